From an optimization exercise on the open Yosys and OpenROAD flow, aimed at small area; shortcuts taken in it are not production practice.
Where RTL was checked, it was by simulation tests only, not by an equivalence proof against the original.
The runs stand in the order in which they began. Some may have run side by side, so a run need not build on the results above it, and the first need not be the original design.
Not every run is shown, and edits may drop behaviour that the tests do not exercise.
The RTL of runs 1, 3 and 9 to 11 was laid out without a check of its function.
No activity file was given, so power comes from the tool's default toggle rates.

**flow/run.sh**
```bash
#!/bin/bash
# synth_recipe.tcl (not shown) runs the flow's synth.tcl, then flattens the netlist and writes it again
# the make line also repeats each setting of config.mk as NAME=value (left out here)
make -C /OpenROAD-flow-scripts/flow DESIGN_CONFIG=/design/flow/config.mk WORK_HOME=/design/flow/orfs CLKGATE_MAP_FILE= SYNTH_SCRIPT=/design/flow/synth_recipe.tcl finish
```
**flow/config.mk**
```make
export PLATFORM = sky130hd
export DESIGN_NAME = juletre
export DESIGN_NICKNAME = juletre
export VERILOG_FILES = /design/flow/design.v
export SDC_FILE = /design/flow/constraint.sdc
export NUM_CORES = 4
export LEC_CHECK = 0
export CAP_MARGIN = 20
export CORE_MARGIN = 2
export CORE_UTILIZATION = 30
export PLACE_DENSITY = 0.5
export SLEW_MARGIN = 20
```
**flow/constraint.sdc**
```tcl
create_clock -name core_clock -period 12.0 [get_ports {clk}]
set_input_delay 2.4000 -clock core_clock [delete_from_list [all_inputs] [get_ports {clk}]]
set_output_delay 2.4000 -clock core_clock [all_outputs]
set_load 0.01 [all_outputs]
```
**flow/design.v**
```verilog
module juletre_encode (
    input  wire [7:0]  b,
    input  wire        polarity,
    output wire [31:0] word
);
    reg [31:0] pre;
    integer i;
    always @* begin
        for (i = 0; i < 8; i = i + 1)
            pre[4*i +: 4] = b[i] ? 4'hE : 4'h8;
    end
    wire [31:0] swapped = {pre[15:0], pre[31:16]};
    assign word = polarity ? ~swapped : swapped;
endmodule
module juletre_sfd #(
    parameter RING_CAP = 32,
    parameter RING_AW  = 5,
    parameter PKT_MAX  = 16,
    parameter PKT_AW   = 4
) (
    input  wire              clk,
    input  wire              rst,
    input  wire              rx_valid,
    input  wire [7:0]        rx_data,
    input  wire              sig_take,
    input  wire [PKT_AW-1:0] pkt_rd_addr,
    output reg  [7:0]        pkt_rd_data,
    output reg               pkt_rd_ok,
    output reg               new_data,
    output wire              evt_commit,
    output wire              evt_crc_fail,
    output wire              evt_rx_overrun
);
    reg [7:0]         ring [0:RING_CAP-1];
    reg [RING_AW-1:0] head;
    reg [RING_AW-1:0] tail;
    reg [RING_AW:0]   count;
    reg [16:0] hdr_idx;
    reg [15:0] hdr_len;
    reg [7:0]  hdr_crc;
    reg [7:0]         pkt [0:PKT_MAX-1];
    reg [PKT_MAX-1:0] pkt_w;
    wire [7:0] head_byte  = ring[head];
    wire       ring_empty = (count == 0);
    wire       ring_full  = (count == RING_CAP);
    wire       push       = rx_valid && !ring_full;
    assign evt_rx_overrun = rx_valid && ring_full;
    reg [7:0]         peek_xor;
    reg [RING_AW-1:0] offs;
    integer i;
    always @* begin
        peek_xor = 8'h00;
        for (i = 0; i < RING_CAP; i = i + 1) begin
            offs = i[RING_AW-1:0] - head;
            if ({11'd0, offs} < hdr_len)
                peek_xor = peek_xor ^ ring[i];
        end
    end
    wire        hdr_phase = (hdr_idx <= 17'd6);
    wire        chk_phase = (hdr_idx == 17'd7);
    wire        enough    = ({10'd0, count} >= hdr_len);
    wire        crc_ok    = (peek_xor == hdr_crc);
    wire [16:0] total     = (hdr_len > PKT_MAX) ? {1'b0, hdr_len} : PKT_MAX;
    wire        pay_step  = (chk_phase && enough && crc_ok) || (hdr_idx >= 17'd8);
    wire [16:0] k         = chk_phase ? 17'd0 : (hdr_idx - 17'd7);
    wire        k_in_pay  = (k < {1'b0, hdr_len});
    wire        pkt_we    = pay_step && (k < PKT_MAX);
    wire [7:0]  pkt_wdata = k_in_pay ? head_byte : 8'h00;
    wire        last      = pay_step && (k + 17'd1 == total);
    wire hdr_pop = hdr_phase && !ring_empty;
    wire pop     = hdr_pop || (pay_step && k_in_pay);
    assign evt_commit   = last;
    assign evt_crc_fail = chk_phase && enough && !crc_ok;
    reg [7:0] magic;
    always @* begin
        case (hdr_idx[1:0])
            2'd0: magic = 8'h55;   
            2'd1: magic = 8'h41;   
            2'd2: magic = 8'h52;   
            default: magic = 8'h54;   
        endcase
    end
    always @(posedge clk) begin
        if (push)
            ring[tail] <= rx_data;
        if (pkt_we)
            pkt[k[PKT_AW-1:0]] <= pkt_wdata;
        pkt_rd_data <= pkt[pkt_rd_addr];
    end
    always @(posedge clk) begin
        if (rst) begin
            head      <= 0;
            tail      <= 0;
            count     <= 0;
            hdr_idx   <= 17'd0;
            hdr_len   <= 16'd0;
            hdr_crc   <= 8'd0;
            pkt_w     <= 0;
            pkt_rd_ok <= 1'b0;
            new_data  <= 1'b0;
        end else begin
            if (push)
                tail <= tail + 1'b1;
            if (pop)
                head <= head + 1'b1;
            count <= count + push - pop;
            if (hdr_pop) begin
                if (hdr_idx <= 17'd3) begin
                    if (head_byte == magic)
                        hdr_idx <= hdr_idx + 17'd1;
                    else
                        hdr_idx <= 17'd0;   
                end else if (hdr_idx == 17'd4) begin
                    hdr_len[7:0] <= head_byte;
                    hdr_idx      <= 17'd5;
                end else if (hdr_idx == 17'd5) begin
                    hdr_len[15:8] <= head_byte;
                    hdr_idx       <= 17'd6;
                end else begin
                    hdr_crc <= head_byte;
                    hdr_idx <= 17'd7;
                end
            end else if (evt_crc_fail) begin
                hdr_idx <= 17'd0;
                hdr_len <= 16'd0;
                hdr_crc <= 8'd0;
            end else if (pay_step) begin
                if (last) begin
                    hdr_idx <= 17'd0;
                    hdr_len <= 16'd0;
                    hdr_crc <= 8'd0;
                end else begin
                    hdr_idx <= 17'd7 + k + 17'd1;
                end
            end
            if (pkt_we)
                pkt_w[k[PKT_AW-1:0]] <= 1'b1;
            pkt_rd_ok <= pkt_w[pkt_rd_addr];
            new_data  <= last || (new_data && !sig_take);
        end
    end
endmodule
module juletre_bse #(
    parameter NUM_PIXELS  = 8,
    parameter NUM_COLORS  = 3,
    parameter PIX_AW      = 5,    
    parameter MAX_RWORDS  = 13,   
    parameter FB_AW       = 6,
    parameter SLOT_CYCLES = 2
) (
    input  wire                    clk,
    input  wire                    rst,
    input  wire [8*NUM_COLORS-1:0] cfg_chan_map,
    input  wire                    cfg_polarity,
    input  wire [7:0]              cfg_reset_delay_us,
    input  wire                    pix_we,
    input  wire [PIX_AW-1:0]       pix_addr,
    input  wire [7:0]              pix_wdata,
    input  wire                    enc_start,
    input  wire [7:0]              enc_byte,
    output wire [31:0]             enc_word,
    input  wire [FB_AW-1:0]        fb_rd_addr,
    output reg  [31:0]             fb_rd_data,
    output reg                     fb_rd_ok,
    input  wire                    tx_start,
    output wire                    tx_out,
    output reg                     tx_busy,
    output reg                     enc_ready,
    output reg                     enc_busy,
    output reg  [1:0]              enc_status
);
    localparam DATA_WORDS = NUM_COLORS * NUM_PIXELS;
    localparam FB_MAX     = 1 + DATA_WORDS + MAX_RWORDS;
    localparam PIX_LEN    = 4 * NUM_PIXELS;
    localparam [1:0] ST_NONE  = 2'd0;
    localparam [1:0] ST_DONE  = 2'd1;
    localparam [1:0] ST_ABORT = 2'd2;
    reg [8*NUM_COLORS-1:0] chan_map;
    reg                    polarity;
    reg [FB_AW-1:0]        fb_len;
    reg [7:0]         pix   [0:PIX_LEN-1];
    reg [PIX_LEN-1:0] pix_w;
    reg [31:0]        fb    [0:FB_MAX-1];
    reg [FB_MAX-1:0]  fb_w;
    reg [FB_AW-1:0] enc_pos;
    wire [8:0]  cfg_rwords = ({1'b0, cfg_reset_delay_us} + 9'd19) / 9'd20;
    reg         cfg_ok;
    integer c;
    always @* begin
        cfg_ok = 1'b1;
        for (c = 0; c < NUM_COLORS; c = c + 1)
            if (cfg_chan_map[8*c +: 8] >= 8'd4)
                cfg_ok = 1'b0;
    end
    wire [31:0] reset_word = polarity ? 32'hFFFFFFFF : 32'h00000000;
    juletre_encode u_enc_byte (.b(enc_byte), .polarity(polarity), .word(enc_word));
    wire             is_data = (enc_pos >= 1) && (enc_pos <= DATA_WORDS);
    wire [FB_AW-1:0] kk      = enc_pos - 1'b1;
    wire [FB_AW-1:0] px      = kk / NUM_COLORS;
    wire [FB_AW-1:0] ch      = kk % NUM_COLORS;
    wire [7:0]       chan_id = chan_map[8*ch +: 8];
    wire             bad_id  = is_data && (chan_id >= 8'd4);
    wire [PIX_AW-1:0] pj     = {px[PIX_AW-3:0], 2'b00} + chan_id[1:0] - 1'b1;
    wire [7:0]       pval    = (chan_id == 8'd0) ? 8'h00 :
                               (pix_w[pj] ? pix[pj] : 8'h00);
    wire [31:0]      data_word;
    juletre_encode u_enc_pix (.b(pval), .polarity(polarity), .word(data_word));
    wire [31:0]      step_word = is_data ? data_word : reset_word;
    wire             step_wr   = enc_busy && !bad_id;
    wire             step_last = (enc_pos + 1'b1 == fb_len);
    reg [FB_AW-1:0] tx_word;
    reg [4:0]       tx_slot;
    reg [1:0]       tx_div;
    wire [31:0]     tx_w     = fb[tx_word];
    wire [31:0]     tx_unsw  = {tx_w[15:0], tx_w[31:16]};
    wire            tx_level = tx_unsw[5'd31 - tx_slot];
    assign tx_out = tx_busy ? tx_level : polarity;
    always @(posedge clk) begin
        if (pix_we)
            pix[pix_addr] <= pix_wdata;
        if (step_wr)
            fb[enc_pos] <= step_word;
        fb_rd_data <= fb[fb_rd_addr];
    end
    always @(posedge clk) begin
        if (rst) begin
            chan_map   <= cfg_chan_map;
            polarity   <= cfg_polarity;
            fb_len     <= 1 + DATA_WORDS + cfg_rwords[FB_AW-1:0];
            enc_ready  <= cfg_ok;
            pix_w      <= 0;
            fb_w       <= 0;
            enc_busy   <= 1'b0;
            enc_pos    <= 0;
            enc_status <= ST_NONE;
            fb_rd_ok   <= 1'b0;
            tx_busy    <= 1'b0;
            tx_word    <= 0;
            tx_slot    <= 5'd0;
            tx_div     <= 2'd0;
        end else begin
            if (pix_we)
                pix_w[pix_addr] <= 1'b1;
            if (enc_busy) begin
                if (bad_id) begin
                    enc_busy   <= 1'b0;
                    enc_pos    <= 0;
                    enc_status <= ST_ABORT;
                end else begin
                    fb_w[enc_pos] <= 1'b1;
                    if (step_last) begin
                        enc_busy   <= 1'b0;
                        enc_pos    <= 0;
                        enc_status <= ST_DONE;
                    end else begin
                        enc_pos <= enc_pos + 1'b1;
                    end
                end
            end else if (enc_start && enc_ready) begin
                enc_busy   <= 1'b1;
                enc_pos    <= 0;
                enc_status <= ST_NONE;
            end
            fb_rd_ok <= enc_ready && (fb_rd_addr < fb_len) && fb_w[fb_rd_addr];
            if (tx_busy) begin
                if (tx_div == SLOT_CYCLES - 1) begin
                    tx_div <= 2'd0;
                    if (tx_slot == 5'd31) begin
                        tx_slot <= 5'd0;
                        if (tx_word + 1'b1 == fb_len)
                            tx_busy <= 1'b0;
                        else
                            tx_word <= tx_word + 1'b1;
                    end else begin
                        tx_slot <= tx_slot + 1'b1;
                    end
                end else begin
                    tx_div <= tx_div + 1'b1;
                end
            end else if (tx_start && enc_status == ST_DONE) begin
                tx_busy <= 1'b1;
                tx_word <= 0;
                tx_slot <= 5'd0;
                tx_div  <= 2'd0;
            end
        end
    end
endmodule
module juletre (
    input  wire        clk,
    input  wire        rst,
    input  wire [23:0] cfg_chan_map,
    input  wire        cfg_polarity,
    input  wire [7:0]  cfg_reset_delay_us,
    input  wire        rx_valid,
    input  wire [7:0]  rx_data,
    input  wire        sig_take,
    input  wire [3:0]  pkt_rd_addr,
    output wire [7:0]  pkt_rd_data,
    output wire        pkt_rd_ok,
    output wire        new_data,
    output wire        evt_commit,
    output wire        evt_crc_fail,
    output wire        evt_rx_overrun,
    input  wire        pix_we,
    input  wire [4:0]  pix_addr,
    input  wire [7:0]  pix_wdata,
    input  wire        enc_start,
    input  wire [7:0]  enc_byte,
    output wire [31:0] enc_word,
    input  wire [5:0]  fb_rd_addr,
    output wire [31:0] fb_rd_data,
    output wire        fb_rd_ok,
    input  wire        tx_start,
    output wire        tx_out,
    output wire        tx_busy,
    output wire        enc_ready,
    output wire        enc_busy,
    output wire [1:0]  enc_status
);
    juletre_sfd u_sfd (
        .clk(clk), .rst(rst),
        .rx_valid(rx_valid), .rx_data(rx_data), .sig_take(sig_take),
        .pkt_rd_addr(pkt_rd_addr), .pkt_rd_data(pkt_rd_data), .pkt_rd_ok(pkt_rd_ok),
        .new_data(new_data), .evt_commit(evt_commit), .evt_crc_fail(evt_crc_fail),
        .evt_rx_overrun(evt_rx_overrun)
    );
    juletre_bse u_bse (
        .clk(clk), .rst(rst),
        .cfg_chan_map(cfg_chan_map), .cfg_polarity(cfg_polarity),
        .cfg_reset_delay_us(cfg_reset_delay_us),
        .pix_we(pix_we), .pix_addr(pix_addr), .pix_wdata(pix_wdata),
        .enc_start(enc_start), .enc_byte(enc_byte), .enc_word(enc_word),
        .fb_rd_addr(fb_rd_addr), .fb_rd_data(fb_rd_data), .fb_rd_ok(fb_rd_ok),
        .tx_start(tx_start), .tx_out(tx_out), .tx_busy(tx_busy),
        .enc_ready(enc_ready), .enc_busy(enc_busy), .enc_status(enc_status)
    );
endmodule
```
==> results of run 1 <==
## how the worst max path moves through the flow
stage                     start               end  depth (start not counted)
5_1_grt        u_bse.enc_pos[0]   u_bse.fb[16][6]                         36
6_report       u_bse.enc_pos[0]   u_bse.fb[2][26]                         36
2_1_floorplan  u_bse.enc_pos[0]   u_bse.fb[0][10]                         36
3_3_place_gp   u_bse.enc_pos[0]   u_bse.fb[6][14]                         36
4_1_cts        u_bse.enc_pos[0]    u_bse.fb[0][6]                         36
3_5_place_dp   u_bse.enc_pos[0]  u_bse.fb[32][10]                         36
## worst min-delay path, stage by stage, from the launching register on
cell and delay, ns:
dfxtp_1 0.32, a21oi_1 0.04, nor2_1 0.07
## placed cells by master, fill, tap and decap left out, types with 21 or more instances in the layout
| cell type | n |
|---|---|
| edfxtp_1 | 1052 |
| o21ai_0 | 259 |
| a311oi_1 | 22 |
| ha_1 | 142 |
| o22ai_1 | 71 |
| xor2_1 | 58 |
| a21o_1 | 33 |
| nand2b_1 | 33 |
| nand2_1 | 213 |
| a21oi_1 | 283 |
| o21a_1 | 26 |
| nor2_1 | 431 |
| dfxtp_1 | 192 |
| or3_1 | 36 |
| nand4_1 | 43 |
| xnor2_1 | 142 |
| inv_1 | 123 |
| mux4_2 | 351 |
| nand3_1 | 131 |
| clkbuf_16 | 144 |
| mux2_2 | 40 |
| nor2b_1 | 28 |
| clkbuf_1 | 24 |
| and3_1 | 68 |
| o221ai_1 | 25 |
| nor3_1 | 52 |
| a211oi_1 | 56 |
| a31oi_1 | 53 |
| clkdlybuf4s50_1 | 155 |
| o31ai_1 | 21 |
| and2_1 | 30 |
| o21ai_1 | 37 |
| mux2i_1 | 155 |
| xnor3_1 | 31 |
| nor4_1 | 22 |
| buf_4 | 130 |
| clkinv_1 | 27 |
| or2_2 | 24 |
## sequential cells by signal, summed over array words and instances, names as in the netlist, 2 cells and up, named ones only
| name | flops |
|---|---|
| u_bse.fb | 380 |
| u_bse.pix | 256 |
| u_sfd.ring | 256 |
| u_sfd.pkt | 128 |
| u_bse.fb_w | 38 |
| u_bse.pix_w | 32 |
| u_bse.chan_map | 24 |
| u_sfd.hdr_idx | 17 |
| u_sfd.hdr_len | 16 |
| u_sfd.pkt_w | 16 |
| u_bse.fb_rd_data | 10 |
| u_sfd.hdr_crc | 8 |
| u_sfd.pkt_rd_data | 8 |
| u_bse.enc_pos | 6 |
| u_bse.fb_len | 6 |
| u_bse.tx_word | 6 |
| u_sfd.count | 6 |
| u_bse.tx_slot | 5 |
| u_sfd.head | 5 |
| u_sfd.tail | 5 |
| u_bse.enc_status | 2 |
| u_bse.tx_div | 2 |
## per-stage QoR
stage	setup slack, ns	hold WS [ns]
floorplan	2.66	0.429
global placement	1.87	0.441
detailed placement	1.76	0.451
global route	0.684	0.477
CTS	1.72	0.467
finish	1.61	0.464
## Yosys cell counts, types with 23 or more instances
library cell and number:
nor3_1 53, nand4_1 43, o21ai_1 37, nor2b_1 28, nand2b_1 33, a31oi_1 53
inv_1 123, a211oi_1 56, clkbuf_1 159, nor2_1 447, mux2_2 40, nor4_1 23
nand2_1 213, a21oi_1 283, buf_2 47, ha_1 143, xor2_1 58, and2_1 30
dfxtp_1 198, mux2i_1 155, o21a_1 26, xnor2_1 152, edfxtp_1 1052, and3_1 68
a21o_1 33, o21ai_0 260, xnor3_1 31, o221ai_1 25, o22ai_1 71, or3_1 36
buf_4 56, or2_2 24, mux4_2 351, nand3_1 131, buf_1 40, a311oi_1 23
## cell families after synthesis
family | Yosys count
fa+ha+maj | 145
compound gates | 1102
mux | 547
buf+inv | 436
simple gates | 1199
xor+xnor | 241
flops | 1250
## final cells by class
cell class              instances  area (um2)
repair buffers                295        2630
multi-input cells            3234       27400
well taps                    2838        3550
fillers                     20600      140000
flip-flops and latches       1250       35600
clock inverters                85         853
inverters                     126         473
clock buffers                 171        3730
diodes                          3        7.51
## power by group through the flow
stage | Combinational, W | Clock, W | Sequential, W
5_1_grt | 0.00836 | 0.00459 | 0.00545
4_1_cts | 0.00776 | 0.00442 | 0.00543
3_5_place_dp | 0.00774 | 0 | 0.00553
6_report | 0.00777 | 0.00434 | 0.00543
3_3_place_gp | 0.00763 | 0 | 0.00552
2_1_floorplan | 0.00548 | 0 | 0.00546
## routing by layer
layer  part of all wire, %  wire (um)
met1                    43      90200
met2                    45      95100
met3                   7.7      16200
met4                   3.8       7950
met5                 0.019         39
==> flow_summary.ini, run 1 <==
[die]
core-area_um2 = 215000
num_rows = 170
design.portCount = 163
die_w_um = 469
die_y_um = 469
die_area_um2 = 220000
start_util_pct = 30.2

[global_route]
grt_pass1_wl_mm = 302
grt_pass1_vias = 42600
gr-total-overflow = 0
grt.total_usage_pct = 18.7
grt_max_degree = 92
met2_usage_pct = 29.0
use_met1_pct = 25.8
grtUsageMet3_pct = 3.61
antenna_found_initial = 13
grt-busiest-layer = met2

[sta]
min_period_over_period_pct = 86.6
finalCriticalPeriod_ns = 10.39
slew_violations = 0
grt_setup_unrepaired = no
worstMarginPinSlew_ns = 1.16
slew_headroom_pct = 22.2
finalSetupTns_ns = 0
finClkSkew_ns = 0.0347
fmax_mhz = 96.2
setup_viol = 0
finalHoldViolCount = 0

[synthesis]
synth_edf_count = 1052
synth_cell_type_count = 114
synthTopCellsByArea = edfxtp_1, mux4_2, dfxtp_1, ha_1, nor2_1
synth-simple-area-share_pct = 8.98
syn-num-nets = 5143
synth_comb_area_leader = multiplexers
netlist_area_um2 = 64800
syn_area_per_cell_um2 = 13.2
ys_ff_latch = 1250
synth_compound_area_share_pct = 11.1
synthFlopType = edfxtp_1
synthXorXnorAreaFrac_pct = 3.92
synth_adder_area_share_pct = 2.81
syn_inst = 4920
synth_top_area_share_pct = 48.8
yosys_warnings = 3
muxShareOfSynthArea_pct = 15.3
synth_area_leader_cell = edfxtp_1
seq_area_frac_synth_pct = 54.9
async_flop_share_pct = 0

[setup_path]
ff2ff_setup_slack_ns = 1.61
critPathLaunchType = register
slowest_delay_ns = 0.56
critical_path_class = reg -> reg
crit_slowest_cell = a2111oi_2
required_ns = 12.54
reg2reg_depth = 36
critPathMaxFanout = 38
arrival_ns = 10.94
worst_path_most_repeated_cell = ha_1
crit_family = simple AND/OR/NAND/NOR gates
end_kind = register
r2r-end = u_bse.fb[2][26]
cp_num_buf_inv = 7
r2r-start = u_bse.enc_pos[0]

[finish]
fin_area_um2 = 74200
final_cells = 8002
utilization_pct = 34.6
drive_above_1_share_pct = 16.8
area_growth_pct = 14.6
finalNetCount = 5271

[drt]
drt_wl_total_mm = 209
via_per_inst = 5.54
antenna_left = 0
drtPass1Iterations = 6
routedWlPerCell_um = 26.2
drtIter0Drc = 4740
vias = 44300
drc = 0

[worst_hold_path]
hold_depth = 2
whs_endpoint = u_bse.fb_w[6]
hold_path_class = reg -> reg
hp-start = u_bse.fb_w[6]

[clock_network]
clock_sinks = 1250
cts.repair.resized = 0
post-cts-setup-buffer-count = 0
clockBufferDepth = 3
htreeDepth = 4
cts_buffers = 141
cts_root_buffer = clkbuf_16
holdBufCountCts = 0
clk_latency_ns = 0.79
clk_pin_slew_ns = 0.06
cts_tree = done

[placement]
hpwl_mm = 144
routabilityCongestion = 0.905
portBuffers = 162
dp.cells = 7743
place_area_um2 = 69600

[power]
power.total_w = 0.0175
p_per_area_nw_per_um2 = 236
swShare_pct = 38.5
pwr-share-clk_pct = 24.7
pwr-share-seq_pct = 31.0
leakagePower_nw = 24.4
comb_power_share_pct = 44.3
power.internal_w = 0.0108
ir_worst_vdd_mv = 0.637
power.switching_w = 0.00674

[job]
maxCapViolations = 0

[status]
status = timing/DRC/antenna clean
==> run 2: changes to the inputs <==
==> flow/design.v (replaced) <==
module juletre_sfd (
    input  wire       clk,
    input  wire       rst,
    input  wire       rx_valid,
    input  wire [7:0] rx_data,
    input  wire       sig_take,
    input  wire [3:0] pkt_rd_addr,
    output reg  [7:0] pkt_rd_data,
    output reg        pkt_rd_ok,
    output reg        new_data,
    output wire       evt_commit,
    output wire       evt_crc_fail,
    output wire       evt_rx_overrun
);
    reg [7:0] ring [0:31];
    reg [4:0] head;
    reg [5:0] count;
    reg [7:0] x_head;    
    reg [7:0] x_tail;    
    reg [7:0] x_crc;     
    reg       pay;
    reg [4:0] st;
    reg [5:0] len;       
    reg [7:0] pkt [0:15];
    reg       pkt_all;   
    wire [4:0] tail  = head + count[4:0];
    wire       empty = (count == 6'd0);
    wire       full  = count[5];
    wire       push  = rx_valid && !full;
    assign evt_rx_overrun = rx_valid && full;
    wire [7:0] raw_head  = ring[head];
    wire [7:0] head_byte = raw_head ^ x_head;
    wire       hdr_phase = !pay && (st[2:0] != 3'd7);
    wire       chk_phase = !pay && (st[2:0] == 3'd7);
    wire       enough    = (count >= len);
    wire [4:0] last_slot = head + len[4:0] - 5'd1;
    wire [7:0] x_last    = (len == 6'd0) ? x_head : ring[last_slot];
    wire       crc_ok    = (x_last == x_crc);
    wire       chk_pass  = chk_phase && enough && crc_ok;
    wire       pay_step  = chk_pass || pay;
    wire [4:0] k         = pay ? st : 5'd0;
    wire       k_in_pay  = ({1'b0, k} < len);
    wire       pkt_we    = chk_pass || (pay && !st[4]);
    wire [7:0] pkt_wdata = k_in_pay ? head_byte : 8'h00;
    wire       last      = pay && ((len[5:4] == 2'b00 || len == 6'd16) ? (st == 5'd15)
                                                                         : ({1'b0, st} == len - 6'd1));
    wire hdr_pop = hdr_phase && !empty;
    wire pop     = hdr_pop || (pay_step && k_in_pay);
    assign evt_commit   = last;
    assign evt_crc_fail = chk_phase && enough && !crc_ok;
    reg [7:0] magic;
    always @* begin
        case (st[1:0])
            2'd0: magic = 8'h55;   
            2'd1: magic = 8'h41;   
            2'd2: magic = 8'h52;   
            default: magic = 8'h54;   
        endcase
    end
    always @(posedge clk) begin
        if (push)
            ring[tail] <= rx_data ^ x_tail;
        if (pkt_we)
            pkt[k[3:0]] <= pkt_wdata;
        pkt_rd_data <= pkt[pkt_rd_addr];
        if (pop)
            head <= head + 5'd1;
        if (hdr_pop && st[2:0] == 3'd4)
            len <= (head_byte > 8'd32) ? 6'd63 : head_byte[5:0];
        if (hdr_pop && st[2:0] == 3'd5 && head_byte != 8'h00)
            len <= 6'd63;
        if (hdr_pop && st[2:0] == 3'd6)
            x_crc <= x_head;
    end
    always @(posedge clk) begin
        if (rst) begin
            count     <= 6'd0;
            x_head    <= 8'h00;
            x_tail    <= 8'h00;
            pay       <= 1'b0;
            st        <= 5'd0;
            pkt_all   <= 1'b0;
            pkt_rd_ok <= 1'b0;
            new_data  <= 1'b0;
        end else begin
            count <= count + push - pop;
            if (pop)
                x_head <= raw_head;
            if (push)
                x_tail <= rx_data ^ x_tail;
            if (hdr_pop) begin
                if (st[2]) begin
                    st <= st + 5'd1;
                end else if (head_byte == magic) begin
                    st <= st + 5'd1;
                end else begin
                    st <= 5'd0;   
                end
            end else if (evt_crc_fail) begin
                st <= 5'd0;
            end else if (pay_step) begin
                if (last) begin
                    pay <= 1'b0;
                    st  <= 5'd0;
                end else begin
                    pay <= 1'b1;
                    st  <= k + 5'd1;
                end
            end
            pkt_all   <= pkt_all || last;
            pkt_rd_ok <= pkt_all || (pay && ({1'b0, pkt_rd_addr} < st));
            new_data  <= last || (new_data && !sig_take);
        end
    end
endmodule
module juletre_bse (
    input  wire        clk,
    input  wire        rst,
    input  wire [23:0] cfg_chan_map,
    input  wire        cfg_polarity,
    input  wire [7:0]  cfg_reset_delay_us,
    input  wire        pix_we,
    input  wire [4:0]  pix_addr,
    input  wire [7:0]  pix_wdata,
    input  wire        enc_start,
    input  wire [7:0]  enc_byte,
    output wire [31:0] enc_word,
    input  wire [5:0]  fb_rd_addr,
    output wire [31:0] fb_rd_data,
    output reg         fb_rd_ok,
    input  wire        tx_start,
    output wire        tx_out,
    output reg         tx_busy,
    output reg         enc_ready,
    output reg         enc_busy,
    output wire [1:0]  enc_status
);
    reg [1:0] chan [0:2];
    reg       polarity;
    reg [3:0] rwords;
    wire [5:0] fb_last = {rwords[3], ~rwords[3], ~rwords[3], rwords[2:0]};
    reg [7:0]  pix_r [0:7];
    reg [7:0]  pix_g [0:7];
    reg [7:0]  pix_b [0:7];
    reg [7:0]  pw_r, pw_g, pw_b;    
    reg [7:0]  fbd   [1:24];
    reg        fb_all;   
    reg       enc_done;
    reg [5:0] enc_pos;
    assign enc_status = {1'b0, enc_done};
    wire [8:0] cfg_rwords = ({1'b0, cfg_reset_delay_us} + 9'd19) / 9'd20;
    wire       cfg_ok     = (cfg_chan_map[7:2] == 6'd0) && (cfg_chan_map[15:10] == 6'd0) &&
                            (cfg_chan_map[23:18] == 6'd0);
    function [31:0] enc_s;
        input [7:0] s;
        input       b3;
        input       b0;
        integer i;
        reg [31:0] pre;
        begin
            for (i = 0; i < 8; i = i + 1)
                pre[4*i +: 4] = {b3, s[i], s[i], b0};
            enc_s = {pre[15:0], pre[31:16]};
        end
    endfunction
    assign enc_word = enc_s(enc_byte ^ {8{polarity}}, ~polarity, polarity);
    wire       is_data = (enc_pos != 6'd0) && (enc_pos <= 6'd24);
    wire [4:0] kk      = enc_pos[4:0] - 5'd1;
    wire [2:0] px      = kk / 5'd3;
    wire [1:0] ch      = kk % 5'd3;
    wire [1:0] chan_id = chan[ch];
    reg  [7:0] pval;
    always @* begin
        case (chan_id)
            2'd1:    pval = pw_r[px] ? pix_r[px] : 8'h00;
            2'd2:    pval = pw_g[px] ? pix_g[px] : 8'h00;
            2'd3:    pval = pw_b[px] ? pix_b[px] : 8'h00;
            default: pval = 8'h00;
        endcase
    end
    wire       step_last = enc_busy && (enc_pos == fb_last);
    reg  [11:0] tx_cnt;
    wire [5:0]  tx_word = tx_cnt[11:6];
    wire [4:0]  tx_slot = tx_cnt[5:1];
    wire        tx_data = (tx_word != 6'd0) && (tx_word <= 6'd24);
    wire [7:0]  tx_byte = fbd[tx_word];
    reg         tx_level;
    always @* begin
        case (tx_slot[1:0])
            2'd0: tx_level = ~polarity;
            2'd3: tx_level = polarity;
            default: tx_level = tx_byte[3'd7 - tx_slot[4:2]];
        endcase
        if (!tx_data)
            tx_level = polarity;
    end
    assign tx_out = tx_busy ? tx_level : polarity;
    wire tx_end = (tx_cnt == {fb_last, 6'b111111});
    reg [7:0] rd_s;
    reg       rd_b3;
    wire      rd_data = (fb_rd_addr != 6'd0) && (fb_rd_addr <= 6'd24);
    assign fb_rd_data = enc_s(rd_s, rd_b3, polarity);
    always @(posedge clk) begin
        if (pix_we && pix_addr[1:0] == 2'd0)
            pix_r[pix_addr[4:2]] <= pix_wdata;
        if (pix_we && pix_addr[1:0] == 2'd1)
            pix_g[pix_addr[4:2]] <= pix_wdata;
        if (pix_we && pix_addr[1:0] == 2'd2)
            pix_b[pix_addr[4:2]] <= pix_wdata;
        if (enc_busy && is_data)
            fbd[enc_pos] <= pval ^ {8{polarity}};
        rd_s  <= rd_data ? fbd[fb_rd_addr] : {8{polarity}};
        rd_b3 <= rd_data ^ polarity;
        enc_pos <= (enc_busy && !step_last && !rst) ? enc_pos + 6'd1 : 6'd0;
        tx_cnt  <= (tx_busy && !rst) ? tx_cnt + 12'd1 : 12'd0;
    end
    always @(posedge clk) begin
        if (rst) begin
            chan[0]   <= cfg_chan_map[1:0];
            chan[1]   <= cfg_chan_map[9:8];
            chan[2]   <= cfg_chan_map[17:16];
            polarity  <= cfg_polarity;
            rwords    <= cfg_rwords[3:0];
            enc_ready <= cfg_ok;
            pw_r      <= 8'd0;
            pw_g      <= 8'd0;
            pw_b      <= 8'd0;
            fb_all    <= 1'b0;
            enc_busy  <= 1'b0;
            enc_done  <= 1'b0;
            fb_rd_ok  <= 1'b0;
            tx_busy   <= 1'b0;
        end else begin
            if (pix_we && pix_addr[1:0] == 2'd0)
                pw_r[pix_addr[4:2]] <= 1'b1;
            if (pix_we && pix_addr[1:0] == 2'd1)
                pw_g[pix_addr[4:2]] <= 1'b1;
            if (pix_we && pix_addr[1:0] == 2'd2)
                pw_b[pix_addr[4:2]] <= 1'b1;
            if (enc_busy) begin
                if (step_last) begin
                    enc_busy <= 1'b0;
                    enc_done <= 1'b1;
                    fb_all   <= 1'b1;
                end
            end else if (enc_start && enc_ready) begin
                enc_busy <= 1'b1;
                enc_done <= 1'b0;
            end
            fb_rd_ok <= enc_ready && (fb_rd_addr <= fb_last) &&
                        (fb_all || (enc_busy && fb_rd_addr < enc_pos));
            if (tx_busy) begin
                if (tx_end)
                    tx_busy <= 1'b0;
            end else if (tx_start && enc_done) begin
                tx_busy <= 1'b1;
            end
        end
    end
endmodule
module juletre (
    input  wire        clk,
    input  wire        rst,
    input  wire [23:0] cfg_chan_map,
    input  wire        cfg_polarity,
    input  wire [7:0]  cfg_reset_delay_us,
    input  wire        rx_valid,
    input  wire [7:0]  rx_data,
    input  wire        sig_take,
    input  wire [3:0]  pkt_rd_addr,
    output wire [7:0]  pkt_rd_data,
    output wire        pkt_rd_ok,
    output wire        new_data,
    output wire        evt_commit,
    output wire        evt_crc_fail,
    output wire        evt_rx_overrun,
    input  wire        pix_we,
    input  wire [4:0]  pix_addr,
    input  wire [7:0]  pix_wdata,
    input  wire        enc_start,
    input  wire [7:0]  enc_byte,
    output wire [31:0] enc_word,
    input  wire [5:0]  fb_rd_addr,
    output wire [31:0] fb_rd_data,
    output wire        fb_rd_ok,
    input  wire        tx_start,
    output wire        tx_out,
    output wire        tx_busy,
    output wire        enc_ready,
    output wire        enc_busy,
    output wire [1:0]  enc_status
);
    juletre_sfd u_sfd (
        .clk(clk), .rst(rst),
        .rx_valid(rx_valid), .rx_data(rx_data), .sig_take(sig_take),
        .pkt_rd_addr(pkt_rd_addr), .pkt_rd_data(pkt_rd_data), .pkt_rd_ok(pkt_rd_ok),
        .new_data(new_data), .evt_commit(evt_commit), .evt_crc_fail(evt_crc_fail),
        .evt_rx_overrun(evt_rx_overrun)
    );
    juletre_bse u_bse (
        .clk(clk), .rst(rst),
        .cfg_chan_map(cfg_chan_map), .cfg_polarity(cfg_polarity),
        .cfg_reset_delay_us(cfg_reset_delay_us),
        .pix_we(pix_we), .pix_addr(pix_addr), .pix_wdata(pix_wdata),
        .enc_start(enc_start), .enc_byte(enc_byte), .enc_word(enc_word),
        .fb_rd_addr(fb_rd_addr), .fb_rd_data(fb_rd_data), .fb_rd_ok(fb_rd_ok),
        .tx_start(tx_start), .tx_out(tx_out), .tx_busy(tx_busy),
        .enc_ready(enc_ready), .enc_busy(enc_busy), .enc_status(enc_status)
    );
endmodule
==> run 2 against run 1 <==
  * Clock skew up 0.018 ns
  * Setup slack better by 2.1 ns
  * Die area down 34%
  * Sequential share of layout area up 4.4 points
  * Critical path type unchanged
  * Largest cell class unchanged
==> flow_summary.ini, run 2 <==
[status]
status = timing/DRC/antenna clean

[clock_network]
cts_tree = done
clk_latency_ns = 0.74
cts_buffers = 100
post-cts-setup-buffer-count = 0
cts_root_buffer = clkbuf_16
cts.repair.resized = 0
clock_sinks = 899
clk_pin_slew_ns = 0.06
holdBufCountCts = 0
clockBufferDepth = 3
htreeDepth = 3

[synthesis]
ys_ff_latch = 899
yosys_warnings = 3
synth_area_leader_cell = edfxtp_1
seq_area_frac_synth_pct = 61.0
syn-num-nets = 2969
yosys.cell_count.top_type = edfxtp_1
synthTopCellsByArea = edfxtp_1, mux4_2, dfxtp_1, mux2i_1, ha_1
netlist_area_um2 = 42500
synth_edf_count = 793
yosys-top-cells-count = edfxtp_1, mux4_2, nor2_1, nand2_1, clkbuf_1
async_flop_share_pct = 0
synthFlopType = edfxtp_1
synth_cell_type_count = 76
synth_top_area_share_pct = 56.1
syn_area_per_cell_um2 = 15.1
syn_inst = 2812

[power]
p_per_area_nw_per_um2 = 221
power.switching_w = 0.00363
pwr-share-seq_pct = 38.3
power.internal_w = 0.00732
leakagePower_nw = 16.3
swShare_pct = 33.1
comb_power_share_pct = 33.3
ir_worst_vdd_mv = 0.154
pwr-share-clk_pct = 28.4

[sta]
finalCriticalPeriod_ns = 8.31
min_period_over_period_pct = 69.2
finClkSkew_ns = 0.0527
finalHoldViolCount = 0
grt_setup_unrepaired = no
fin_ws_ns = 3.69
whs_ns = 0.453
setup_viol = 0
finalSetupTns_ns = 0
fmax_mhz = 120
worstMarginPinSlew_ns = 1.17
slew_headroom_pct = 21.2
slew_violations = 0

[finish]
drive_above_1_share_pct = 18.9
finalNetCount = 3076
final_common_cell = edfxtp_1
layout_common_cells = edfxtp_1, mux4_2, nand2_1
area_growth_pct = 16.7
regMostFlops = u_sfd.ring
largest_register_ffs = 256
fillers = 13400

[die]
die_area_um2 = 145000
num_rows = 138
die_y_um = 380
start_util_pct = 30.1
core-area_um2 = 141000
design.portCount = 163
die_w_um = 380

[setup_path]
critPathLaunchType = register
ff2ff_setup_slack_ns = 3.69
end_kind = register
critPathMaxFanout = 46
critical_path_class = reg -> reg
required_ns = 12.37
crit_slowest_cell = xnor2_2
arrival_ns = 8.68
cp_num_buf_inv = 5
crit_family = compound AO/OA/AOI/OAI gates
slowest_delay_ns = 0.84

[global_route]
grt-busiest-layer = met2
antenna_found_initial = 5
met2_usage_pct = 24.4
use_met1_pct = 23.3
gr-total-overflow = 0
grt.total_usage_pct = 15.9
grt_max_degree = 61
grt_pass1_vias = 25000
grtUsageMet3_pct = 2.56
grt_pass1_wl_mm = 173

[drt]
antenna_left = 0
drtPass1Iterations = 8
vias = 25200
routedWlPerCell_um = 23.8
drt_wl_total_mm = 117
drtIter0Drc = 2494
via_per_inst = 5.14
drc = 0

[placement]
portBuffers = 161
dp_slack_ns = 3.83
hpwl_mm = 74.5
routabilityCongestion = 0.817

[worst_hold_path]
hold_path_class = reg -> reg

[job]
maxCapViolations = 0
==> run 2: kinds of logic (layout without fill, tap and decap cells) <==
group	after synthesis	after routing	share of synthesized area, %
XOR/XNOR	125	125	2.58
AO/OA/AOI/OAI	392	392	6.28
other	1	2	0.00883
flip-flops	899	899	61.0
AND/OR/NAND/NOR	627	627	6.99
buffers and inverters	298	487	3.23
multiplexers	392	392	17.5
adder cells (fa/ha/maj)	78	78	2.35
==> run 2: tightest hold or removal path, stage by stage, from the launching register on <==
cell and delay [ns]:
dfxtp_1 0.30, inv_1 0.06, a21oi_1 0.05
==> run 2: cell type report <==
type                    instances  area [um2]  share of cell area, %
diodes                          1        2.50                0.00505
inverters                      75         282                  0.568
multi-input cells            1615       15600                   31.4
clock buffers                 126        2650                   5.35
repair buffers                228        2090                   4.22
flip-flops and latches        899       25900                   52.3
well taps                    1890        2360                   4.77
clock inverters                58         681                   1.37
==> run 2: metrics by stage <==
stage	area (um2)	std cells	total power (W)	utilization, %
4_1_cts	49500	4890	0.0111	35.1
2_1_floorplan	42500	2812	0.00672	-
5_1_grt	49600	4891	0.0115	35.1
6_report	49600	4892	0.0109	35.1
3_5_place_dp	46200	4706	0.00791	32.7
3_3_place_gp	46200	4706	0.00790	32.7
==> run 2: path summary, 6_finish.rpt <==
| kind | from | endpoint | cells past startpoint |
|---|---|---|---|
| worst max-delay path | u_bse.enc_pos[0] | u_bse.fbd[1][7] | 30 |
| worst min-delay path | u_sfd.pkt_all | u_sfd.pkt_all | 2 |
| worst max register to register | u_bse.enc_pos[0] | u_bse.fbd[1][7] | 30 |
| worst min register to register | u_sfd.pkt_all | u_sfd.pkt_all | 2 |
==> run 2: metal layers <==
metal	part of all wire, %	routed length [um]
met5	0.039	46
met2	46	53300
met4	1.9	2200
met3	5.8	6780
met1	47	54200
==> run 2: power groups by stage <==
stage	Clock [W]	Sequential, W	Combinational (W)
final	0.00311	0.00419	0.00365
after global routing	0.00330	0.00422	0.00394
after CTS	0.00319	0.00419	0.00367
after detailed placement	0	0.00426	0.00365
after global placement	0	0.00426	0.00364
after floorplan	0	0.00414	0.00258
==> run 3: changes to the inputs <==
--- a/flow/design.v
+++ b/flow/design.v
@@ -14,9 +14,14 @@
 );
     reg [7:0] ring [0:31];
-    reg [4:0] head;
     reg [5:0] count;
     reg [7:0] x_head;    
-    reg [7:0] x_tail;    
     reg [7:0] x_crc;     
+    wire [255:0] ring_flat;
+    genvar g;
+    generate
+        for (g = 0; g < 32; g = g + 1) begin : g_ring
+            assign ring_flat[8*g +: 8] = ring[g];
+        end
+    endgenerate
     reg       pay;
     reg [4:0] st;
@@ -24,16 +29,20 @@
     reg [7:0] pkt [0:15];
     reg       pkt_all;   
-    wire [4:0] tail  = head + count[4:0];
     wire       empty = (count == 6'd0);
     wire       full  = count[5];
     wire       push  = rx_valid && !full;
+    wire       shift = push && !rst;
     assign evt_rx_overrun = rx_valid && full;
-    wire [7:0] raw_head  = ring[head];
+    wire [4:0] head_slot = count[4:0] - 5'd1;
+    wire [7:0] raw_head;
+    juletre_mux32 u_head (.d(ring_flat), .sel(head_slot), .q(raw_head));
     wire [7:0] head_byte = raw_head ^ x_head;
     wire       hdr_phase = !pay && (st[2:0] != 3'd7);
     wire       chk_phase = !pay && (st[2:0] == 3'd7);
     wire       enough    = (count >= len);
-    wire [4:0] last_slot = head + len[4:0] - 5'd1;
-    wire [7:0] x_last    = (len == 6'd0) ? x_head : ring[last_slot];
+    wire [4:0] last_slot = count[4:0] - len[4:0];
+    wire [7:0] x_slot;
+    juletre_mux32 u_last (.d(ring_flat), .sel(last_slot), .q(x_slot));
+    wire [7:0] x_last    = (len == 6'd0) ? x_head : x_slot;
     wire       crc_ok    = (x_last == x_crc);
     wire       chk_pass  = chk_phase && enough && crc_ok;
@@ -58,12 +67,26 @@
         endcase
     end
+    wire [3:0] pkt_done = (pay && !st[4]) ? st[3:0] : 4'd0;
+    wire [127:0] pkt_flat;
+    generate
+        for (g = 0; g < 16; g = g + 1) begin : g_pkt
+            assign pkt_flat[8*g +: 8] = pkt[g];
+        end
+    endgenerate
+    wire [7:0] pkt_rd_q;
+    juletre_mux16 u_pkt (.d(pkt_flat), .sel(pkt_rd_addr - pkt_done), .q(pkt_rd_q));
+    integer i;
     always @(posedge clk) begin
-        if (push)
-            ring[tail] <= rx_data ^ x_tail;
-        if (pkt_we)
-            pkt[k[3:0]] <= pkt_wdata;
-        pkt_rd_data <= pkt[pkt_rd_addr];
-        if (pop)
-            head <= head + 5'd1;
+        if (shift) begin
+            for (i = 31; i > 0; i = i - 1)
+                ring[i] <= ring[i-1];
+            ring[0] <= rx_data ^ ring[0];
+        end
+        if (pkt_we) begin
+            for (i = 0; i < 15; i = i + 1)
+                pkt[i] <= pkt[i+1];
+            pkt[15] <= pkt_wdata;
+        end
+        pkt_rd_data <= pkt_rd_q;
         if (hdr_pop && st[2:0] == 3'd4)
             len <= (head_byte > 8'd32) ? 6'd63 : head_byte[5:0];
@@ -72,10 +95,12 @@
         if (hdr_pop && st[2:0] == 3'd6)
             x_crc <= x_head;
+        if (rst)
+            x_head <= ring[0];
+        else if (pop)
+            x_head <= raw_head;
     end
     always @(posedge clk) begin
         if (rst) begin
             count     <= 6'd0;
-            x_head    <= 8'h00;
-            x_tail    <= 8'h00;
             pay       <= 1'b0;
             st        <= 5'd0;
@@ -85,8 +110,4 @@
         end else begin
             count <= count + push - pop;
-            if (pop)
-                x_head <= raw_head;
-            if (push)
-                x_tail <= rx_data ^ x_tail;
             if (hdr_pop) begin
                 if (st[2]) begin
@@ -114,4 +135,25 @@
     end
 endmodule
+module juletre_mux16 (
+    input  wire [127:0] d,
+    input  wire [3:0]   sel,
+    output wire [7:0]   q
+);
+    wire [63:0] l1 = sel[0] ? {d[127:120], d[111:104], d[95:88], d[79:72], d[63:56], d[47:40], d[31:24], d[15:8]}
+                            : {d[119:112], d[103:96], d[87:80], d[71:64], d[55:48], d[39:32], d[23:16], d[7:0]};
+    wire [31:0] l2 = sel[1] ? {l1[63:56], l1[47:40], l1[31:24], l1[15:8]} : {l1[55:48], l1[39:32], l1[23:16], l1[7:0]};
+    wire [15:0] l3 = sel[2] ? {l2[31:24], l2[15:8]} : {l2[23:16], l2[7:0]};
+    assign q = sel[3] ? l3[15:8] : l3[7:0];
+endmodule
+module juletre_mux32 (
+    input  wire [255:0] d,
+    input  wire [4:0]   sel,
+    output wire [7:0]   q
+);
+    wire [7:0] lo, hi;
+    juletre_mux16 u_lo (.d(d[127:0]),   .sel(sel[3:0]), .q(lo));
+    juletre_mux16 u_hi (.d(d[255:128]), .sel(sel[3:0]), .q(hi));
+    assign q = sel[4] ? hi : lo;
+endmodule
 module juletre_bse (
     input  wire        clk,
@@ -140,8 +182,6 @@
     reg [3:0] rwords;
     wire [5:0] fb_last = {rwords[3], ~rwords[3], ~rwords[3], rwords[2:0]};
-    reg [7:0]  pix_r [0:7];
-    reg [7:0]  pix_g [0:7];
-    reg [7:0]  pix_b [0:7];
-    reg [7:0]  pw_r, pw_g, pw_b;    
+    reg [7:0]  cv    [1:24];
+    reg [24:1] cw;       
     reg [7:0]  fbd   [1:24];
     reg        fb_all;   
@@ -166,16 +206,10 @@
     assign enc_word = enc_s(enc_byte ^ {8{polarity}}, ~polarity, polarity);
     wire       is_data = (enc_pos != 6'd0) && (enc_pos <= 6'd24);
-    wire [4:0] kk      = enc_pos[4:0] - 5'd1;
-    wire [2:0] px      = kk / 5'd3;
-    wire [1:0] ch      = kk % 5'd3;
-    wire [1:0] chan_id = chan[ch];
-    reg  [7:0] pval;
+    wire [7:0] pval    = cw[enc_pos] ? cv[enc_pos] : 8'h00;
+    reg [2:0] ch_hit;
+    integer c;
     always @* begin
-        case (chan_id)
-            2'd1:    pval = pw_r[px] ? pix_r[px] : 8'h00;
-            2'd2:    pval = pw_g[px] ? pix_g[px] : 8'h00;
-            2'd3:    pval = pw_b[px] ? pix_b[px] : 8'h00;
-            default: pval = 8'h00;
-        endcase
+        for (c = 0; c < 3; c = c + 1)
+            ch_hit[c] = pix_we && (pix_addr[1:0] != 2'd3) && (pix_addr[1:0] == chan[c] - 2'd1);
     end
     wire       step_last = enc_busy && (enc_pos == fb_last);
@@ -202,10 +236,7 @@
     assign fb_rd_data = enc_s(rd_s, rd_b3, polarity);
     always @(posedge clk) begin
-        if (pix_we && pix_addr[1:0] == 2'd0)
-            pix_r[pix_addr[4:2]] <= pix_wdata;
-        if (pix_we && pix_addr[1:0] == 2'd1)
-            pix_g[pix_addr[4:2]] <= pix_wdata;
-        if (pix_we && pix_addr[1:0] == 2'd2)
-            pix_b[pix_addr[4:2]] <= pix_wdata;
+        for (c = 0; c < 24; c = c + 1)
+            if (ch_hit[c % 3] && pix_addr[4:2] == c / 3)
+                cv[c + 1] <= pix_wdata;
         if (enc_busy && is_data)
             fbd[enc_pos] <= pval ^ {8{polarity}};
@@ -223,7 +254,5 @@
             rwords    <= cfg_rwords[3:0];
             enc_ready <= cfg_ok;
-            pw_r      <= 8'd0;
-            pw_g      <= 8'd0;
-            pw_b      <= 8'd0;
+            cw        <= 24'd0;
             fb_all    <= 1'b0;
             enc_busy  <= 1'b0;
@@ -232,10 +261,7 @@
             tx_busy   <= 1'b0;
         end else begin
-            if (pix_we && pix_addr[1:0] == 2'd0)
-                pw_r[pix_addr[4:2]] <= 1'b1;
-            if (pix_we && pix_addr[1:0] == 2'd1)
-                pw_g[pix_addr[4:2]] <= 1'b1;
-            if (pix_we && pix_addr[1:0] == 2'd2)
-                pw_b[pix_addr[4:2]] <= 1'b1;
+            for (c = 0; c < 24; c = c + 1)
+                if (ch_hit[c % 3] && pix_addr[4:2] == c / 3)
+                    cw[c + 1] <= 1'b1;
             if (enc_busy) begin
                 if (step_last) begin
--- a/flow/config.mk
+++ b/flow/config.mk
@@ -8,5 +8,6 @@
 export CAP_MARGIN = 20
 export CORE_MARGIN = 2
-export CORE_UTILIZATION = 30
-export PLACE_DENSITY = 0.5
+export CORE_UTILIZATION = 60
+export CTS_BUF_LIST = sky130_fd_sc_hd__clkbuf_4
+export PLACE_DENSITY = 0.7
 export SLEW_MARGIN = 20
==> run 3 against run 2 <==
  * Sequential power decreased by 11%
  * Synthesized cell count decreased by 8.1%
  * Die area fell by 52%
  * Count of clock-buffer cells in the layout is 194 higher
  * Register-to-register slack improved by 0.88 ns
  * Critical endpoint is now evt_crc_fail
  * Largest power group unchanged
  * First-iteration DRC count grew 13%
  * Setup slack worse by 1.1 ns
  * Cell area decreased by 7.6%
  * Non-clock buffer count decreased by 14
==> flow_summary.ini, run 3 <==
[clock_network]
cts_tree = done
holdBufCountCts = 0
htreeDepth = 4
cts_root_buffer = clkbuf_4
clk_latency_ns = 1.04
clockBufferDepth = 3
cts.repair.resized = 0
cts_buffers = 217
clock_sinks = 881
post-cts-setup-buffer-count = 0
clk_pin_slew_ns = 0.08

[power]
leakagePower_nw = 15.2
ir_worst_vdd_mv = 0.331
p_per_area_nw_per_um2 = 212

[synthesis]
yosys-top-cells-count = edfxtp_1, mux4_2, nor2_1, mux2i_1, nand2_1
synth_cell_type_count = 88
synthFlopType = edfxtp_1
synth_comb_area_leader = multiplexers
yosys.cell_count.top_type = edfxtp_1
synth-simple-area-share_pct = 6.28
ys_ff_latch = 881
muxShareOfSynthArea_pct = 17.2
syn_area_per_cell_um2 = 15.7
synth_edf_count = 796
syn_inst = 2584
synth_area_leader_cell = edfxtp_1
seq_area_frac_synth_pct = 63.0
synthTopCellsByArea = edfxtp_1, mux4_2, dfxtp_1, mux2i_1, nor2_1
syn-num-nets = 2723
yosys_warnings = 14
synth_compound_area_share_pct = 6.47
async_flop_share_pct = 0
synth_adder_area_share_pct = 1.93
synth_top_area_share_pct = 58.8
synthXorXnorAreaFrac_pct = 2.17
netlist_area_um2 = 40600

[global_route]
grt_pass1_wl_mm = 148
grt_max_degree = 97
antenna_found_initial = 1
grt.total_usage_pct = 27.8
grt_pass1_vias = 25100
gr-total-overflow = 0

[finish]
drive_above_1_share_pct = 22.9
final_cells = 3882
layout_common_cells = edfxtp_1, clkbuf_4, mux4_2
fin_area_um2 = 45800
regMostFlops = u_sfd.ring
largest_register_ffs = 256
final_common_cell = edfxtp_1
finalNetCount = 2974
area_growth_pct = 12.7

[setup_path]
arrival_ns = 6.98
r2r-end = u_sfd.count[4]
critPathLaunchType = register
r2r-start = u_sfd.count[0]
critPathMaxFanout = 52
critical_path_class = reg -> out
reg2reg_depth = 26
required_ns = 9.60
ff2ff_setup_slack_ns = 4.57
end_kind = output port

[drt]
routedWlPerCell_um = 24.8
antenna_left = 0
drtIter0Drc = 2806
drc = 0
drt_wl_total_mm = 96.4
vias = 25300
via_per_inst = 6.52
drtPass1Iterations = 5

[sta]
finalHoldViolCount = 0
finalSetupTns_ns = 0
slew_violations = 0
grt_setup_unrepaired = no
setup_viol = 0
slew_headroom_pct = 22.7
finalCriticalPeriod_ns = 9.38
min_period_over_period_pct = 78.2
worstMarginPinSlew_ns = 1.16
whs_ns = 0.429
fmax_mhz = 107
finClkSkew_ns = 0.0611
fin_ws_ns = 2.62

[die]
start_util_pct = 60.5
design.portCount = 163
num_rows = 95
die_y_um = 264
die_area_um2 = 69800
core-area_um2 = 67200
die_w_um = 264

[placement]
portBuffers = 161
dp.cells = 3486
hpwl_mm = 61.4
dp_slack_ns = 3.62
routabilityCongestion = 0.868
place_area_um2 = 42900

[job]
maxCapViolations = 0

[worst_hold_path]
whs_endpoint = u_sfd.pkt[14][7]
hold_path_class = reg -> reg
hold_depth = 0
hp-start = u_sfd.pkt[15][7]

[status]
status = timing/DRC/antenna clean
## run 3: area by class of cell
| cell class | instances | area [um2] |
|---|---|---|
| clock inverters | 71 | 410 |
| inverters | 66 | 248 |
| fillers | 4561 | 21400 |
| diodes | 2 | 5.00 |
| multi-input cells | 1455 | 14000 |
| well taps | 873 | 1090 |
| repair buffers | 214 | 2030 |
| clock buffers | 320 | 2400 |
| flip-flops and latches | 881 | 25600 |
## run 3: per-layer routing
layer | vias up | global-route usage [%] | wire length (um)
li1 | 11000 | - | -
met1 | 12800 | 40.5 | 39900
met2 | 1377 | 42.3 | 45400
met3 | 130 | 6.54 | 9330
met4 | 0 | 8.68 | 1700
met5 | - | 0 | 0
## run 3: cells by family (layout without fill, tap and decap cells)
group                      after synthesis  in the layout
other                                    1              3
and+or+nand+nor                        534            534
xor gates and xnor gates                95             95
adders and majority gates               61             61
AOI/OAI and AO/OA                      378            378
muxes                                  386            386
DFF                                    881            881
buffers and inverters                  248            671
## run 3: critical path, cell delays in order, from the launching register on
cell and delay, ns:
dfxtp_4 0.35, clkinv_1 0.31, ha_2 0.27, inv_1 0.05, fa_4 1.39, buf_4 0.62, mux2i_1 0.16, mux4_2 0.48
and3_1 0.19, a311oi_1 0.38, o21ai_0 0.14, a211o_1 0.34, nor4_4 0.51, nor3_1 0.14, clkdlybuf4s50_1 0.59
## run 3: where the power goes
group | internal (W) | switching (W) | total [W]
logic | 0.00162 | 0.00190 | 0.00352
registers | 0.00356 | 0.000149 | 0.00371
clock network | 0.00128 | 0.00122 | 0.00250
## run 3: stage by stage
step                      utilization [%]  power (W)
after global placement               63.9    0.00718
after detailed placement             63.9    0.00728
after global routing                 68.2     0.0102
after CTS                            68.1    0.00978
final                                68.2    0.00973
after floorplan                         -    0.00638
## run 3: how the worst max path moves through the flow
stage | startpoint | endpoint | slack, ns | cells past startpoint
final | u_sfd.count[0] | evt_crc_fail | 2.62 | 14
after global routing | u_sfd.count[0] | evt_crc_fail | 2.24 | 14
after CTS | u_sfd.count[0] | evt_crc_fail | 2.47 | 14
after detailed placement | u_sfd.count[0] | evt_crc_fail | 3.62 | 14
after global placement | u_sfd.count[0] | evt_crc_fail | 3.75 | 14
after floorplan | u_sfd.pay | u_sfd.pkt[0][0] | 1.62 | 2
==> run 4: changes to the inputs <==
--- a/flow/design.v
+++ b/flow/design.v
@@ -184,5 +184,5 @@
     reg [7:0]  cv    [1:24];
     reg [24:1] cw;       
-    reg [7:0]  fbd   [1:24];
+    reg [7:0]  fbd   [0:23];
     reg        fb_all;   
     reg       enc_done;
@@ -214,9 +214,26 @@
     end
     wire       step_last = enc_busy && (enc_pos == fb_last);
+    wire [4:0] fb_done = (enc_busy && is_data) ? enc_pos[4:0] - 5'd1 : 5'd0;
+    function [4:0] fb_slot;
+        input [5:0] a;
+        reg   [5:0] d;
+        begin
+            d = a - 6'd1 - {1'b0, fb_done};
+            fb_slot = d[5] ? d[4:0] + 5'd24 : d[4:0];
+        end
+    endfunction
+    wire [191:0] fbd_flat;
+    genvar g;
+    generate
+        for (g = 0; g < 24; g = g + 1) begin : g_fbd
+            assign fbd_flat[8*g +: 8] = fbd[g];
+        end
+    endgenerate
     reg  [11:0] tx_cnt;
     wire [5:0]  tx_word = tx_cnt[11:6];
     wire [4:0]  tx_slot = tx_cnt[5:1];
     wire        tx_data = (tx_word != 6'd0) && (tx_word <= 6'd24);
-    wire [7:0]  tx_byte = fbd[tx_word];
+    wire [7:0]  tx_byte;
+    juletre_mux24 u_tx (.d(fbd_flat), .sel(fb_slot(tx_word)), .q(tx_byte));
     reg         tx_level;
     always @* begin
@@ -234,4 +251,6 @@
     reg       rd_b3;
     wire      rd_data = (fb_rd_addr != 6'd0) && (fb_rd_addr <= 6'd24);
+    wire [7:0] rd_byte;
+    juletre_mux24 u_rd (.d(fbd_flat), .sel(fb_slot(fb_rd_addr)), .q(rd_byte));
     assign fb_rd_data = enc_s(rd_s, rd_b3, polarity);
     always @(posedge clk) begin
@@ -239,7 +258,10 @@
             if (ch_hit[c % 3] && pix_addr[4:2] == c / 3)
                 cv[c + 1] <= pix_wdata;
-        if (enc_busy && is_data)
-            fbd[enc_pos] <= pval ^ {8{polarity}};
-        rd_s  <= rd_data ? fbd[fb_rd_addr] : {8{polarity}};
+        if (enc_busy && is_data) begin
+            for (c = 0; c < 23; c = c + 1)
+                fbd[c] <= fbd[c + 1];
+            fbd[23] <= pval ^ {8{polarity}};
+        end
+        rd_s  <= rd_data ? rd_byte : {8{polarity}};
         rd_b3 <= rd_data ^ polarity;
         enc_pos <= (enc_busy && !step_last && !rst) ? enc_pos + 6'd1 : 6'd0;
@@ -285,4 +307,24 @@
     end
 endmodule
+module juletre_mux24 (
+    input  wire [191:0] d,
+    input  wire [4:0]   sel,
+    output wire [7:0]   q
+);
+    wire [7:0] g0, g1, g2;
+    juletre_mux8 u_g0 (.d(d[63:0]),    .sel(sel[2:0]), .q(g0));
+    juletre_mux8 u_g1 (.d(d[127:64]),  .sel(sel[2:0]), .q(g1));
+    juletre_mux8 u_g2 (.d(d[191:128]), .sel(sel[2:0]), .q(g2));
+    assign q = sel[4] ? g2 : sel[3] ? g1 : g0;
+endmodule
+module juletre_mux8 (
+    input  wire [63:0] d,
+    input  wire [2:0]  sel,
+    output wire [7:0]  q
+);
+    wire [31:0] l1 = sel[0] ? {d[63:56], d[47:40], d[31:24], d[15:8]} : {d[55:48], d[39:32], d[23:16], d[7:0]};
+    wire [15:0] l2 = sel[1] ? {l1[31:24], l1[15:8]} : {l1[23:16], l1[7:0]};
+    assign q = sel[2] ? l2[15:8] : l2[7:0];
+endmodule
 module juletre (
     input  wire        clk,
--- a/flow/config.mk
+++ b/flow/config.mk
@@ -8,6 +8,7 @@
 export CAP_MARGIN = 20
 export CORE_MARGIN = 2
-export CORE_UTILIZATION = 60
+export CORE_UTILIZATION = 70
 export CTS_BUF_LIST = sky130_fd_sc_hd__clkbuf_4
-export PLACE_DENSITY = 0.7
+export CTS_CLUSTER_SIZE = 20
+export PLACE_DENSITY = 0.8
 export SLEW_MARGIN = 20
==> run 4 against run 3 <==
  * Still clean on timing, DRC and antenna
  * Clock power shrank 2%
  * Register-to-register slack gained 0.21 ns
  * Cell count shrank 4.5%
  * Non-clock buffer count shrank 20
  * Combinational power grew 15%
  * Critical endpoint is now tx_out
  * Largest cell class unchanged
  * Largest power group is now combinational logic
==> flow_summary.ini, run 4 <==
[sta]
finClkSkew_ns = 0.0588
setup_viol = 0
finalCriticalPeriod_ns = 10.01
finalHoldViolCount = 0
fmax_mhz = 99.9
grt_setup_unrepaired = no
fin_ws_ns = 1.99
finalSetupTns_ns = 0
slew_violations = 0
min_period_over_period_pct = 83.4
worstMarginPinSlew_ns = 1.18
slew_headroom_pct = 21.1

[drt]
met1Wirelength_mm = 36.4
route.met3.wl_mm = 9.08
routedWlPerCell_um = 24.9
vias = 25000
drtIter0Drc = 3183
via_per_inst = 6.76
antenna_left = 0
drc = 0
drt_wl_total_mm = 92.1
routed-wl-met2_mm = 44.1
drtPass1Iterations = 6
top_layer = met4

[finish]
regMostFlops = u_sfd.ring
area_growth_pct = 12.1
drive_above_1_share_pct = 22.6
layout_common_cells = edfxtp_1, clkbuf_4, mux4_2
utilization_pct = 78.9
largest_register_ffs = 256
finalNetCount = 2912
final_common_cell = edfxtp_1
fin_area_um2 = 45300

[die]
die_y_um = 244
core-area_um2 = 57500
design.portCount = 163
die_w_um = 244
die_area_um2 = 59700
start_util_pct = 70.4
num_rows = 88

[setup_path]
critPathMaxFanout = 53
critical_path_class = reg -> out
arrival_ns = 7.61
critPathLaunchType = register
required_ns = 9.60
end_kind = output port

[synthesis]
netlist_area_um2 = 40500
synth_cell_type_count = 82
syn-num-nets = 2663
ys_ff_latch = 881
yosys.cell_count.top_type = edfxtp_1
synthFlopType = edfxtp_1
synth_edf_count = 796
synthTopCellsByArea = edfxtp_1, mux4_2, dfxtp_1, mux2i_1, ha_1
syn_inst = 2512
yosys-top-cells-count = edfxtp_1, mux4_2, nor2_1, nand2_1, mux2i_1
syn_area_per_cell_um2 = 16.1
synth_top_area_share_pct = 59.1
yosys_warnings = 15
synth_area_leader_cell = edfxtp_1
async_flop_share_pct = 0
seq_area_frac_synth_pct = 63.3

[clock_network]
clk_latency_ns = 1.04
clock_sinks = 881
holdBufCountCts = 0
clockBufferDepth = 3
clk_pin_slew_ns = 0.06
cts_tree = done
cts_buffers = 211
cts_root_buffer = clkbuf_4
htreeDepth = 4
cts.repair.resized = 0
post-cts-setup-buffer-count = 0

[worst_hold_path]
hold_path_class = reg -> reg

[global_route]
grt.total_usage_pct = 31.5
grt_pass1_vias = 25400
grt_max_degree = 198
gr-total-overflow = 0
antenna_found_initial = 2
grt_pass1_wl_mm = 143

[power]
pwr-share-clk_pct = 23.4
leakagePower_nw = 15.3
swShare_pct = 35.5
pwr-share-seq_pct = 38.0
comb_power_share_pct = 38.6
power.switching_w = 0.00373
ir_worst_vdd_mv = 0.270
p_per_area_nw_per_um2 = 232
power.internal_w = 0.00679

[placement]
hpwl_mm = 58.0
routabilityCongestion = 0.915
place_area_um2 = 42600
dp_slack_ns = 3.02
portBuffers = 161

[job]
maxCapViolations = 0

[status]
status = timing/DRC/antenna clean
==> run 4: changes by cell type after synthesis, moves of 15 or more <==
cell and change:
mux2i_1 -38, nand3_1 +34, clkbuf_1 -33, nand2_1 +29, mux4_2 +27, nor2_1 -22, nor3_1 -21, a21oi_1 -20
o21ai_0 -17, a221oi_1 -15, a222oi_1 +15, a22oi_1 +15
==> run 4: cell type report <==
| class | count | area [um2] |
|---|---|---|
| multi-input cells | 1409 | 13900 |
| well taps | 765 | 957 |
| repair buffers | 194 | 1870 |
| flip-flops and latches | 881 | 25600 |
| clock buffers | 311 | 2330 |
| diodes | 4 | 10.0 |
| inverters | 64 | 240 |
| fillers | 3289 | 12100 |
| clock inverters | 78 | 402 |
==> run 4: path summary, 6_finish.rpt <==
kind	slack, ns	cells after the start	end	startpoint
setup / recovery	1.99	16	tx_out	u_bse.enc_pos[0]
hold / removal	0.44	0	u_sfd.pkt[4][2]	u_sfd.pkt[5][2]
setup reg to reg	4.78	24	u_sfd.count[4]	u_sfd.count[0]
hold reg to reg	0.44	0	u_sfd.pkt[4][2]	u_sfd.pkt[5][2]
==> run 4: logic make-up (layout without fill, tap and decap cells) <==
kind of cell    after synthesis  count (layout)  share of synthesized area [%]
other cells                   1               5                        0.00927
buf+inv                     222             647                           2.71
compound gates              322             322                           5.67
mux                         362             362                           17.2
fa+ha+maj                    72              72                           2.32
simple gates                536             536                           6.22
xor+xnor                    116             116                           2.58
flops                       881             881                           63.3
==> run 4: power groups by stage <==
| stage | clock network [W] | registers (W) | logic, W |
|---|---|---|---|
| 6_report | 0.00246 | 0.00400 | 0.00406 |
| 5_1_grt | 0.00266 | 0.00403 | 0.00436 |
| 4_1_cts | 0.00251 | 0.00399 | 0.00404 |
| 3_5_place_dp | 0 | 0.00405 | 0.00402 |
| 3_3_place_gp | 0 | 0.00403 | 0.00393 |
| 2_1_floorplan | 0 | 0.00404 | 0.00299 |
==> run 4: routing by layer <==
| metal | up-vias | global-route usage (%) |
|---|---|---|
| li1 | 10700 | - |
| met1 | 12600 | 45.2 |
| met2 | 1576 | 48.1 |
| met3 | 213 | 7.42 |
| met4 | 0 | 11.5 |
| met5 | - | 0 |
==> run 4: critical path, stage by stage, from the launching register on <==
cell             delay [ns]
dfxtp_1                0.52
inv_1                  0.23
ha_1                   0.50
nor2b_1                0.40
nand2_1                0.23
o221a_4                0.54
nand2_1                0.28
ha_4                   0.16
inv_1                  0.06
fa_2                   0.87
buf_4                  0.51
mux4_2                 0.41
mux4_2                 0.48
mux4_2                 0.52
o2111ai_1              0.21
o21ai_0                0.15
clkdlybuf4s50_1        0.51
==> run 4: per-stage QoR <==
stage	std cells	hold slack, ns	power (W)
final	3706	0.436	0.0105
after global routing	3706	0.436	0.0110
after CTS	3700	0.430	0.0105
after detailed placement	3311	0.431	0.00807
after global placement	3311	0.425	0.00796
after floorplan	2512	0.421	0.00702
==> run 5: changes to the inputs <==
==> flow/flow/run.sh (new file) <==
#!/bin/bash
# Own layout flow: the standard layout (standard.sh), with two changes:
# the port buffers are the smallest buffer cell, and clock tree synthesis
# inserts no dummy loads. Each tool's output goes to the ORFS logs under
# orfs/logs; make's own output goes to flow_make.log.
set -euo pipefail
export BUFFER_PORTS_ARGS="-buffer_cell sky130_fd_sc_hd__buf_1"
export CTS_ARGS="-sink_clustering_enable -repair_clock_nets -dont_use_dummy_load -buf_list sky130_fd_sc_hd__clkbuf_4"
bash standard.sh > flow_make.log 2>&1
==> flow/standard.sh (new file) <==
#!/bin/bash
# synth_recipe.tcl (not shown) runs the flow's synth.tcl, then flattens the netlist and writes it again
# the make line also repeats each setting of config.mk as NAME=value (left out here)
make -C /OpenROAD-flow-scripts/flow DESIGN_CONFIG=/design/flow/config.mk WORK_HOME=/design/flow/orfs CLKGATE_MAP_FILE= SYNTH_SCRIPT=/design/flow/synth_recipe.tcl "${@:-finish}"
--- a/flow/config.mk
+++ b/flow/config.mk
@@ -9,6 +9,4 @@
 export CORE_MARGIN = 2
 export CORE_UTILIZATION = 70
-export CTS_BUF_LIST = sky130_fd_sc_hd__clkbuf_4
-export CTS_CLUSTER_SIZE = 20
 export PLACE_DENSITY = 0.8
 export SLEW_MARGIN = 20
removed: flow/run.sh
==> run 5 against run 4 <==
  * Utilization down 3.7 points
  * Total power shrank 6.7%
  * Critical path depth is 1 higher
  * First-iteration DRC count is 2.4% lower
  * Clock skew up 0.066 ns
  * Critical path type unchanged
  * Largest power group unchanged
  * Highest routed layer unchanged
==> flow_summary.ini, run 5 <==
[sta]
setup_viol = 0
grt_setup_unrepaired = no
min_period_over_period_pct = 82.5
finalCriticalPeriod_ns = 9.90
finClkSkew_ns = 0.125
finalHoldViolCount = 0
finalSetupTns_ns = 0
slew_headroom_pct = 24.6
worstMarginPinSlew_ns = 1.13
slew_violations = 0
whs_ns = 0.386
fmax_mhz = 101

[synthesis]
syn_area_per_cell_um2 = 16.1
yosys.cell_count.top_type = edfxtp_1
synth_cell_type_count = 82
synthTopCellsByArea = edfxtp_1, mux4_2, dfxtp_1, mux2i_1, ha_1
syn_inst = 2512
yosys_warnings = 15
synth_top_area_share_pct = 59.1
async_flop_share_pct = 0
synth_edf_count = 796
syn-num-nets = 2663
seq_area_frac_synth_pct = 63.3
synthFlopType = edfxtp_1
ys_ff_latch = 881
synth_area_leader_cell = edfxtp_1
yosys-top-cells-count = edfxtp_1, mux4_2, nor2_1, nand2_1, mux2i_1
netlist_area_um2 = 40500

[global_route]
grt_pass1_vias = 24400
grt_pass1_wl_mm = 138
gr-total-overflow = 0
grt_max_degree = 97
grt.total_usage_pct = 30.3
antenna_found_initial = 2

[placement]
portBuffers = 161
routabilityCongestion = 0.888
hpwl_mm = 56.4

[finish]
area_growth_pct = 6.77
largest_register_ffs = 256
layout_common_cells = edfxtp_1, mux4_2, clkbuf_4
regMostFlops = u_sfd.ring
drive_above_1_share_pct = 19.7
finalNetCount = 2915
final_common_cell = edfxtp_1

[setup_path]
required_ns = 9.60
critPathLaunchType = register
arrival_ns = 7.50
critical_path_class = reg -> out
cp-startpoint = u_bse.enc_pos[0]
r2r-start = u_sfd.count[0]
ff2ff_setup_slack_ns = 4.94
critPathMaxFanout = 94
end_kind = output port

[worst_hold_path]
hold_path_class = reg -> reg
hp-start = u_sfd.pkt[14][5]

[clock_network]
cts_buffers = 214
clk_latency_ns = 1.05
clock_sinks = 881
cts_tree = done
htreeDepth = 4
cts.repair.resized = 0
cts_root_buffer = clkbuf_4
clockBufferDepth = 3
post-cts-setup-buffer-count = 0
holdBufCountCts = 0
clk_pin_slew_ns = 0.06

[drt]
drc = 0
vias = 24600
drtPass1Iterations = 6
via_per_inst = 6.98
routedWlPerCell_um = 25.3
antenna_left = 0
drtIter0Drc = 3107
drt_wl_total_mm = 89.1

[power]
p_per_area_nw_per_um2 = 227
ir_worst_vdd_mv = 0.217
leakagePower_nw = 14.3

[die]
core-area_um2 = 57500
design.portCount = 163
die_y_um = 244
start_util_pct = 70.4
die_w_um = 244
num_rows = 88
die_area_um2 = 59700

[job]
maxCapViolations = 0

[status]
status = timing/DRC/antenna clean
==> run 5: cell counts after synthesis <==
Identical to the previous run, type by type.
==> run 5: power breakdown <==
part | leakage [nW] | switching, W | internal [W]
Combinational | 5.31 | 0.00228 | 0.00170
Clock | 0.985 | 0.00104 | 0.000804
Sequential | 7.97 | 0.000206 | 0.00377
==> run 5: cells by family (layout without fill, tap and decap cells) <==
logic type / count (synthesis) / after routing / share of synthesized area, %
mux: 362 / 362 / 17.2
xor+xnor: 116 / 116 / 2.58
fa+ha+maj: 72 / 72 / 2.32
flops: 881 / 881 / 63.3
buf+inv: 222 / 472 / 2.71
other cells: 1 / 2 / 0.00927
simple gates: 536 / 536 / 6.22
compound gates: 322 / 322 / 5.67
==> run 5: final cells by class <==
type / instances / area (um2)
Tap cell: 765 / 957
Sequential cell: 881 / 25600
Fill cell: 3416 / 14300
Timing Repair Buffer: 194 / 867
Inverter: 64 / 240
Clock buffer: 214 / 1610
Multi-Input combinational cell: 1409 / 13900
Antenna cell: 1 / 2.50
==> run 5: worst paths after layout <==
check,endpoint,cells past startpoint
min,u_sfd.pkt[13][5],0
max reg2reg,u_sfd.count[4],24
min reg2reg,u_sfd.pkt[13][5],0
max,tx_out,17
==> run 5: metal layers <==
metal / vias up / part of all wire, % / GRT usage (%)
met4: 0 / 2.9 / 12.6
met3: 199 / 9.8 / 6.06
li1: 10500 / - / -
met1: 12400 / 40 / 44.4
met5: - / 0 / 0
met2: 1537 / 47 / 45.6
==> run 5: metrics by stage <==
stage | setup slack, ns | instances | total power (W) | cell area (um2) | utilization, %
2_1_floorplan | 1.53 | 2512 | 0.00702 | 40500 | -
3_3_place_gp | 3.17 | 3312 | 0.00788 | 41600 | 72.3
3_5_place_dp | 2.80 | 3313 | 0.00799 | 41600 | 72.4
4_1_cts | 1.70 | 3527 | 0.00983 | 43200 | 75.1
5_1_grt | 1.56 | 3528 | 0.0103 | 43200 | 75.2
6_report | 2.10 | 3528 | 0.00981 | 43200 | 75.2
==> run 5: worst max-delay path, stage by stage, from the launching register on <==
cell     delay, ns
dfxtp_1       0.77
inv_1         0.21
ha_1          0.44
nor2b_1       0.27
nand2_1       0.22
o221a_4       0.63
buf_6         0.71
nand2_1       0.21
ha_1          0.43
nor3b_1       0.19
a21oi_1       0.17
o22ai_1       0.11
xnor2_1       0.77
mux4_2        0.44
mux4_2        0.51
nor2_1        0.09
o21ai_0       0.16
buf_1         0.18
==> run 6: changes to the inputs <==
--- a/flow/flow/run.sh
+++ b/flow/flow/run.sh
@@ -6,4 +6,4 @@
 set -euo pipefail
 export BUFFER_PORTS_ARGS="-buffer_cell sky130_fd_sc_hd__buf_1"
-export CTS_ARGS="-sink_clustering_enable -repair_clock_nets -dont_use_dummy_load -buf_list sky130_fd_sc_hd__clkbuf_4"
+export CTS_ARGS="-sink_clustering_enable -repair_clock_nets -dont_use_dummy_load -sink_clustering_size 16 -sink_clustering_max_diameter 60 -buf_list sky130_fd_sc_hd__clkbuf_8"
 bash standard.sh > flow_make.log 2>&1
==> run 6 against run 5 <==
  * Critical path depth is the same
  * Cell count shrank 4.2%
  * Register-to-register slack gained 0.05 ns
  * Clock power shrank 24%
  * Sequential power is essentially flat
  * Non-clock buffer count is the same
  * Critical endpoint unchanged
  * Largest cell class unchanged
==> flow_summary.ini, run 6 <==
[drt]
vias = 23700
routedWlPerCell_um = 25.8
drc = 0
drtPass1Iterations = 7
via_per_inst = 7.00
drtIter0Drc = 3107
drt_wl_total_mm = 87.1
antenna_left = 0

[synthesis]
ys_ff_latch = 881
synthFlopType = edfxtp_1
synth_top_area_share_pct = 59.1
synth_edf_count = 796
yosys-top-cells-count = edfxtp_1, mux4_2, nor2_1, nand2_1, mux2i_1
netlist_area_um2 = 40500
syn_area_per_cell_um2 = 16.1
yosys_warnings = 15
seq_area_frac_synth_pct = 63.3
synth_cell_type_count = 82
synth_area_leader_cell = edfxtp_1
yosys.cell_count.top_type = edfxtp_1
async_flop_share_pct = 0
syn-num-nets = 2663
syn_inst = 2512
synthTopCellsByArea = edfxtp_1, mux4_2, dfxtp_1, mux2i_1, ha_1

[finish]
largest_register_ffs = 256
regArea_um2 = 25600
multi_input_area_um2 = 13900
fin_area_um2 = 42500
regMostFlops = u_sfd.ring
final_common_cell = edfxtp_1
layout_common_cells = edfxtp_1, mux4_2, nor2_1
fillers = 3414
finalNetCount = 2768
area_growth_pct = 5.08
drive_above_1_share_pct = 15.2

[sta]
finalHoldViolCount = 0
slew_violations = 0
worstMarginPinSlew_ns = 1.12
finalSetupTns_ns = 0
setup_viol = 0
min_period_over_period_pct = 80.0
slew_headroom_pct = 24.8
fmax_mhz = 104
finClkSkew_ns = 0.0653
grt_setup_unrepaired = no
finalCriticalPeriod_ns = 9.60

[clock_network]
cts_buffers = 67
cts_root_buffer = clkbuf_8
cts_tree = done
clockBufferDepth = 3
clock_sinks = 881
post-cts-setup-buffer-count = 0
clk_pin_slew_ns = 0.10
cts.repair.resized = 0
htreeDepth = 3
clk_latency_ns = 0.70
holdBufCountCts = 0

[placement]
hpwl_mm = 56.4
routabilityCongestion = 0.888
portBuffers = 161
place_area_um2 = 41600

[setup_path]
critical_path_class = reg -> out
crit_slowest_cell = dfxtp_1
r2r-start = u_sfd.count[0]
required_ns = 9.60
end_kind = output port
critPathLaunchType = register
path_cells = inv_1, ha_1, nor2b_1, nand2_1, o221a_4, buf_6, nand2_1, ha_1, nor3b_1, a21oi_1, o22ai_1, xnor2_1, mux4_2, mux4_2, nor2_1, o21ai_0, buf_1
slowest_delay_ns = 0.79
cp-startpoint = u_bse.enc_pos[0]
arrival_ns = 7.20
critPathMaxFanout = 94

[die]
start_util_pct = 70.4
core-area_um2 = 57500
num_rows = 88
die_y_um = 244
die_area_um2 = 59700
die_w_um = 244
design.portCount = 163

[status]
status = timing/DRC/antenna clean

[global_route]
grt_pass1_wl_mm = 135
grt_max_degree = 97
gr-total-overflow = 0
antenna_found_initial = 2
grt_pass1_vias = 23300
grt.total_usage_pct = 29.5

[worst_hold_path]
hold_path_class = reg -> reg
hp-start = u_sfd.pkt[14][4]

[power]
leakagePower_nw = 13.8
p_per_area_nw_per_um2 = 220
power.total_w = 0.00935
ir_worst_vdd_mv = 0.214

[job]
maxCapViolations = 0
[run 6: area by class of cell]
type                       instances  share of cell area (%)
timing repair buffer             194                    2.04
tap                              765                    2.25
sequential                       881                    60.2
clock buffer                      67                    2.17
multi-input combinational       1409                    32.7
inverter                          64                   0.565
antenna                            1                 0.00589
[run 6: worst paths after layout]
kind                       to  slack, ns  cells past startpoint
max reg2reg    u_sfd.count[4]       4.99                     24
max                    tx_out       2.40                     17
min          u_sfd.pkt[13][4]       0.43                      0
min reg2reg  u_sfd.pkt[13][4]       0.43                      0
[run 6: worst max-delay path: cells and delay by family (launching register included)]
family	cells	cell delay, ns
multiplexers	2	0.95
AO/OA/AOI/OAI	4	1.06
flip-flops	1	0.79
XOR/XNOR	1	0.74
adder cells (fa/ha/maj)	2	0.87
buffers and inverters	3	1.11
AND/OR/NAND/NOR	5	0.97
[run 6: power breakdown]
group	leakage (nW)	internal, W	switching, W
Sequential	7.97	0.00376	0.000207
Clock	0.482	0.000503	0.000898
Combinational	5.31	0.00170	0.00228
[run 6: layer usage]
layer  global-route usage [%]  vias to the layer above  share of wire (%)  routed length (um)
met5                        0                        -                  0                   0
met4                     9.42                        0                2.3                1970
met3                     4.35                      133                9.3                8090
met2                     45.5                     1341                 48               41500
met1                     44.4                    12000                 41               35600
li1                         -                    10100                  -                   -
[run 6: cells by family (layout without fill, tap and decap cells)]
kind of cell / Yosys count / after routing / share of synthesized area (%)
xor gates and xnor gates: 116 / 116 / 2.58
and+or+nand+nor: 536 / 536 / 6.22
DFF: 881 / 881 / 63.3
muxes: 362 / 362 / 17.2
buffers and inverters: 222 / 325 / 2.71
adders and majority gates: 72 / 72 / 2.32
other: 1 / 2 / 0.00927
AOI/OAI and AO/OA: 322 / 322 / 5.67
[run 6: through the flow]
step / util [%] / worst slack [ns] / cells / hold slack (ns)
6_report: 74.0 / 2.40 / 3381 / 0.432
4_1_cts: 74.0 / 2.04 / 3380 / 0.431
5_1_grt: 74.0 / 1.88 / 3381 / 0.425
3_5_place_dp: 72.4 / 2.80 / 3313 / 0.432
3_3_place_gp: 72.3 / 3.17 / 3312 / 0.427
2_1_floorplan: - / 1.53 / 2512 / 0.421
==> run 7: changes to the inputs <==
--- a/flow/flow/run.sh
+++ b/flow/flow/run.sh
@@ -6,4 +6,4 @@
 set -euo pipefail
 export BUFFER_PORTS_ARGS="-buffer_cell sky130_fd_sc_hd__buf_1"
-export CTS_ARGS="-sink_clustering_enable -repair_clock_nets -dont_use_dummy_load -sink_clustering_size 16 -sink_clustering_max_diameter 60 -buf_list sky130_fd_sc_hd__clkbuf_8"
+export CTS_ARGS="-sink_clustering_enable -repair_clock_nets -dont_use_dummy_load -sink_clustering_size 9 -sink_clustering_max_diameter 40 -buf_list sky130_fd_sc_hd__clkbuf_4"
 bash standard.sh > flow_make.log 2>&1
==> run 7 against run 6 <==
  * Register-to-register slack gained 0.02 ns
  * Clock skew grew 0.030 ns
  * Cell count grew 2.0%
  * Critical path type unchanged
  * Critical endpoint unchanged
  * Largest cell class unchanged
==> flow_summary.ini, run 7 <==
[drt]
routedWlPerCell_um = 25.6
antenna_left = 0
drtPass1Iterations = 7
drc = 0
via_per_inst = 7.04
drt_wl_total_mm = 88.2
vias = 24300
drtIter0Drc = 3015

[die]
design.portCount = 163
core-area_um2 = 57500
num_rows = 88
start_util_pct = 70.4
die_w_um = 244
die_y_um = 244
die_area_um2 = 59700

[synthesis]
muxShareOfSynthArea_pct = 17.2
async_flop_share_pct = 0
netlist_area_um2 = 40500
synthTopCellsByArea = edfxtp_1, mux4_2, dfxtp_1, mux2i_1, ha_1
yosys-top-cells-count = edfxtp_1, mux4_2, nor2_1, nand2_1, mux2i_1
synth_edf_count = 796
ys_ff_latch = 881
synthXorXnorAreaFrac_pct = 2.58
synth_compound_area_share_pct = 5.67
synth_cell_type_count = 82
syn-num-nets = 2663
synthFlopType = edfxtp_1
synth_top_area_share_pct = 59.1
syn_inst = 2512
synth_comb_area_leader = multiplexers
synth_area_leader_cell = edfxtp_1
synth_adder_area_share_pct = 2.32
syn_area_per_cell_um2 = 16.1
synth-simple-area-share_pct = 6.22
yosys.cell_count.top_type = edfxtp_1
seq_area_frac_synth_pct = 63.3
yosys_warnings = 15

[sta]
slew_violations = 0
finClkSkew_ns = 0.0957
finalHoldViolCount = 0
grt_setup_unrepaired = no
finalCriticalPeriod_ns = 9.83
min_period_over_period_pct = 82.0
slew_headroom_pct = 23.3
setup_viol = 0
fmax_mhz = 102
finalSetupTns_ns = 0
worstMarginPinSlew_ns = 1.15

[clock_network]
post-cts-setup-buffer-count = 0
cts.repair.resized = 0
cts_tree = done
cts_buffers = 134
holdBufCountCts = 0
clock_sinks = 881
clk_pin_slew_ns = 0.09
clockBufferDepth = 3
clk_latency_ns = 0.99
htreeDepth = 4
cts_root_buffer = clkbuf_4

[global_route]
grt_pass1_wl_mm = 137
antenna_found_initial = 2
grt_max_degree = 97
grt.total_usage_pct = 30.1
gr-total-overflow = 0
grt_pass1_vias = 23900

[finish]
finalNetCount = 2835
fin_area_um2 = 42600
largest_register_ffs = 256
drive_above_1_share_pct = 17.3
final_common_cell = edfxtp_1
layout_common_cells = edfxtp_1, mux4_2, nor2_1
utilization_pct = 74.1
area_growth_pct = 5.28
regMostFlops = u_sfd.ring

[job]
maxCapViolations = 0

[power]
pwr-share-seq_pct = 42.1
swShare_pct = 36.6
ir_worst_vdd_mv = 0.222
p_per_area_nw_per_um2 = 221
pwr-share-clk_pct = 15.6
power.switching_w = 0.00345
leakagePower_nw = 13.9
power.internal_w = 0.00598
comb_power_share_pct = 42.3

[setup_path]
critical_path_class = reg -> out
cp-startpoint = u_bse.enc_pos[0]
reg2reg_depth = 24
critPathLaunchType = register
critPathMaxFanout = 94
r2r-end = u_sfd.count[4]
required_ns = 9.60
ff2ff_setup_slack_ns = 5.01
arrival_ns = 7.43
r2r-start = u_sfd.count[0]
endpoint = tx_out
end_kind = output port

[worst_hold_path]
hold_path_class = reg -> reg

[placement]
place_area_um2 = 41600
routabilityCongestion = 0.888
portBuffers = 161
hpwl_mm = 56.4

[status]
status = timing/DRC/antenna clean
==> run 7: cell counts after synthesis <==
No cell type changed its count.
==> run 7: final cells by class <==
cell class,instances,area (um2)
fillers,3464,14900
repair buffers,194,867
well taps,765,957
inverters,64,240
diodes,1,2.50
flip-flops and latches,881,25600
clock buffers,134,1010
multi-input cells,1409,13900
==> run 7: power by group through the flow <==
stage | combinational [W] | clock, W | sequential [W]
2_1_floorplan | 0.00299 | 0 | 0.00404
3_3_place_gp | 0.00387 | 0 | 0.00401
3_5_place_dp | 0.00395 | 0 | 0.00403
4_1_cts | 0.00397 | 0.00151 | 0.00397
5_1_grt | 0.00428 | 0.00162 | 0.00400
6_report | 0.00399 | 0.00147 | 0.00397
==> run 7: worst min-delay path by stage <==
stage,startpoint,end,depth (start not counted)
6_report,u_sfd.pkt[11][1],u_sfd.pkt[10][1],0
5_1_grt,u_sfd.pkt[11][1],u_sfd.pkt[10][1],0
4_1_cts,u_sfd.pkt[11][1],u_sfd.pkt[10][1],0
3_5_place_dp,u_sfd.pkt[14][2],u_sfd.pkt[13][2],0
3_3_place_gp,u_sfd.pkt[4][6],u_sfd.pkt[3][6],0
2_1_floorplan,u_sfd.pkt[1][0],u_sfd.pkt[0][0],0
==> run 7: cells by family (layout without fill, tap and decap cells) <==
kind of cell | after synthesis | in the layout
flops | 881 | 881
simple gates | 536 | 536
mux | 362 | 362
compound gates | 322 | 322
buf+inv | 222 | 392
xor+xnor | 116 | 116
fa+ha+maj | 72 | 72
other cells | 1 | 2
==> run 7: per-stage QoR <==
stage / hold slack, ns / setup slack, ns / std cells / total power [W]
after floorplan: 0.421 / 1.53 / 2512 / 0.00702
after global placement: 0.427 / 3.17 / 3312 / 0.00788
after detailed placement: 0.432 / 2.80 / 3313 / 0.00799
after CTS: 0.416 / 1.71 / 3447 / 0.00944
after global routing: 0.421 / 1.60 / 3448 / 0.00990
final: 0.406 / 2.17 / 3448 / 0.00943
==> run 7: critical path: stages, from the launching register on <==
cell	delay [ns]
dfxtp_1	0.77
inv_1	0.21
ha_1	0.44
nor2b_1	0.27
nand2_1	0.22
o221a_4	0.62
buf_6	0.70
nand2_1	0.21
ha_1	0.43
nor3b_1	0.19
a21oi_1	0.17
o22ai_1	0.11
xnor2_1	0.72
mux4_2	0.44
mux4_2	0.51
nor2_1	0.09
o21ai_0	0.16
buf_1	0.18
==> run 7: layer usage <==
layer  wire, um  GRT usage [%]  vias up
li1           -              -    10300
met1      36300           44.6    12300
met2      41500           45.7     1408
met3       7980           5.58      209
met4       2480           10.8        0
met5          0              0        -
==> run 8: changes to the inputs <==
==> flow/flow/run.sh (replaced) <==
#!/bin/bash
# Own layout flow: the standard layout (standard.sh) with these changes:
# - synthesis is the standard flow's own script, but ABC maps the logic with an
#   area-recovering script (flow/synth.tcl, flow/abc_map.script);
# - the port buffers are the smallest buffer cell;
# - clock tree synthesis uses clkbuf_8 leaf buffers over larger sink
#   clusters and inserts no dummy loads.
# Each tool's output goes to the ORFS logs under orfs/logs; make's own
# output goes to flow_make.log.
set -euo pipefail
export OWN_WORK="$PWD"
export OWN_ABC_SCRIPT="$PWD/flow/abc_map.script"
export BUFFER_PORTS_ARGS="-buffer_cell sky130_fd_sc_hd__buf_1"
export CTS_ARGS="-sink_clustering_enable -repair_clock_nets -dont_use_dummy_load -sink_clustering_size 16 -sink_clustering_max_diameter 60 -buf_list sky130_fd_sc_hd__clkbuf_8"
bash standard.sh SYNTH_SCRIPT="$PWD/flow/synth.tcl" finish > flow_make.log 2>&1
==> flow/flow/abc_map.script (new file) <==
&get -n
&st
&dch -f
&nf -R 1000
&put
mfs2 -a
&get -n
&st
&dch -f
&nf -R 1000
&put
==> flow/flow/synth.tcl (new file) <==
# The standard flow's synthesis script (synth_recipe.tcl, sourced unchanged), with one
# change: Yosys's abc pass maps the logic with flow/abc_map.script, an
# area-recovering ABC script, instead of ORFS's speed script.
proc abc {args} {
  set i [lsearch -exact $args -script]
  if { $i >= 0 } {
    lset args [expr {$i + 1}] $::env(OWN_ABC_SCRIPT)
  }
  yosys abc {*}$args
}
source $::env(OWN_WORK)/synth_recipe.tcl
==> run 8 against run 7 <==
  * Critical endpoint unchanged
  * Synthesized cell count shrank 4.1%
  * Register-to-register slack gained 0.33 ns
  * Utilization grew 1.8 points
  * Hold slack gained 0.034 ns
  * Critical path type unchanged
  * Non-clock buffer count grew 14
  * Sequential share of layout area grew 0.90 points
  * Wire length shrank 1.8%
  * Die area shrank 2.9%
  * Cell count shrank 1.8%
  * Flip-flop and latch count is the same
==> flow_summary.ini, run 8 <==
[clock_network]
holdBufCountCts = 0
htreeDepth = 3
clk_latency_ns = 0.70
clk_pin_slew_ns = 0.10
clock_sinks = 881
post-cts-setup-buffer-count = 0
cts.repair.resized = 0
cts_root_buffer = clkbuf_8
cts_buffers = 67
clockBufferDepth = 3
cts_tree = done

[sta]
finalSetupTns_ns = 0
min_period_over_period_pct = 76.8
worstMarginPinSlew_ns = 1.17
grt_setup_unrepaired = no
slew_headroom_pct = 21.9
setup_viol = 0
fmax_mhz = 108
fin_ws_ns = 2.78
slew_violations = 0
finalCriticalPeriod_ns = 9.22
finClkSkew_ns = 0.0853
finalHoldViolCount = 0

[global_route]
grt_pass1_wl_mm = 134
grt_max_degree = 196
antenna_found_initial = 3
grt_pass1_vias = 23500
gr-total-overflow = 0
grt.total_usage_pct = 30.6

[synthesis]
synth_edf_count = 796
synth_top_area_share_pct = 60.8
yosys.cell_count.top_type = edfxtp_1
seq_area_frac_synth_pct = 65.2
async_flop_share_pct = 0
synth_area_leader_cell = edfxtp_1
syn-num-nets = 2561
syn_inst = 2410
synth_cell_type_count = 56
syn_area_per_cell_um2 = 16.3
synthTopCellsByArea = edfxtp_1, mux4_2, dfxtp_1, nor2_1, ha_1
netlist_area_um2 = 39300
synthFlopType = edfxtp_1
yosys-top-cells-count = edfxtp_1, mux4_2, nor2_1, nand2_1, o21ai_0
yosys_warnings = 15
ys_ff_latch = 881

[setup_path]
critPathLaunchType = register
required_ns = 9.60
critPathMaxFanout = 195
end_kind = output port
arrival_ns = 6.82
critical_path_class = reg -> out

[die]
die_y_um = 241
core-area_um2 = 55300
die_w_um = 241
die_area_um2 = 58000
start_util_pct = 71.0
num_rows = 86
design.portCount = 163

[finish]
drive_above_1_share_pct = 15.8
regMostFlops = u_sfd.ring
finalNetCount = 2789
multi_input_area_um2 = 13300
regArea_um2 = 25600
fillers = 3207
layout_common_cells = edfxtp_1, mux4_2, nor2_1
largest_register_ffs = 256
final_common_cell = edfxtp_1
area_growth_pct = 6.84

[drt]
antenna_left = 0
drtPass1Iterations = 6
routedWlPerCell_um = 25.6
drtIter0Drc = 2876
via_per_inst = 6.98
drt_wl_total_mm = 86.6
drc = 0
vias = 23600

[power]
p_per_area_nw_per_um2 = 207
leakagePower_nw = 13.3
ir_worst_vdd_mv = 0.295

[placement]
dp_slack_ns = 3.30
portBuffers = 161
hpwl_mm = 55.2
routabilityCongestion = 0.889

[job]
maxCapViolations = 0

[status]
status = timing/DRC/antenna clean

[worst_hold_path]
hold_path_class = reg -> reg
run 8: changes by cell type in the layout (fill, tap and decap cells not counted), moves of 14 or more:
cell      change
mux2i_1      -77
o21ai_0      +49
inv_1        -62
clkinv_1     +57
nand2_1      +27
nand4_1      -19
a21oi_1      +37
clkbuf_8     +67
nor2_1       +46
nand3_1      -36
nor3_1       +30
clkbuf_4    -134
buf_4        +14
run 8: kinds of logic after synthesis:
group / share of synthesized area [%]
and+or+nand+nor: 6.45
adders and majority gates: 2.39
buffers and inverters: 1.50
AOI/OAI and AO/OA: 6.24
other: 0.00954
xor gates and xnor gates: 2.39
DFF: 65.2
muxes: 15.9
run 8: area by class of cell:
type | count | area share, %
flip-flops and latches | 881 | 61.0
multi-input cells | 1421 | 31.7
repair buffers | 208 | 2.35
well taps | 748 | 2.23
clock buffers | 67 | 2.20
inverters | 59 | 0.528
diodes | 2 | 0.0119
run 8: worst max-delay path, stage by stage, from the launching register on:
cell and delay (ns):
dfxtp_1 0.71, clkinv_1 0.35, ha_1 0.37, nand2_1 0.16
nor3_1 0.12, nor2_4 0.15, buf_12 0.59, nand2_1 0.35
ha_4 0.70, buf_4 0.52, mux4_2 0.56, mux4_2 0.47
mux2_1 0.31, nand2_1 0.06, o311ai_0 0.18, nand3_1 0.16
a31oi_1 0.14, buf_1 0.19
run 8: layer usage:
layer  GRT usage, %  vias up  part of all wire, %
met4           9.33        2                  2.7
met5              0        -                0.015
met1           44.3    11900                   39
met3           5.57      181                  9.6
li1               -    10100                    -
met2           48.7     1445                   49
run 8: worst paths after layout:
path / startpoint / end / slack [ns] / depth (start not counted)
max reg2reg: u_sfd.count[0] / u_sfd.count[4] / 5.34 / 25
min: u_sfd.ring[14][3] / u_sfd.ring[15][3] / 0.44 / 0
max: u_bse.enc_pos[0] / tx_out / 2.78 / 17
min reg2reg: u_sfd.ring[14][3] / u_sfd.ring[15][3] / 0.44 / 0
run 8: per-stage QoR:
step                      area [um2]  utilization, %  instances  total power [W]  hold WS [ns]
after floorplan                39300               -       2410          0.00630         0.421
after global placement         41000            74.1       3316          0.00725         0.425
after detailed placement       41000            74.2       3316          0.00734         0.428
after CTS                      41900            75.8       3383          0.00870         0.433
after global routing           42000            75.9       3386          0.00914         0.452
final                          42000            75.9       3386          0.00870         0.440
run 8: power breakdown:
group	total (W)	switching (W)	internal [W]
Combinational	0.00358	0.00213	0.00146
Sequential	0.00372	0.000164	0.00356
Clock	0.00140	0.000897	0.000503
==> run 9: changes to the inputs <==
==> flow/design.v: back to that of run 3 <==
==> run 9 against run 8 <==
  * Still clean on timing, DRC and antenna
  * Sequential share of layout area rose by 0.31 points
  * Non-clock buffer count shrank 2
  * Setup slack better by 1.2 ns
  * Via count rose by 0.30%
  * Critical path depth down 3
  * Cell count is essentially flat
  * Combinational power decreased by 5%
  * Global-route usage up 0.51 points
  * Cell area is 0.49% lower
  * Clock power about the same
  * Synthesized area decreased by 0.65%
  * Hold slack better by 0.0066 ns
  * Critical endpoint is now evt_crc_fail
  * Largest cell class unchanged
==> flow_summary.ini, run 9 <==
[synthesis]
synth_cell_type_count = 58
yosys-top-cells-count = edfxtp_1, mux4_2, nor2_1, nand2_1, o21ai_0
syn-num-nets = 2551
syn_inst = 2412
seq_area_frac_synth_pct = 65.6
async_flop_share_pct = 0
synth_edf_count = 796
ys_ff_latch = 881
netlist_area_um2 = 39000
yosys_warnings = 14
synth_area_leader_cell = edfxtp_1
yosys.cell_count.top_type = edfxtp_1
synthTopCellsByArea = edfxtp_1, mux4_2, dfxtp_1, nor2_1, ha_1
syn_area_per_cell_um2 = 16.2
synth_top_area_share_pct = 61.2
synthFlopType = edfxtp_1

[sta]
whs_ns = 0.447
grt_setup_unrepaired = no
worstMarginPinSlew_ns = 1.13
slew_headroom_pct = 24.5
min_period_over_period_pct = 66.9
finalSetupTns_ns = 0
finalCriticalPeriod_ns = 8.02
finalHoldViolCount = 0
slew_violations = 0
fmax_mhz = 125
finClkSkew_ns = 0.0451
setup_viol = 0

[power]
power.total_w = 0.00852
leakagePower_nw = 13.1
p_per_area_nw_per_um2 = 204
ir_worst_vdd_mv = 0.271

[placement]
routabilityCongestion = 0.891
hpwl_mm = 56.3
portBuffers = 161

[clock_network]
clk_pin_slew_ns = 0.10
cts.repair.resized = 0
cts_buffers = 67
holdBufCountCts = 0
clockBufferDepth = 3
htreeDepth = 3
clk_latency_ns = 0.68
post-cts-setup-buffer-count = 0
cts_root_buffer = clkbuf_8
cts_tree = done
clock_sinks = 881

[die]
die_area_um2 = 57700
die_y_um = 240
core-area_um2 = 55100
start_util_pct = 70.8
design.portCount = 163
num_rows = 86
die_w_um = 240

[drt]
vias = 23700
drt_wl_total_mm = 87.6
drc = 0
via_per_inst = 7.01
drtIter0Drc = 3264
drtPass1Iterations = 6
routedWlPerCell_um = 25.9
antenna_left = 0

[setup_path]
end_kind = output port
worst_path_most_repeated_cell = o21ai_0
critPathLaunchType = register
critPathMaxFanout = 41
crit_slowest_cell = buf_4
arrival_ns = 5.62
path_cells = clkinv_1, ha_4, buf_4, mux4_2, o21ai_0, o21ai_0, o22ai_1, o21ai_0, xor2_1, nor4_1, nand3_1, clkinv_1, nor3_1, buf_1
required_ns = 9.60
critical_path_class = reg -> out
slowest_delay_ns = 0.74

[finish]
final_common_cell = edfxtp_1
largest_register_ffs = 256
regMostFlops = u_sfd.ring
antenna_cells = 0
drive_above_1_share_pct = 15.4
area_growth_pct = 7.01
layout_common_cells = edfxtp_1, mux4_2, nor2_1
finalNetCount = 2777

[job]
maxCapViolations = 0

[global_route]
antenna_found_initial = 0
grt_pass1_wl_mm = 135
grt_pass1_vias = 23500
gr-total-overflow = 0
grt_max_degree = 195
grt.total_usage_pct = 31.1

[worst_hold_path]
hold_path_class = reg -> reg

[status]
status = timing/DRC/antenna clean
## run 9: final timing paths
path	from	end	slack, ns	depth (start not counted)
max reg2reg	u_sfd.count[0]	u_sfd.count[4]	5.34	25
min reg2reg	u_sfd.pkt[10][0]	u_sfd.pkt[9][0]	0.45	0
max	u_sfd.count[0]	evt_crc_fail	3.98	14
min	u_sfd.pkt[10][0]	u_sfd.pkt[9][0]	0.45	0
## run 9: power breakdown
| part | leakage [nW] | internal, W | switching [W] |
|---|---|---|---|
| sequential | 7.95 | 0.00356 | 0.000152 |
| combinational | 4.69 | 0.00140 | 0.00202 |
| clock | 0.482 | 0.000503 | 0.000891 |
## run 9: per-layer routing
metal	vias up	GRT usage [%]	share of wire [%]
met5	-	0	0
met1	11900	46.7	39
met2	1487	48.2	48
met3	142	5.46	10
li1	10100	-	-
met4	0	8.73	2.0
## run 9: layout make-up
cell class,count,area [um2]
flip-flops and latches,881,25600
fillers,3263,13300
multi-input cells,1431,13100
repair buffers,206,967
well taps,748,936
clock buffers,67,922
inverters,51,191
## run 9: cell families (layout without fill, tap and decap cells)
group | count (synthesis) | after routing | share of synthesized area [%]
XOR/XNOR | 93 | 93 | 2.09
other | 1 | 1 | 0.00961
AND/OR/NAND/NOR | 567 | 567 | 6.49
multiplexers | 290 | 290 | 15.4
AO/OA/AOI/OAI | 419 | 419 | 7.00
adder cells (fa/ha/maj) | 61 | 61 | 2.01
flip-flops | 881 | 881 | 65.6
buffers and inverters | 100 | 324 | 1.43
## run 9: worst max-delay path, delay by kind of cell, from the launching register on
kind,cells,cell delay (ns)
AND/OR/NAND/NOR,3,0.80
multiplexers,1,0.59
buffers and inverters,4,1.39
flip-flops,1,0.67
AO/OA/AOI/OAI,4,0.60
adder cells (fa/ha/maj),1,0.67
XOR/XNOR,1,0.18
## run 9: stage by stage
step                cells  setup slack (ns)  utilization [%]  cell area, um2
floorplan            2412              1.06                -           39000
global placement     3314              4.73             74.0           40700
detailed placement   3316              4.60             74.0           40800
finish               3384              3.98             75.8           41800
global route         3384              3.45             75.8           41800
CTS                  3383              3.85             75.7           41700
==> run 10: changes to the inputs <==
--- a/flow/flow/run.sh
+++ b/flow/flow/run.sh
@@ -3,5 +3,6 @@
 # - synthesis is the standard flow's own script, but ABC maps the logic with an
 #   area-recovering script (flow/synth.tcl, flow/abc_map.script);
-# - the port buffers are the smallest buffer cell;
+# - synthesis inserts no buffers on pass-through wires, so each port gets
+#   only its own port buffer, the smallest buffer cell;
 # - clock tree synthesis uses clkbuf_8 leaf buffers over larger sink
 #   clusters and inserts no dummy loads.
@@ -11,4 +12,5 @@
 export OWN_WORK="$PWD"
 export OWN_ABC_SCRIPT="$PWD/flow/abc_map.script"
+export SYNTH_INSBUF=0
 export BUFFER_PORTS_ARGS="-buffer_cell sky130_fd_sc_hd__buf_1"
 export CTS_ARGS="-sink_clustering_enable -repair_clock_nets -dont_use_dummy_load -sink_clustering_size 16 -sink_clustering_max_diameter 60 -buf_list sky130_fd_sc_hd__clkbuf_8"
==> run 10 against run 9 <==
  * Still clean on timing, DRC and antenna
  * First-iteration DRC count grew 0.12%
  * Non-clock buffer count is 1 lower
  * Cell count decreased by 1.3%
  * Combinational power is essentially flat
  * Global-route usage up 0.14 points
  * Critical path depth stayed put
==> flow_summary.ini, run 10 <==
[status]
status = timing/DRC/antenna clean

[drt]
routedWlPerCell_um = 26.2
drtPass1Iterations = 8
antenna_left = 0
drtIter0Drc = 3268
drc = 0
drt_wl_total_mm = 87.6
via_per_inst = 7.10
vias = 23700

[sta]
worstMarginPinSlew_ns = 1.11
fmax_mhz = 124
finClkSkew_ns = 0.0666
finalCriticalPeriod_ns = 8.03
min_period_over_period_pct = 67.0
slew_violations = 0
setup_viol = 0
grt_setup_unrepaired = no
finalSetupTns_ns = 0
finalHoldViolCount = 0
slew_headroom_pct = 25.2

[placement]
hpwl_mm = 55.7
place_area_um2 = 40700
routabilityCongestion = 0.888
dp.cells = 3268
portBuffers = 161

[worst_hold_path]
hold_path_class = reg -> reg
whs_endpoint = u_sfd.pkt[13][7]
hp-start = u_sfd.pkt[14][7]
hold_depth = 0

[die]
core-area_um2 = 54900
die_area_um2 = 57100
die_w_um = 239
die_y_um = 239
design.portCount = 163
num_rows = 86
start_util_pct = 70.5

[synthesis]
synth_area_leader_cell = edfxtp_1
synthTopCellsByArea = edfxtp_1, mux4_2, dfxtp_1, nor2_1, ha_1
synth_edf_count = 796
synth_top_area_share_pct = 61.8
yosys_warnings = 14
async_flop_share_pct = 0
yosys.cell_count.top_type = edfxtp_1
netlist_area_um2 = 38700
syn_area_per_cell_um2 = 16.4
ys_ff_latch = 881
yosys-top-cells-count = edfxtp_1, mux4_2, nor2_1, nand2_1, o21ai_0
synthFlopType = edfxtp_1
synth_cell_type_count = 57
syn-num-nets = 2502
syn_inst = 2363
seq_area_frac_synth_pct = 66.2

[setup_path]
slowest_delay_ns = 0.77
crit_family = buffers and inverters
required_ns = 9.60
cp-startpoint = u_sfd.count[0]
critical_path_class = reg -> out
arrival_ns = 5.63
critPathMaxFanout = 34
crit_slowest_cell = ha_4
end_kind = output port
path_cells = clkinv_1, ha_4, buf_4, mux4_2, o21ai_0, o21ai_0, o22ai_1, o21ai_0, xor2_1, nor4_1, nand3_1, clkinv_1, nor3_1, buf_1
r2r-end = u_sfd.count[4]
ff2ff_setup_slack_ns = 5.34
cp_num_buf_inv = 4
critPathLaunchType = register
r2r-start = u_sfd.count[0]
worst_path_most_repeated_cell = o21ai_0
reg2reg_depth = 25

[global_route]
antenna_found_initial = 0
gr-total-overflow = 0
grt.total_usage_pct = 31.3
grt_max_degree = 222
grt_pass1_wl_mm = 135
grt_pass1_vias = 23400

[job]
maxCapViolations = 0

[finish]
finalNetCount = 2777
final_common_cell = edfxtp_1
fillers = 3232
utilization_pct = 76.1
regMostFlops = u_sfd.ring
layout_common_cells = edfxtp_1, mux4_2, nor2_1
fin_area_um2 = 41800
final_cells = 3341
largest_register_ffs = 256
drive_above_1_share_pct = 15.5
area_growth_pct = 8.00

[clock_network]
cts_tree = done
holdBufCountCts = 0
post-cts-setup-buffer-count = 0
cts.repair.resized = 0
clockBufferDepth = 3
clock_sinks = 881
htreeDepth = 3
cts_buffers = 68
clk_latency_ns = 0.70
clk_pin_slew_ns = 0.10
cts_root_buffer = clkbuf_8

[power]
p_per_area_nw_per_um2 = 204
ir_worst_vdd_mv = 0.266
power.total_w = 0.00852
leakagePower_nw = 13.1
[run 10: changes by cell type after synthesis]
cell / previous run / this run
buf_4: 49 / 0
[run 10: worst max path at each step]
stage,to,slack (ns),depth (start not counted)
6_report,evt_crc_fail,3.97,14
4_1_cts,evt_crc_fail,3.84,14
3_5_place_dp,evt_crc_fail,4.62,14
3_3_place_gp,evt_crc_fail,4.83,14
2_1_floorplan,u_sfd.pkt[0][0],1.06,12
5_1_grt,evt_crc_fail,3.36,14
[run 10: cell type report]
cell class / count / area (um2) / area share [%]
Sequential cell: 881 / 25600 / 61.3
Multi-Input combinational cell: 1431 / 13100 / 31.5
Timing Repair Buffer: 205 / 1000 / 2.39
Clock buffer: 68 / 936 / 2.24
Tap cell: 704 / 881 / 2.11
Inverter: 51 / 191 / 0.458
Antenna cell: 1 / 2.50 / 0.00599
[run 10: where the power goes]
group	internal (W)	switching (W)	total, W
sequential	0.00356	0.000153	0.00371
combinational	0.00139	0.00200	0.00340
clock	0.000510	0.000901	0.00141
[run 10: metal layers]
layer | GRT usage [%] | routed length (um) | vias to the layer above
met4 | 9.58 | 2410 | 0
met2 | 47.8 | 41600 | 1477
met3 | 6.64 | 9250 | 190
met1 | 46.3 | 34400 | 11900
li1 | - | - | 10100
met5 | 0 | 0 | -
[run 10: metrics by stage]
step,setup slack (ns),hold WS [ns]
after global placement,4.83,0.425
after CTS,3.84,0.435
after floorplan,1.06,0.421
final,3.97,0.435
after detailed placement,4.62,0.429
after global routing,3.36,0.442
[run 10: logic make-up after synthesis]
group / count (synthesis) / share of synthesized area (%)
flops: 881 / 66.2
simple gates: 567 / 6.55
compound gates: 419 / 7.06
mux: 290 / 15.5
xor+xnor: 93 / 2.11
fa+ha+maj: 61 / 2.03
buf+inv: 51 / 0.495
other cells: 1 / 0.00970
==> run 11: changes to the inputs <==
--- a/flow/design.v
+++ b/flow/design.v
@@ -17,11 +17,4 @@
     reg [7:0] x_head;    
     reg [7:0] x_crc;     
-    wire [255:0] ring_flat;
-    genvar g;
-    generate
-        for (g = 0; g < 32; g = g + 1) begin : g_ring
-            assign ring_flat[8*g +: 8] = ring[g];
-        end
-    endgenerate
     reg       pay;
     reg [4:0] st;
@@ -35,6 +28,5 @@
     assign evt_rx_overrun = rx_valid && full;
     wire [4:0] head_slot = count[4:0] - 5'd1;
-    wire [7:0] raw_head;
-    juletre_mux32 u_head (.d(ring_flat), .sel(head_slot), .q(raw_head));
+    wire [7:0] raw_head  = ring[head_slot];
     wire [7:0] head_byte = raw_head ^ x_head;
     wire       hdr_phase = !pay && (st[2:0] != 3'd7);
@@ -42,7 +34,5 @@
     wire       enough    = (count >= len);
     wire [4:0] last_slot = count[4:0] - len[4:0];
-    wire [7:0] x_slot;
-    juletre_mux32 u_last (.d(ring_flat), .sel(last_slot), .q(x_slot));
-    wire [7:0] x_last    = (len == 6'd0) ? x_head : x_slot;
+    wire [7:0] x_last    = (len == 6'd0) ? x_head : ring[last_slot];
     wire       crc_ok    = (x_last == x_crc);
     wire       chk_pass  = chk_phase && enough && crc_ok;
@@ -68,12 +58,5 @@
     end
     wire [3:0] pkt_done = (pay && !st[4]) ? st[3:0] : 4'd0;
-    wire [127:0] pkt_flat;
-    generate
-        for (g = 0; g < 16; g = g + 1) begin : g_pkt
-            assign pkt_flat[8*g +: 8] = pkt[g];
-        end
-    endgenerate
-    wire [7:0] pkt_rd_q;
-    juletre_mux16 u_pkt (.d(pkt_flat), .sel(pkt_rd_addr - pkt_done), .q(pkt_rd_q));
+    wire [3:0] pkt_slot = pkt_rd_addr - pkt_done;
     integer i;
     always @(posedge clk) begin
@@ -88,5 +71,5 @@
             pkt[15] <= pkt_wdata;
         end
-        pkt_rd_data <= pkt_rd_q;
+        pkt_rd_data <= pkt[pkt_slot];
         if (hdr_pop && st[2:0] == 3'd4)
             len <= (head_byte > 8'd32) ? 6'd63 : head_byte[5:0];
@@ -135,25 +118,4 @@
     end
 endmodule
-module juletre_mux16 (
-    input  wire [127:0] d,
-    input  wire [3:0]   sel,
-    output wire [7:0]   q
-);
-    wire [63:0] l1 = sel[0] ? {d[127:120], d[111:104], d[95:88], d[79:72], d[63:56], d[47:40], d[31:24], d[15:8]}
-                            : {d[119:112], d[103:96], d[87:80], d[71:64], d[55:48], d[39:32], d[23:16], d[7:0]};
-    wire [31:0] l2 = sel[1] ? {l1[63:56], l1[47:40], l1[31:24], l1[15:8]} : {l1[55:48], l1[39:32], l1[23:16], l1[7:0]};
-    wire [15:0] l3 = sel[2] ? {l2[31:24], l2[15:8]} : {l2[23:16], l2[7:0]};
-    assign q = sel[3] ? l3[15:8] : l3[7:0];
-endmodule
-module juletre_mux32 (
-    input  wire [255:0] d,
-    input  wire [4:0]   sel,
-    output wire [7:0]   q
-);
-    wire [7:0] lo, hi;
-    juletre_mux16 u_lo (.d(d[127:0]),   .sel(sel[3:0]), .q(lo));
-    juletre_mux16 u_hi (.d(d[255:128]), .sel(sel[3:0]), .q(hi));
-    assign q = sel[4] ? hi : lo;
-endmodule
 module juletre_bse (
     input  wire        clk,
@@ -183,5 +145,4 @@
     wire [5:0] fb_last = {rwords[3], ~rwords[3], ~rwords[3], rwords[2:0]};
     reg [7:0]  cv    [1:24];
-    reg [24:1] cw;       
     reg [7:0]  fbd   [1:24];
     reg        fb_all;   
@@ -206,5 +167,6 @@
     assign enc_word = enc_s(enc_byte ^ {8{polarity}}, ~polarity, polarity);
     wire       is_data = (enc_pos != 6'd0) && (enc_pos <= 6'd24);
-    wire [7:0] pval    = cw[enc_pos] ? cv[enc_pos] : 8'h00;
+    wire [7:0] pval     = cv[enc_pos];
+    wire [7:0] cv_wdata = rst ? 8'h00 : pix_wdata;
     reg [2:0] ch_hit;
     integer c;
@@ -237,6 +199,6 @@
     always @(posedge clk) begin
         for (c = 0; c < 24; c = c + 1)
-            if (ch_hit[c % 3] && pix_addr[4:2] == c / 3)
-                cv[c + 1] <= pix_wdata;
+            if (rst || (ch_hit[c % 3] && pix_addr[4:2] == c / 3))
+                cv[c + 1] <= cv_wdata;
         if (enc_busy && is_data)
             fbd[enc_pos] <= pval ^ {8{polarity}};
@@ -254,5 +216,4 @@
             rwords    <= cfg_rwords[3:0];
             enc_ready <= cfg_ok;
-            cw        <= 24'd0;
             fb_all    <= 1'b0;
             enc_busy  <= 1'b0;
@@ -261,7 +222,4 @@
             tx_busy   <= 1'b0;
         end else begin
-            for (c = 0; c < 24; c = c + 1)
-                if (ch_hit[c % 3] && pix_addr[4:2] == c / 3)
-                    cw[c + 1] <= 1'b1;
             if (enc_busy) begin
                 if (step_last) begin
==> run 11 against run 10 <==
  * Via count grew 12%
  * Largest power group unchanged
  * Global-route usage grew 10 points
  * Sequential power increased by 8.9%
  * Count of clock-buffer cells in the layout down 2
  * Non-clock buffer count increased by 22
  * Cell area decreased by 5.2%
  * Sequential share of layout area rose by 2.1 points
==> flow_summary.ini, run 11 <==
[power]
p_per_area_nw_per_um2 = 211
ir_worst_vdd_mv = 0.132
leakagePower_nw = 12.7
power.total_w = 0.00835

[setup_path]
required_ns = 9.60
ff2ff_setup_slack_ns = 4.41
reg2reg_depth = 32
endpoint = evt_crc_fail
critical_path_class = reg -> out
critPathLaunchType = register
critPathMaxFanout = 8
crit_slowest_cell = nor3_1
arrival_ns = 6.26
r2r-end = u_sfd.count[4]
r2r-start = u_sfd.count[0]
cp-startpoint = u_sfd.count[0]
path_cells = clkinv_1, ha_1, clkinv_1, fa_1, a21o_1, a21oi_1, xor2_1, nand2_1, nor3_1, a22oi_1, nand4_1, a2111oi_0, nand4_1, a21oi_1, o21ai_0, xnor2_1, nand3_1, nor3_1, nand2b_1, clkinv_1, buf_1
end_kind = output port
worst_path_most_repeated_cell = clkinv_1
slowest_delay_ns = 0.89

[finish]
multi_input_area_um2 = 11400
layout_common_cells = edfxtp_1, nor2_1, nand2_1
fin_area_um2 = 39600
final_cells = 3409
regMostFlops = u_sfd.ring
regArea_um2 = 25100
largest_register_ffs = 256
area_growth_pct = 8.33
final_common_cell = edfxtp_1
finalNetCount = 2867
drive_above_1_share_pct = 8.68
antenna_cells = 0
fillers = 2780

[placement]
routabilityCongestion = 1.02
dp.cells = 3340
portBuffers = 161
place_area_um2 = 38600
hpwl_mm = 78.1

[global_route]
grt_pass1_vias = 25600
grt_max_degree = 102
gr-total-overflow = 0
grt_pass1_wl_mm = 163
grt.total_usage_pct = 41.3
antenna_found_initial = 3

[sta]
finalSetupTns_ns = 0
finalCriticalPeriod_ns = 8.66
worstMarginPinSlew_ns = 1.13
finClkSkew_ns = 0.0751
min_period_over_period_pct = 72.2
slew_headroom_pct = 24.1
setup_viol = 0
slew_violations = 0
fmax_mhz = 115
grt_setup_unrepaired = no
finalHoldViolCount = 0

[drt]
routedWlPerCell_um = 32.8
drtIter0Drc = 5377
drc = 0
via_per_inst = 7.80
vias = 26600
antenna_left = 0
drtPass1Iterations = 10
drt_wl_total_mm = 112

[job]
maxCapViolations = 0

[clock_network]
cts_root_buffer = clkbuf_8
clockBufferDepth = 3
cts_tree = done
htreeDepth = 3
clk_pin_slew_ns = 0.11
holdBufCountCts = 0
clk_latency_ns = 0.69
post-cts-setup-buffer-count = 0
cts_buffers = 66
cts.repair.resized = 0
clock_sinks = 857

[die]
start_util_pct = 71.0
die_y_um = 233
die_area_um2 = 54100
num_rows = 83
design.portCount = 163
core-area_um2 = 51500
die_w_um = 233

[synthesis]
synthFlopType = edfxtp_1
async_flop_share_pct = 0
yosys_warnings = 14
synthTopCellsByArea = edfxtp_1, mux4_2, dfxtp_1, a22oi_1, a222oi_1
seq_area_frac_synth_pct = 68.7
ys_ff_latch = 857
synth_edf_count = 796
synth_top_area_share_pct = 65.4
yosys.cell_count.top_type = edfxtp_1
synth_cell_type_count = 54
synth_area_leader_cell = edfxtp_1
syn_inst = 2436
syn_area_per_cell_um2 = 15.0
netlist_area_um2 = 36600
yosys-top-cells-count = edfxtp_1, nor2_1, nand2_1, a22oi_1, a222oi_1
syn-num-nets = 2572

[worst_hold_path]
hold_path_class = reg -> reg

[status]
status = timing/DRC/antenna clean
[run 11: area by class of cell]
cell class	instances	share of cell area [%]
Multi-Input combinational cell	1526	28.8
Tap cell	680	2.15
Sequential cell	857	63.5
Inverter	53	0.502
Timing Repair Buffer	227	2.83
Clock buffer	66	2.29
[run 11: worst min path at each step]
stage	from	to	slack, ns	cells after the start
after global placement	u_sfd.pkt[3][0]	u_sfd.pkt[2][0]	0.43	0
after floorplan	u_sfd.pkt[0][2]	u_sfd.pkt_rd_data[2]	0.41	2
final	u_sfd.pkt[15][0]	u_sfd.pkt[14][0]	0.45	0
after detailed placement	u_sfd.pkt[0][2]	u_sfd.pkt_rd_data[2]	0.42	2
after global routing	u_sfd.pkt[15][0]	u_sfd.pkt[14][0]	0.46	0
after CTS	u_sfd.pkt[15][0]	u_sfd.pkt[14][0]	0.45	0
[run 11: layer usage]
metal	GRT usage, %	vias to the layer above	wire length [um]
met5	0	-	40
met4	15.3	6	5140
met3	11.4	489	16500
met2	61.5	2720	50300
met1	59.3	12800	39700
li1	-	10600	-
[run 11: power by group]
group	internal [W]	total (W)	leakage, nW	switching (W)
Combinational	0.000943	0.00291	4.24	0.00197
Clock	0.000496	0.00140	0.475	0.000903
Sequential	0.00375	0.00404	8.03	0.000285
Total	0.00519	0.00835	12.7	0.00316
[run 11: cell families (layout without fill, tap and decap cells)]
kind of cell / Yosys count / in the layout / synth area share (%)
DFF: 857 / 857 / 68.7
other: 1 / 1 / 0.0103
muxes: 110 / 110 / 5.80
and+or+nand+nor: 652 / 652 / 8.28
buffers and inverters: 53 / 346 / 0.544
AOI/OAI and AO/OA: 614 / 614 / 12.4
xor gates and xnor gates: 92 / 92 / 2.20
adders and majority gates: 57 / 57 / 2.01
[run 11: critical path, delay by kind of cell (launching register included)]
kind | cells | cell delay (ns)
buffers and inverters | 4 | 0.45
and+or+nand+nor | 7 | 2.44
AOI/OAI and AO/OA | 6 | 1.10
adders and majority gates | 2 | 0.60
xor gates and xnor gates | 2 | 0.57
DFF | 1 | 0.38
[run 11: per-stage QoR]
step           hold WS (ns)  setup WS [ns]  utilization (%)
2_1_floorplan         0.408           2.30                -
3_3_place_gp          0.429           4.57             74.9
3_5_place_dp          0.417           4.35             74.9
4_1_cts               0.453           3.59             76.7
5_1_grt               0.458           2.97             76.9
6_report              0.449           3.34             76.9
==> run 12: changes to the inputs <==
--- a/flow/design.v
+++ b/flow/design.v
@@ -64,5 +64,5 @@
             for (i = 31; i > 0; i = i - 1)
                 ring[i] <= ring[i-1];
-            ring[0] <= rx_data ^ ring[0];
+            ring[0] <= rx_data ^ (empty ? x_head : ring[0]);
         end
         if (pkt_we) begin
@@ -78,7 +78,5 @@
         if (hdr_pop && st[2:0] == 3'd6)
             x_crc <= x_head;
-        if (rst)
-            x_head <= ring[0];
-        else if (pop)
+        if (pop)
             x_head <= raw_head;
     end
@@ -145,5 +143,5 @@
     wire [5:0] fb_last = {rwords[3], ~rwords[3], ~rwords[3], rwords[2:0]};
     reg [7:0]  cv    [1:24];
-    reg [7:0]  fbd   [1:24];
+    reg [7:0]  fbd   [0:23];
     reg        fb_all;   
     reg       enc_done;
@@ -176,9 +174,18 @@
     end
     wire       step_last = enc_busy && (enc_pos == fb_last);
+    wire [4:0] fb_done = (enc_busy && is_data) ? enc_pos[4:0] - 5'd1 : 5'd0;
+    function [4:0] fb_slot;
+        input [5:0] a;
+        reg   [5:0] d;
+        begin
+            d = a - 6'd1 - {1'b0, fb_done};
+            fb_slot = d[5] ? d[4:0] + 5'd24 : d[4:0];
+        end
+    endfunction
     reg  [11:0] tx_cnt;
     wire [5:0]  tx_word = tx_cnt[11:6];
     wire [4:0]  tx_slot = tx_cnt[5:1];
     wire        tx_data = (tx_word != 6'd0) && (tx_word <= 6'd24);
-    wire [7:0]  tx_byte = fbd[tx_word];
+    wire [7:0]  tx_byte = fbd[fb_slot(tx_word)];
     reg         tx_level;
     always @* begin
@@ -201,7 +208,10 @@
             if (rst || (ch_hit[c % 3] && pix_addr[4:2] == c / 3))
                 cv[c + 1] <= cv_wdata;
-        if (enc_busy && is_data)
-            fbd[enc_pos] <= pval ^ {8{polarity}};
-        rd_s  <= rd_data ? fbd[fb_rd_addr] : {8{polarity}};
+        if (enc_busy && is_data) begin
+            for (c = 0; c < 23; c = c + 1)
+                fbd[c] <= fbd[c + 1];
+            fbd[23] <= pval ^ {8{polarity}};
+        end
+        rd_s  <= rd_data ? fbd[fb_slot(fb_rd_addr)] : {8{polarity}};
         rd_b3 <= rd_data ^ polarity;
         enc_pos <= (enc_busy && !step_last && !rst) ? enc_pos + 6'd1 : 6'd0;
==> flow/flow/abc_map.script (replaced) <==
&get -n
&st
&dch -f
&nf -R 1000
&put
mfs2 -a
&get -n
&st
&dch -f
&nf -R 1000
&put
mfs2 -a
&get -n
&st
&dch -f
&nf -R 1000
&put
mfs2 -a
&get -n
&st
&dch -f
&nf -R 1000
&put
mfs2 -a
&get -n
&st
&dch -f
&nf -R 1000
&put
==> run 12 against run 11 <==
  * Still clean on timing, DRC and antenna
  * Non-clock buffer count increased by 16
  * First-iteration DRC count increased by 32%
  * Via count increased by 2.5%
  * Sequential power decreased by 7.7%
  * Critical path depth increased by 8
  * Utilization increased by 0.27 points
  * Register-to-register slack got worse by 1.1 ns
  * Cell count increased by 0.44%
==> flow_summary.ini, run 12 <==
[sta]
slew_violations = 0
fmax_mhz = 103
slew_headroom_pct = 10.8
setup_viol = 0
worstMarginPinSlew_ns = 1.33
finalHoldViolCount = 0
finalSetupTns_ns = 0
grt_setup_unrepaired = no
finClkSkew_ns = 0.0674
min_period_over_period_pct = 80.8
finalCriticalPeriod_ns = 9.70

[setup_path]
required_ns = 9.60
crit_slowest_cell = nor2_1
reg2reg_depth = 34
end_kind = output port
arrival_ns = 7.30
critPathLaunchType = register
critical_path_class = reg -> out
slowest_delay_ns = 0.81
ff2ff_setup_slack_ns = 3.32
critPathMaxFanout = 33

[synthesis]
synth_top_area_share_pct = 66.7
yosys_warnings = 15
synth_adder_area_share_pct = 2.55
syn_inst = 2443
yosys-top-cells-count = edfxtp_1, a222oi_1, nor2_1, a22oi_1, nand2_1
muxShareOfSynthArea_pct = 0.279
synth_edf_count = 796
synth-simple-area-share_pct = 8.86
synthFlopType = edfxtp_1
ys_ff_latch = 857
synthXorXnorAreaFrac_pct = 2.69
syn-num-nets = 2592
syn_area_per_cell_um2 = 14.7
synthTopCellsByArea = edfxtp_1, a222oi_1, a22oi_1, dfxtp_1, ha_1
async_flop_share_pct = 0
synth_cell_type_count = 47
synth_comb_area_leader = compound AO/OA/AOI/OAI gates
yosys.cell_count.top_type = edfxtp_1
netlist_area_um2 = 35800
synth_compound_area_share_pct = 14.8
synth_area_leader_cell = edfxtp_1
seq_area_frac_synth_pct = 70.1

[drt]
routedWlPerCell_um = 32.7
drtIter0Drc = 7100
drt_wl_total_mm = 112
via_per_inst = 7.95
drtPass1Iterations = 17
vias = 27200
drc = 0
antenna_left = 0

[worst_hold_path]
hold_path_class = reg -> reg
hold_depth = 0

[clock_network]
htreeDepth = 3
clk_latency_ns = 0.69
cts_buffers = 66
holdBufCountCts = 0
cts.repair.resized = 0
post-cts-setup-buffer-count = 0
cts_tree = done
cts_root_buffer = clkbuf_8
clk_pin_slew_ns = 0.11
clockBufferDepth = 3
clock_sinks = 857

[die]
core-area_um2 = 50400
start_util_pct = 71.1
die_w_um = 230
design.portCount = 163
num_rows = 82
die_y_um = 230
die_area_um2 = 53000

[finish]
final_common_cell = edfxtp_1
layout_common_cells = edfxtp_1, a222oi_1, nor2_1
antenna_cells = 0
drive_above_1_share_pct = 5.78
regMostFlops = u_sfd.ring
largest_register_ffs = 256
finalNetCount = 2903
fin_area_um2 = 38900
final_cells = 3424
area_growth_pct = 8.46

[global_route]
gr-total-overflow = 0
antenna_found_initial = 4
grt_max_degree = 97
grt_pass1_wl_mm = 162
grt.total_usage_pct = 41.6
grt_pass1_vias = 25600

[power]
ir_worst_vdd_mv = 0.170
p_per_area_nw_per_um2 = 210
leakagePower_nw = 12.6

[placement]
place_area_um2 = 37900
hpwl_mm = 75.5
portBuffers = 161
routabilityCongestion = 1.04
dp.cells = 3357

[status]
status = timing/DRC/antenna clean

[job]
maxCapViolations = 0
run 12: cell count changes after synthesis, sizes merged, moves of 12 or more:
cell / previous run / this run
xnor2: 51 / 67
nand2: 175 / 150
nor3: 58 / 46
nand3: 65 / 93
o21ai: 75 / 47
a222oi: 101 / 218
nand4: 53 / 72
mux4: 81 / 0
a21oi: 95 / 78
a22o: 30 / 15
a22oi: 148 / 168
mux2i: 25 / 10
run 12: kinds of logic (layout without fill, tap and decap cells):
group	count (synthesis)	in the layout
flip-flops	857	857
AND/OR/NAND/NOR	667	667
AO/OA/AOI/OAI	666	666
XOR/XNOR	110	110
adder cells (fa/ha/maj)	70	70
buffers and inverters	62	371
multiplexers	10	10
other	1	1
run 12: worst max-delay path: cells and delay by family, from the launching register on:
family	cells	cell delay [ns]
flops	1	0.41
simple gates	11	2.64
compound gates	12	2.23
fa+ha+maj	2	0.59
buf+inv	2	0.27
xor+xnor	2	0.45
run 12: area by class of cell:
| type | instances | area (um2) |
|---|---|---|
| fillers | 2767 | 11500 |
| clock buffers | 66 | 908 |
| repair buffers | 243 | 1240 |
| flip-flops and latches | 857 | 25100 |
| multi-input cells | 1524 | 10500 |
| well taps | 672 | 841 |
| inverters | 62 | 233 |
run 12: final timing paths:
path,endpoint,start
worst max-delay path,tx_out,u_bse.enc_pos[0]
worst min-delay path,u_sfd.pkt[9][2],u_sfd.pkt[10][2]
worst max register to register,u_sfd.count[5],u_sfd.len[0]
worst min register to register,u_sfd.pkt[9][2],u_sfd.pkt[10][2]
run 12: through the flow:
| stage | worst slack (ns) | hold slack [ns] | util, % | total power, W |
|---|---|---|---|---|
| floorplan | 0.0135 | 0.414 | - | 0.00556 |
| global placement | 3.49 | 0.427 | 75.3 | 0.00655 |
| detailed placement | 3.26 | 0.435 | 75.3 | 0.00667 |
| CTS | 2.49 | 0.424 | 77.1 | 0.00800 |
| global route | 1.85 | 0.434 | 77.1 | 0.00841 |
| finish | 2.30 | 0.427 | 77.1 | 0.00818 |
run 12: power breakdown:
group / internal (W) / leakage [nW] / total (W) / switching, W
registers: 0.00354 / 8.01 / 0.00373 / 0.000186
clock network: 0.000496 / 0.475 / 0.00138 / 0.000887
logic: 0.00101 / 4.09 / 0.00306 / 0.00205
total: 0.00505 / 12.6 / 0.00818 / 0.00312
run 12: metal layers:
layer  track usage (%)  vias up  share of wire [%]
met3              13.6      642                 16
met4              19.4        6                6.5
met5                 0        -              0.046
met1              55.7    12800                 33
met2              62.5     2936                 44
li1                  -    10800                  -
==> run 13: changes to the inputs <==
--- a/flow/flow/run.sh
+++ b/flow/flow/run.sh
@@ -5,5 +5,5 @@
 # - synthesis inserts no buffers on pass-through wires, so each port gets
 #   only its own port buffer, the smallest buffer cell;
-# - clock tree synthesis uses clkbuf_8 leaf buffers over larger sink
+# - clock tree synthesis uses clkbuf_16 leaf buffers over larger sink
 #   clusters and inserts no dummy loads.
 # Each tool's output goes to the ORFS logs under orfs/logs; make's own
@@ -14,4 +14,4 @@
 export SYNTH_INSBUF=0
 export BUFFER_PORTS_ARGS="-buffer_cell sky130_fd_sc_hd__buf_1"
-export CTS_ARGS="-sink_clustering_enable -repair_clock_nets -dont_use_dummy_load -sink_clustering_size 16 -sink_clustering_max_diameter 60 -buf_list sky130_fd_sc_hd__clkbuf_8"
+export CTS_ARGS="-sink_clustering_enable -repair_clock_nets -dont_use_dummy_load -sink_clustering_size 30 -sink_clustering_max_diameter 90 -buf_list sky130_fd_sc_hd__clkbuf_16"
 bash standard.sh SYNTH_SCRIPT="$PWD/flow/synth.tcl" finish > flow_make.log 2>&1
==> run 13 against run 12 <==
  * Register-to-register slack improved by 0.07 ns
  * Utilization barely moved
  * Flip-flop and latch count unchanged
  * Hold slack gained 0.035 ns
  * Die area unchanged
  * Count of clock-buffer cells in the layout down 30
  * Synthesized area unchanged
  * Synthesized cell count is the same
  * Non-clock buffer count stayed put
  * Largest power group unchanged
  * Largest cell class unchanged
  * Global-route usage is 0.26 points higher
==> flow_summary.ini, run 13 <==
[sta]
worstMarginPinSlew_ns = 1.28
slew_violations = 0
slew_headroom_pct = 14.1
grt_setup_unrepaired = no
setup_viol = 0
finalCriticalPeriod_ns = 9.58
min_period_over_period_pct = 79.8
fmax_mhz = 104
fin_ws_ns = 2.42
finalSetupTns_ns = 0
finClkSkew_ns = 0.0640
finalHoldViolCount = 0

[drt]
drtIter0Drc = 7141
vias = 27300
drt_wl_total_mm = 113
routedWlPerCell_um = 33.3
antenna_left = 0
drc = 0
via_per_inst = 8.05
drtPass1Iterations = 14

[die]
design.portCount = 163
die_y_um = 230
die_w_um = 230
die_area_um2 = 53000
num_rows = 82
core-area_um2 = 50400
start_util_pct = 71.1

[setup_path]
crit_slowest_cell = nor2_1
end_kind = output port
critPathLaunchType = register
critPathMaxFanout = 33
critical_path_class = reg -> out
required_ns = 9.60
ff2ff_setup_slack_ns = 3.39
arrival_ns = 7.18
slowest_delay_ns = 0.74

[job]
maxCapViolations = 0

[synthesis]
yosys-top-cells-count = edfxtp_1, a222oi_1, nor2_1, a22oi_1, nand2_1
ys_ff_latch = 857
synthFlopType = edfxtp_1
muxShareOfSynthArea_pct = 0.279
synth_top_area_share_pct = 66.7
synth_compound_area_share_pct = 14.8
synth_area_leader_cell = edfxtp_1
yosys_warnings = 15
syn_inst = 2443
netlist_area_um2 = 35800
synth_adder_area_share_pct = 2.55
synthTopCellsByArea = edfxtp_1, a222oi_1, a22oi_1, dfxtp_1, ha_1
synthXorXnorAreaFrac_pct = 2.69
syn_area_per_cell_um2 = 14.7
synth_edf_count = 796
async_flop_share_pct = 0
synth_comb_area_leader = compound AO/OA/AOI/OAI gates
synth-simple-area-share_pct = 8.86
seq_area_frac_synth_pct = 70.1
syn-num-nets = 2592
yosys.cell_count.top_type = edfxtp_1
synth_cell_type_count = 47

[power]
leakagePower_nw = 12.5
p_per_area_nw_per_um2 = 212
ir_worst_vdd_mv = 0.181

[clock_network]
cts_root_buffer = clkbuf_16
htreeDepth = 2
clockBufferDepth = 3
cts_tree = done
post-cts-setup-buffer-count = 0
clk_latency_ns = 0.62
clk_pin_slew_ns = 0.11
holdBufCountCts = 0
cts_buffers = 36
cts.repair.resized = 0
clock_sinks = 857

[finish]
regMostFlops = u_sfd.ring
fillers = 2750
drive_above_1_share_pct = 4.81
final_common_cell = edfxtp_1
area_growth_pct = 8.45
layout_common_cells = edfxtp_1, a222oi_1, nor2_1
largest_register_ffs = 256
finalNetCount = 2873

[global_route]
antenna_found_initial = 2
grt_max_degree = 97
grt.total_usage_pct = 41.9
grt_pass1_wl_mm = 164
grt_pass1_vias = 25600
gr-total-overflow = 0

[placement]
dp_slack_ns = 3.26
routabilityCongestion = 1.04
hpwl_mm = 75.5
portBuffers = 161

[status]
status = timing/DRC/antenna clean

[worst_hold_path]
hold_path_class = reg -> reg
==> run 13: cell count changes in the layout (fill, tap and decap cells not counted) <==
cell and delta:
nor2_2 +2, clkbuf_16 +36, diode_2 +1, clkbuf_8 -66, buf_4 +1, nor2_1 -2
buf_6 -1
==> run 13: logic make-up (layout without fill, tap and decap cells) <==
group / Yosys count / count (layout)
XOR/XNOR: 110 / 110
flip-flops: 857 / 857
AO/OA/AOI/OAI: 666 / 666
other: 1 / 2
multiplexers: 10 / 10
adder cells (fa/ha/maj): 70 / 70
AND/OR/NAND/NOR: 667 / 667
buffers and inverters: 62 / 341
==> run 13: critical path, delay by kind of cell (launching register included) <==
| kind | cells | cell delay, ns |
|---|---|---|
| fa+ha+maj | 2 | 0.58 |
| simple gates | 10 | 2.61 |
| flops | 1 | 0.42 |
| buf+inv | 2 | 0.27 |
| compound gates | 12 | 2.33 |
| xor+xnor | 2 | 0.34 |
==> run 13: report_power, final <==
| group | internal, W | leakage [nW] | switching, W | total, W |
|---|---|---|---|---|
| combinational | 0.00101 | 4.09 | 0.00207 | 0.00309 |
| sequential | 0.00354 | 8.01 | 0.000190 | 0.00373 |
| clock | 0.000544 | 0.444 | 0.000863 | 0.00141 |
| total | 0.00510 | 12.5 | 0.00312 | 0.00823 |
==> run 13: area by class of cell <==
class / count / area, um2 / share of cell area, %
antenna: 1 / 2.50 / 0.00644
clock buffer: 36 / 901 / 2.32
tap: 672 / 841 / 2.16
multi-input combinational: 1524 / 10500 / 27.1
inverter: 62 / 233 / 0.599
sequential: 857 / 25100 / 64.7
timing repair buffer: 243 / 1230 / 3.17
==> run 13: path summary, 6_finish.rpt <==
path                            cells past startpoint              from              end
worst max-delay path                               28  u_bse.enc_pos[0]           tx_out
worst min-delay path                                0  u_sfd.pkt[10][2]  u_sfd.pkt[9][2]
worst max register to register                     34      u_sfd.len[0]   u_sfd.count[5]
worst min register to register                      0  u_sfd.pkt[10][2]  u_sfd.pkt[9][2]
==> run 13: stage by stage <==
stage | power, W | cell area, um2 | hold WS (ns) | cells | utilization [%]
after floorplan | 0.00556 | 35800 | 0.414 | 2443 | -
after global placement | 0.00655 | 37900 | 0.427 | 3357 | 75.3
after detailed placement | 0.00667 | 37900 | 0.435 | 3357 | 75.3
after CTS | 0.00803 | 38800 | 0.444 | 3393 | 77.1
after global routing | 0.00845 | 38900 | 0.463 | 3394 | 77.1
final | 0.00823 | 38900 | 0.461 | 3395 | 77.1
==> run 13: per-layer routing <==
| metal | routed length [um] | global-route usage (%) | vias to the layer above |
|---|---|---|---|
| li1 | - | - | 10800 |
| met1 | 36800 | 55.3 | 12800 |
| met2 | 50500 | 63.8 | 3072 |
| met3 | 18500 | 13.4 | 654 |
| met4 | 7190 | 19.9 | 0 |
| met5 | 0 | 0 | - |

[port drivers added, routing unchanged]
In the flow no input, the clock included, has a driving cell. The finished layouts below were timed again as built, in two steps.
Step 1: set_driving_cell puts a clkbuf_16 on clk and a buf_2 on each other input, an assumption about the parent block.
Step 2 also shifts input and output timing later by t, the mid clock arrival at the registers, as if the neighbouring blocks saw the same clock.
Slacks: ideal / step 1 / step 2; pairs: ideal / step 1.
run	t, ns	setup WS [ns]	hold WS [ns]	latest minus earliest clock arrival (ns)
run 1	0.863	1.608 / 1.608 / 1.608	0.464 / 0.464 / 0.464	0.036 / 0.036
run 2	0.794	3.691 / 3.635 / 3.691	0.453 / 0.453 / 0.453	0.061 / 0.060
run 3	1.076	2.618 / 2.554 / 3.630	0.429 / 0.429 / 0.429	0.061 / 0.062
run 4	1.069	1.994 / 1.933 / 3.002	0.436 / 0.436 / 0.436	0.060 / 0.060
run 5	1.052	2.099 / 2.036 / 3.088	0.386 / 0.386 / 0.386	0.133 / 0.133
run 6	0.726	2.397 / 2.336 / 3.061	0.432 / 0.432 / 0.432	0.067 / 0.067
run 7	1.011	2.165 / 2.104 / 3.115	0.406 / 0.406 / 0.406	0.108 / 0.108
run 8	0.714	2.780 / 2.725 / 3.438	0.440 / 0.440 / 0.440	0.087 / 0.087
run 9	0.719	3.975 / 3.917 / 4.636	0.447 / 0.447 / 0.447	0.046 / 0.046
run 10	0.730	3.965 / 3.908 / 4.638	0.435 / 0.435 / 0.435	0.071 / 0.072
run 11	0.720	3.337 / 3.277 / 3.997	0.449 / 0.449 / 0.449	0.083 / 0.083
run 12	0.721	2.305 / 2.247 / 2.968	0.427 / 0.427 / 0.427	0.073 / 0.074
run 13	0.652	2.419 / 2.355 / 3.007	0.461 / 0.461 / 0.461	0.064 / 0.064
After both steps every run listed still meets setup and hold.
